Background: an optimization exercise with open tools, aiming at small area, a short achievable clock period and few clock cycles per item. Do not read the settings as production practice. Function was checked by simulation only, so behaviour that the tests miss may differ from the original. The runs stand in the order in which they began. Some may have run side by side, so a run need not build on the results above it, and the first need not be the original design. Not every run is shown, and edits may drop behaviour that the tests do not exercise.

### design/flow/design.v
module fp64_mul (
    input  wire        clk,
    input  wire        rst,
    input  wire        start,
    input  wire [63:0] a,
    input  wire [63:0] b,
    output reg         busy,
    output reg         done,
    output reg  [63:0] y
);
    reg        sgn;
    reg        res_nan, res_inf, res_zero;
    reg [12:0] exp_sum;       
    reg [52:0] ma;            
    reg [105:0] prod;         
    reg [5:0]  cnt;
    reg        rnd;           
    wire        a_sgn = a[63], b_sgn = b[63];
    wire [10:0] a_exp = a[62:52], b_exp = b[62:52];
    wire [51:0] a_frc = a[51:0],  b_frc = b[51:0];
    wire a_nan  = (a_exp == 11'h7ff) && (a_frc != 0);
    wire b_nan  = (b_exp == 11'h7ff) && (b_frc != 0);
    wire a_inf  = (a_exp == 11'h7ff) && (a_frc == 0);
    wire b_inf  = (b_exp == 11'h7ff) && (b_frc == 0);
    wire a_zero = (a_exp == 0) && (a_frc == 0);
    wire b_zero = (b_exp == 0) && (b_frc == 0);
    wire [53:0] psum = {1'b0, prod[105:53]} + (prod[0] ? {1'b0, ma} : 54'd0);
    reg  [6:0]   lz;
    integer      k;
    always @* begin
        lz = 7'd106;
        for (k = 0; k < 106; k = k + 1)
            if (prod[k]) lz = 7'd105 - k[6:0];
    end
    wire [105:0]        pn    = prod << lz;
    wire signed [14:0]  e_n   = $signed({2'b00, exp_sum}) - 15'sd1022 - $signed({8'd0, lz});
    wire signed [14:0]  dsh   = 15'sd1 - e_n;
    wire [7:0]          dsh_c = (e_n >= 1) ? 8'd0 : ((dsh > 15'sd108) ? 8'd108 : dsh[7:0]);
    wire [107:0]        pd    = {pn, 2'b00} >> dsh_c;
    wire                lost  = ({pn, 2'b00} & ~(pd << dsh_c)) != 0;
    wire [52:0]         man   = pd[107:55];
    wire                grd   = pd[54];
    wire                stk   = (pd[53:0] != 0) || lost;
    wire                rup   = grd && (stk || man[0]);
    wire [10:0]         e_fld = (e_n >= 1) ? e_n[10:0] - 11'd1 : 11'd0;
    wire [63:0]         mag   = {1'b0, e_fld, 52'd0} + {11'd0, man} + {63'd0, rup};
    wire                ovf   = (e_n > 15'sd2046);
    always @(posedge clk) begin
        done <= 1'b0;
        if (rst) begin
            busy <= 1'b0;
            rnd  <= 1'b0;
        end else if (start && !busy) begin
            busy     <= 1'b1;
            sgn      <= a_sgn ^ b_sgn;
            res_nan  <= a_nan || b_nan || (a_inf && b_zero) || (b_inf && a_zero);
            res_inf  <= a_inf || b_inf;
            res_zero <= a_zero || b_zero;
            exp_sum  <= {2'b00, (a_exp == 0) ? 11'd1 : a_exp} + {2'b00, (b_exp == 0) ? 11'd1 : b_exp};
            ma       <= {a_exp != 0, a_frc};
            prod     <= {53'd0, b_exp != 0, b_frc};
            cnt      <= 6'd0;
        end else if (busy && !rnd) begin
            prod <= {psum, prod[52:1]};
            cnt  <= cnt + 6'd1;
            if (cnt == 6'd52) rnd <= 1'b1;
        end else if (rnd) begin
            rnd  <= 1'b0;
            busy <= 1'b0;
            done <= 1'b1;
            if (res_nan)
                y <= 64'h7ff8000000000000;
            else if (res_inf)
                y <= {sgn, 11'h7ff, 52'd0};
            else if (res_zero)
                y <= {sgn, 63'd0};
            else if (ovf)
                y <= {sgn, 11'h7ff, 52'd0};
            else
                y <= {sgn, mag[62:0]};
        end
    end
endmodule
module fp64_add (
    input  wire [63:0] a,
    input  wire [63:0] b,
    input  wire        sub,
    output reg  [63:0] y
);
    wire        a_sgn = a[63];
    wire        b_sgn = b[63] ^ sub;
    wire [10:0] a_exp = a[62:52], b_exp = b[62:52];
    wire [51:0] a_frc = a[51:0],  b_frc = b[51:0];
    wire a_nan = (a_exp == 11'h7ff) && (a_frc != 0);
    wire b_nan = (b_exp == 11'h7ff) && (b_frc != 0);
    wire a_inf = (a_exp == 11'h7ff) && (a_frc == 0);
    wire b_inf = (b_exp == 11'h7ff) && (b_frc == 0);
    wire        swap  = {b_exp, b_frc} > {a_exp, a_frc};
    wire        s_big = swap ? b_sgn : a_sgn;
    wire        s_sml = swap ? a_sgn : b_sgn;
    wire [10:0] e_big_r = swap ? b_exp : a_exp;
    wire [10:0] e_sml_r = swap ? a_exp : b_exp;
    wire [51:0] f_big = swap ? b_frc : a_frc;
    wire [51:0] f_sml = swap ? a_frc : b_frc;
    wire [10:0] e_big = (e_big_r == 0) ? 11'd1 : e_big_r;
    wire [10:0] e_sml = (e_sml_r == 0) ? 11'd1 : e_sml_r;
    wire [52:0] m_big = {e_big_r != 0, f_big};
    wire [52:0] m_sml = {e_sml_r != 0, f_sml};
    wire [10:0] d     = e_big - e_sml;
    wire [6:0]  d_c   = (d > 11'd56) ? 7'd56 : d[6:0];
    wire [55:0] ms_x  = {m_sml, 3'b000};
    wire [55:0] ms_sh = ms_x >> d_c;
    wire        ms_lost = (ms_x & ~(ms_sh << d_c)) != 0;
    wire [55:0] mb_al = {m_big, 3'b000};
    wire [55:0] ms_al = {ms_sh[55:1], ms_sh[0] | ms_lost};
    wire        eff_sub = s_big ^ s_sml;
    wire [56:0] sum = eff_sub ? ({1'b0, mb_al} - {1'b0, ms_al})
                              : ({1'b0, mb_al} + {1'b0, ms_al});
    reg  [5:0]  lz;
    integer     k;
    always @* begin
        lz = 6'd56;
        for (k = 0; k < 56; k = k + 1)
            if (sum[k]) lz = 6'd55 - k[5:0];
    end
    wire [11:0] lsh_max = {1'b0, e_big} - 12'd1;
    wire [5:0]  lsh     = ({6'd0, lz} > lsh_max) ? lsh_max[5:0] : lz;
    wire [55:0] sn_l    = sum[55:0] << lsh;
    wire [55:0] sn      = sum[56] ? {sum[56:2], sum[1] | sum[0]} : sn_l;
    wire [11:0] e_res   = sum[56] ? ({1'b0, e_big} + 12'd1) : ({1'b0, e_big} - {6'd0, lsh});
    wire [52:0] man = sn[55:3];
    wire        rup = sn[2] && (sn[1] || sn[0] || man[0]);
    wire [63:0] mag = {1'b0, e_res[10:0] - 11'd1, 52'd0} + {11'd0, man} + {63'd0, rup};
    always @* begin
        if (a_nan || b_nan || (a_inf && b_inf && (a_sgn != b_sgn)))
            y = 64'h7ff8000000000000;
        else if (a_inf)
            y = {a_sgn, 11'h7ff, 52'd0};
        else if (b_inf)
            y = {b_sgn, 11'h7ff, 52'd0};
        else if (sum == 0)
            y = {eff_sub ? 1'b0 : s_big, 63'd0};
        else if (e_res >= 12'd2047)
            y = {s_big, 11'h7ff, 52'd0};
        else
            y = {s_big, mag[62:0]};
    end
endmodule
module lorenc_ks (
    input  wire        clk,
    input  wire        rst,
    input  wire        load,
    input  wire [63:0] pos0_in,
    input  wire [63:0] pos1_in,
    input  wire [63:0] pos2_in,
    input  wire [5:0]  mix_in,      
    input  wire [5:0]  tap_in,      
    input  wire        in_valid,
    output wire        in_ready,
    input  wire [7:0]  in_byte,
    input  wire        in_dec,
    output reg         out_valid,
    output reg  [7:0]  out_byte,
    output reg  [9:0]  out_digit,
    output reg         out_nx
);
    localparam [63:0] EXT_SCALE = 64'h42D6BCC41E900000;  
    localparam [63:0] C_X0      = 64'hC022000000000000;  
    localparam [63:0] C_Y0      = 64'h4024000000000000;  
    localparam [63:0] C_X1      = 64'h403C000000000000;  
    localparam [63:0] C_Y1      = 64'h4000000000000000;  
    localparam [63:0] C_Z2      = 64'hBFFAAAAAAAAAAAAB;  
    localparam [63:0] DT        = 64'h3F847AE147AE147B;  
    localparam [3:0] R_X = 4'd0, R_Y = 4'd1, R_Z = 4'd2,
                     R_T0 = 4'd3, R_T1 = 4'd4,
                     R_F0 = 4'd5, R_F1 = 4'd6, R_F2 = 4'd7,
                     R_A0 = 4'd8, R_A1 = 4'd9, R_A2 = 4'd10,    
                     K_EXT = 4'd11, K_CX0 = 4'd12, K_CY0 = 4'd13,
                     K_CX1 = 4'd14, K_CY1 = 4'd15;
    localparam [1:0] OP_MUL = 2'd0, OP_ADD = 2'd1, OP_SUB = 2'd2;
    localparam [1:0] S_IDLE = 2'd0, S_RUN = 2'd1, S_WAIT = 2'd2, S_OUT = 2'd3;
    reg [63:0] pos [0:2];
    reg [1:0]  mix [0:2];
    reg [1:0]  tap [0:2];
    reg [63:0] t0, t1, f0, f1, f2;
    reg [7:0]  ext [0:2];
    reg        oor [0:2];
    reg [7:0]  byte_r;
    reg        dec_r;
    reg [1:0]  state;
    reg [4:0]  step;
    assign in_ready = (state == S_IDLE);
    reg [1:0]  op;
    reg [3:0]  src_a, src_b, dst;
    reg        b_cz2, b_dt;
    always @* begin
        op = OP_MUL; src_a = R_X; src_b = R_X; dst = R_T0; b_cz2 = 1'b0; b_dt = 1'b0;
        case (step)
            5'd0:  begin op = OP_MUL; src_a = R_A0; src_b = K_EXT; end
            5'd1:  begin op = OP_MUL; src_a = R_A1; src_b = K_EXT; end
            5'd2:  begin op = OP_MUL; src_a = R_A2; src_b = K_EXT; end
            5'd3:  begin op = OP_MUL; src_a = K_CX0; src_b = R_X;  dst = R_T0; end
            5'd4:  begin op = OP_MUL; src_a = K_CY0; src_b = R_Y;  dst = R_T1; end
            5'd5:  begin op = OP_ADD; src_a = R_T0;  src_b = R_T1; dst = R_F0; end
            5'd6:  begin op = OP_MUL; src_a = K_CX1; src_b = R_X;  dst = R_T0; end
            5'd7:  begin op = OP_MUL; src_a = K_CY1; src_b = R_Y;  dst = R_T1; end
            5'd8:  begin op = OP_SUB; src_a = R_T0;  src_b = R_T1; dst = R_T0; end
            5'd9:  begin op = OP_MUL; src_a = R_X;   src_b = R_Z;  dst = R_T1; end
            5'd10: begin op = OP_SUB; src_a = R_T0;  src_b = R_T1; dst = R_F1; end
            5'd11: begin op = OP_MUL; src_a = R_X;   src_b = R_Y;  dst = R_T0; end
            5'd12: begin op = OP_MUL; src_a = R_Z;   b_cz2 = 1'b1; dst = R_T1; end
            5'd13: begin op = OP_ADD; src_a = R_T0;  src_b = R_T1; dst = R_F2; end
            5'd14: begin op = OP_MUL; src_a = R_F0;  b_dt = 1'b1;  dst = R_F0; end
            5'd15: begin op = OP_MUL; src_a = R_F1;  b_dt = 1'b1;  dst = R_F1; end
            5'd16: begin op = OP_MUL; src_a = R_F2;  b_dt = 1'b1;  dst = R_F2; end
            5'd17: begin op = OP_ADD; src_a = R_X;   src_b = R_F0; dst = R_X;  end
            5'd18: begin op = OP_ADD; src_a = R_Y;   src_b = R_F1; dst = R_Y;  end
            default: begin op = OP_ADD; src_a = R_Z; src_b = R_F2; dst = R_Z;  end
        endcase
    end
    function [63:0] rd;
        input [3:0] sel;
        begin
            case (sel)
                R_X:   rd = pos[0];
                R_Y:   rd = pos[1];
                R_Z:   rd = pos[2];
                R_T0:  rd = t0;
                R_T1:  rd = t1;
                R_F0:  rd = f0;
                R_F1:  rd = f1;
                R_F2:  rd = f2;
                R_A0:  rd = pos[mix[0]];
                R_A1:  rd = pos[mix[1]];
                R_A2:  rd = pos[mix[2]];
                K_EXT: rd = EXT_SCALE;
                K_CX0: rd = C_X0;
                K_CY0: rd = C_Y0;
                K_CX1: rd = C_X1;
                default: rd = C_Y1;
            endcase
        end
    endfunction
    wire [63:0] opa = rd(src_a);
    wire [63:0] opb = b_cz2 ? C_Z2 : (b_dt ? DT : rd(src_b));
    wire        mul_busy, mul_done;
    wire [63:0] mul_y;
    wire        mul_start = (state == S_RUN) && (op == OP_MUL);
    fp64_mul u_mul (
        .clk(clk), .rst(rst), .start(mul_start), .a(opa), .b(opb),
        .busy(mul_busy), .done(mul_done), .y(mul_y)
    );
    wire [63:0] add_y;
    fp64_add u_add (.a(opa), .b(opb), .sub(op == OP_SUB), .y(add_y));
    wire [1:0]  cur_tap  = (step == 5'd0) ? tap[0] : (step == 5'd1) ? tap[1] : tap[2];
    wire        p_sgn = mul_y[63];
    wire [10:0] p_exp = mul_y[62:52];
    wire [52:0] p_man = {1'b1, mul_y[51:0]};
    wire        p_big = (p_exp >= 11'd1086);
    wire        p_oor = p_big && !(p_sgn && (p_exp == 11'd1086) && (mul_y[51:0] == 0));
    wire [63:0] p_mag = (p_exp < 11'd1023) ? 64'd0 :
                        (p_exp >= 11'd1075) ? ({11'd0, p_man} << (p_exp - 11'd1075)) :
                                              ({11'd0, p_man} >> (11'd1075 - p_exp));
    wire [63:0] p_int = p_big ? 64'h8000000000000000 : (p_sgn ? -p_mag : p_mag);
    wire [7:0]  p_byte = p_int[8*cur_tap +: 8];
    wire [9:0]  digit = {2'b00, ext[0]} + {2'b00, ext[1]} + {2'b00, ext[2]};
    function [1:0] mix_next;
        input [1:0] m;
        input [7:0] e;
        reg   [9:0] s;
        begin
            s = ({8'd0, m} + {2'd0, e}) % 10'd3;
            mix_next = s[1:0];
        end
    endfunction
    integer i;
    always @(posedge clk) begin
        out_valid <= 1'b0;
        if (rst) begin
            state <= S_IDLE;
            step  <= 5'd0;
        end else begin
            case (state)
                S_IDLE: begin
                    if (load) begin
                        pos[0] <= pos0_in;
                        pos[1] <= pos1_in;
                        pos[2] <= pos2_in;
                        for (i = 0; i < 3; i = i + 1) begin
                            mix[i] <= mix_in[2*i +: 2];
                            tap[i] <= tap_in[2*i +: 2];
                        end
                    end else if (in_valid) begin
                        byte_r <= in_byte;
                        dec_r  <= in_dec;
                        step   <= 5'd0;
                        state  <= S_RUN;
                    end
                end
                S_RUN: begin
                    if (op == OP_MUL) begin
                        state <= S_WAIT;
                    end else begin
                        case (dst)
                            R_X:  pos[0] <= add_y;
                            R_Y:  pos[1] <= add_y;
                            R_Z:  pos[2] <= add_y;
                            R_T0: t0 <= add_y;
                            R_T1: t1 <= add_y;
                            R_F0: f0 <= add_y;
                            R_F1: f1 <= add_y;
                            default: f2 <= add_y;
                        endcase
                        if (step == 5'd19) state <= S_IDLE;
                        step <= step + 5'd1;
                    end
                end
                S_OUT: begin
                    out_valid <= 1'b1;
                    out_digit <= digit;
                    out_byte  <= dec_r ? (byte_r - digit[7:0]) : (byte_r + digit[7:0]);
                    out_nx    <= oor[0] | oor[1] | oor[2];
                    for (i = 0; i < 3; i = i + 1) begin
                        mix[i] <= mix_next(mix[i], ext[i]);
                        tap[i] <= tap[i] + ext[i][1:0];
                    end
                    state <= S_RUN;
                end
                default: begin  
                    if (mul_done) begin
                        if (step <= 5'd2) begin
                            ext[step[1:0]] <= p_byte;
                            oor[step[1:0]] <= p_oor;
                        end else begin
                            case (dst)
                                R_T0: t0 <= mul_y;
                                R_T1: t1 <= mul_y;
                                R_F0: f0 <= mul_y;
                                R_F1: f1 <= mul_y;
                                default: f2 <= mul_y;
                            endcase
                        end
                        if (step == 5'd2) state <= S_OUT;
                        else state <= S_RUN;
                        step <= step + 5'd1;
                    end
                end
            endcase
        end
    end
endmodule
### design/flow/constraint.sdc
create_clock -name core_clock -period 30.0 [get_ports {clk}]
set_input_delay 6.0000 -clock core_clock [delete_from_list [all_inputs] [get_ports {clk}]]
set_output_delay 6.0000 -clock core_clock [all_outputs]
set_load 0.01 [all_outputs]
### design/flow/run.sh
#!/bin/bash
# synth_recipe.tcl (not shown) runs the flow's synth.tcl, then flattens the netlist and writes it again
# the make line also repeats each setting of config.mk as NAME=value (left out here)
make -C /OpenROAD-flow-scripts/flow DESIGN_CONFIG=/design/flow/config.mk WORK_HOME=/design/flow/orfs CLKGATE_MAP_FILE= SYNTH_SCRIPT=/design/flow/synth_recipe.tcl finish
### design/flow/config.mk
export PLATFORM = sky130hd
export DESIGN_NAME = lorenc_ks
export DESIGN_NICKNAME = lorenc_ks
export VERILOG_FILES = /design/flow/design.v
export SDC_FILE = /design/flow/constraint.sdc
export NUM_CORES = 8
export LEC_CHECK = 0
export CAP_MARGIN = 20
export CORE_MARGIN = 2
export CORE_UTILIZATION = 25
export SLEW_MARGIN = 20
==> results.py, run 1 <==
metrics = {
    "critical_path": {
        "critical-path-slowest-cell": "nor3_1",
        "crit_fanout": 62,
        "end_kind": "register",
        "slowest_delay_ps": 1130,
        "cp.arrival_ps": 29370,
        "worstPathRequired_ps": 30420,
        "reg2reg_setup_slack_ps": 1050,
        "crit_top_cell": "buf_4",
        "crit_type": "reg2reg",
        "start_kind": "register",
    },
    "route": {
        "routedWlPerCell_um": 39.5,
        "wl_met2_um": 356000,
        "antenna_left": 0,
        "topRoutingLayerUsed": "met5",
        "drc_errors": 0,
        "wl_met1_um": 318000,
        "firstDrtPassIters": 12,
        "drtIter0Drc": 29300,
        "vias": 154000,
        "drt-total-wl_um": 892000,
        "met3_length_um": 124000,
        "viasPerCell": 6.81,
    },
    "place": {
        "dpl.hpwl_um": 676000,
        "post-place-ws_ps": 2670,
        "gp_congestion": 1.10,
        "io_buffers": 237,
    },
    "final_layout": {
        "fin_nets": 16700,
        "drive_above_1_share_pct": 12.4,
        "fillers": 50600,
        "area_delta_synth_final_pct": 16.4,
        "final_util_pct": 29.2,
    },
    "logic_synthesis": {
        "avgSynthCellArea_um2": 7.33,
        "syn_nets": 16500,
        "synth-edff-count": 824,
        "yosysWarnings": 6,
        "ys.flop_type": "edfxtp_1",
        "netlist_instances": 15900,
        "async_flop_share_pct": 0,
        "synth_top_area_cell": "edfxtp_1",
        "ys_ff_latch": 850,
        "ys_top_cells_by_count": "nor2_1, nand2_1, o21ai_0",
        "synth_top_area_share_pct": 21.2,
        "ys_types": 144,
        "synth_area_mm2": 0.117,
        "synth_most_common_cell": "nor2_1",
        "ys_seq_area_share_pct": 21.7,
        "synthTopCellsByArea": "edfxtp_1, o21ai_0, nor2_1",
    },
    "run": {
        "cap_violations": 0,
    },
    "floorplan": {
        "dieArea_mm2": 0.471,
        "core_area_mm2": 0.464,
        "initial_core_util_pct": 25.1,
        "rows": 250,
        "die_y_um": 687,
        "fp.dieW_um": 687,
        "io_pins": 238,
    },
    "global_routing": {
        "grt_pass1_wl_um": 1190000,
        "grt_use_total_pct": 35.8,
        "grt_pass1_vias": 138000,
        "grt_max_degree": 104,
        "antenna_found_initial": 170,
        "grt_remaining_overflow": 0,
    },
    "timing": {
        "setup_ws_ps": 1050,
        "period_minus_slack_ps": 28950,
        "max_freq_mhz": 34.5,
        "worstMarginPinSlew_ps": 1400,
        "final_max_slew_viol_count": 0,
        "finClkSkew_ps": 73.3,
        "setup_violations": 0,
        "slew_headroom_pct": 6.05,
        "grt_setup_unrepaired": "no",
        "tns_ps": 0,
        "fin_crit_sh_pct": 96.5,
        "hold_viol_final": 0,
    },
    "outcome": {
        "status": "complete, no violations",
    },
    "clock_tree": {
        "numCtsBuffers": 89,
        "post_cts_resize_count": 0,
        "post_cts_buffers": 0,
        "cts_sinks": 850,
        "cts_root_buf": "clkbuf_16",
        "clkSlewWorstSetupHoldPaths_ps": 70,
        "cts_hold_buf": 0,
        "clock_path_buffers": 3,
        "tritoncts": "built",
        "clk_latency_ps": 760,
        "htreeDepth": 3,
    },
    "min_path": {
        "hold_class": "reg2reg",
    },
}
[stage by stage]
step	instances	hold WS (ps)	cell area, um^2
3_3_place_gp	22200	522	132000
5_1_grt	22500	595	135000
2_1_floorplan	15900	469	117000
6_report	22600	528	136000
3_5_place_dp	22200	524	132000
4_1_cts	22400	533	135000
[cell usage in the layout, fill, tap and decap left out, types with 106 or more instances in the layout]
cell / n
edfxtp_1: 824
nor2_1: 1619
a22oi_1: 418
ha_1: 329
a221o_1: 192
diode_2: 213
o211ai_1: 267
nand3_1: 552
o31ai_1: 136
nand2b_1: 106
a211oi_1: 293
mux2i_1: 561
o221ai_1: 132
a21oi_1: 1069
xnor2_1: 213
a31oi_1: 204
nand4_1: 208
and2_1: 188
a221oi_1: 185
buf_4: 1156
clkdlybuf4s50_1: 237
inv_1: 629
a21o_1: 113
mux2_2: 152
nor3_1: 561
a22o_1: 110
nor4_1: 144
o21ai_0: 1355
o22ai_1: 319
and3_1: 120
nand2_1: 1541
xor2_1: 120
[layer usage]
metal	global-route usage, %	vias to the layer above
met5	0.0612	-
met4	30.5	74
met3	13.5	3882
met2	50.7	13900
met1	42.4	74100
li1	-	61700
[final timing paths]
path,from,end,cells after the start
min reg2reg,u_mul.sgn,u_mul.y[63],1
max,mix[0][1],t1[60],98
max reg2reg,mix[0][1],t1[60],98
min,u_mul.sgn,u_mul.y[63],1
[cell families after synthesis]
kind of cell               share of synthesized area, %
DFF                                                21.7
xor gates and xnor gates                           2.56
buffers and inverters                              6.52
adders and majority gates                          3.95
AOI/OAI and AO/OA                                  34.6
muxes                                              7.93
and+or+nand+nor                                    22.8
[critical path, delay by kind of cell, from the launching register on]
kind	cells	cell delay [ps]
compound gates	40	12620
simple gates	35	8990
buf+inv	15	3410
fa+ha+maj	6	2640
flops	1	510
mux	1	120
xor+xnor	1	120
[state kept, by name, indices dropped and copies added (netlist names), 3 cells and up]
signal and cells:
t0 64, byte_r 8, out_byte 8, mix 6, u_mul.y 64, u_mul.exp_sum 12
dst 3, pos 192, u_mul.prod 106, u_mul.ma 53, tap 6, t1 64
out_digit 10, f0 64, src_b 4, oor 3, src_a 4, step 5
f2 64, u_mul.cnt 6, ext 24, f1 64
[area by class of cell]
class	instances	area [um^2]	area share, %
multi-input cells	13100	84900	62.7
flip-flops and latches	850	25300	18.6
repair buffers	1425	11600	8.56
well taps	6174	7720	5.70
inverters	652	2460	1.81
clock buffers	103	2320	1.71
clock inverters	64	728	0.537
diodes	213	533	0.393
Testbench counts, summed over its fixed seeds: cycles 1,128,684, items 1,536.
Power of run 1 is left out: the tool's default activity adds up to more than one toggle a clock period on the data nets, which glitch-free logic cannot reach.
--- run 2: outline of the changes from run 1 ---
design/flow/design.v: 351 -> 6089 lines; modules unchanged: 0
  fp64_mul: edited, 83 -> 88 lines
  fp64_mul_tree: new, 5690 lines, shown in part
  fp64_add: edited, 65 -> 108 lines
  lorenc_ks: edited, 203 -> 203 lines
==> module fp64_mul as of run 2 <==
module fp64_mul (
    input  wire        clk,
    input  wire        kill,
    input  wire [63:0] a,
    input  wire [63:0] b,
    output reg  [63:0] y,
    output wire        frz
);
    wire        a_sgn = a[63], b_sgn = b[63];
    wire [10:0] a_exp = a[62:52], b_exp = b[62:52];
    wire [51:0] a_frc = a[51:0],  b_frc = b[51:0];
    wire a_nan  = (a_exp == 11'h7ff) && (a_frc != 0);
    wire b_nan  = (b_exp == 11'h7ff) && (b_frc != 0);
    wire a_inf  = (a_exp == 11'h7ff) && (a_frc == 0);
    wire b_inf  = (b_exp == 11'h7ff) && (b_frc == 0);
    wire a_zero = (a_exp == 0) && (a_frc == 0);
    wire b_zero = (b_exp == 0) && (b_frc == 0);
    wire [52:0] ma = {a_exp != 0, a_frc};
    wire [52:0] mb = {b_exp != 0, b_frc};
    wire [11:0] esum = {1'b0, (a_exp == 0) ? 11'd1 : a_exp} + {1'b0, (b_exp == 0) ? 11'd1 : b_exp};
    wire        spec = a_nan || b_nan || a_inf || b_inf || a_zero || b_zero;
    wire        rare = !spec && ((a_exp == 0) || (b_exp == 0) || (esum <= 12'd1024));
    wire [105:0] ps, pc;
    fp64_mul_tree u_tree (.a(ma), .b(mb), .s(ps), .c(pc));
    reg [105:0] s_r, c_r;
    reg [11:0]  e_r;
    reg         sgn_r, nan_r, inf_r, zero_r;
    reg         rare_r, done_r, res_r, stk_r, dn_r;
    wire [105:0] p = s_r + c_r;
    assign frz = rare_r && !done_r;
    always @(posedge clk) begin
        if (kill) begin
            rare_r <= 1'b0;
            done_r <= 1'b0;
        end else if (!frz) begin
            s_r    <= ps;
            c_r    <= pc;
            e_r    <= esum;
            sgn_r  <= a_sgn ^ b_sgn;
            nan_r  <= a_nan || b_nan || (a_inf && b_zero) || (b_inf && a_zero);
            inf_r  <= a_inf || b_inf;
            zero_r <= a_zero || b_zero;
            rare_r <= rare;
            done_r <= 1'b0;
            res_r  <= 1'b0;
            stk_r  <= 1'b0;
            dn_r   <= 1'b0;
        end else if (!res_r) begin
            s_r   <= p;
            c_r   <= 106'd0;
            res_r <= 1'b1;
        end else if (s_r[105:104] == 2'b00 && e_r > 12'd1023) begin
            s_r <= {s_r[104:0], 1'b0};
            e_r <= e_r - 12'd1;
        end else if (e_r < 12'd913) begin
            s_r   <= 106'd0;
            stk_r <= 1'b1;
            e_r   <= 12'd1023;
        end else if (e_r < 12'd1023) begin
            s_r   <= {1'b0, s_r[105:1]};
            stk_r <= stk_r | s_r[0];
            e_r   <= e_r + 12'd1;
        end else begin
            dn_r   <= (e_r == 12'd1023);
            done_r <= 1'b1;
        end
    end
    wire         hi   = p[105] || dn_r;
    wire [52:0]  man  = hi ? p[105:53] : p[104:52];
    wire         grd  = hi ? p[52] : p[51];
    wire         stk  = (hi ? (p[51:0] != 0) : (p[50:0] != 0)) || stk_r;
    wire         rup  = grd && (stk || man[0]);
    wire [11:0]  e_fld = dn_r ? {11'd0, man[52]} : (p[105] ? e_r - 12'd1022 : e_r - 12'd1023);
    wire [62:0]  mag  = {e_fld[10:0], man[51:0]} + {62'd0, rup};
    wire         ovf  = (e_fld >= 12'd2047);
    always @* begin
        if (nan_r)
            y = 64'h7ff8000000000000;
        else if (inf_r)
            y = {sgn_r, 11'h7ff, 52'd0};
        else if (zero_r)
            y = {sgn_r, 63'd0};
        else if (ovf)
            y = {sgn_r, 11'h7ff, 52'd0};
        else
            y = {sgn_r, mag};
    end
endmodule
==> module fp64_mul_tree as of run 2, first 52 of 5690 lines <==
module fp64_mul_tree (
    input  wire [52:0]  a,
    input  wire [52:0]  b,
    output wire [105:0] s,
    output wire [105:0] c
);
  wire [55:0] bx = {2'b00, b, 1'b0};
  wire [26:0] ng, nn, one, two;
  wire [53:0] pp0;
  wire [53:0] pp1;
  wire [53:0] pp2;
  wire [53:0] pp3;
  wire [53:0] pp4;
  wire [53:0] pp5;
  wire [53:0] pp6;
  wire [53:0] pp7;
  wire [53:0] pp8;
  wire [53:0] pp9;
  wire [53:0] pp10;
  wire [53:0] pp11;
  wire [53:0] pp12;
  wire [53:0] pp13;
  wire [53:0] pp14;
  wire [53:0] pp15;
  wire [53:0] pp16;
  wire [53:0] pp17;
  wire [53:0] pp18;
  wire [53:0] pp19;
  wire [53:0] pp20;
  wire [53:0] pp21;
  wire [53:0] pp22;
  wire [53:0] pp23;
  wire [53:0] pp24;
  wire [53:0] pp25;
  wire [53:0] pp26;
  wire [54:0] ax = {1'b0, a, 1'b0};
  genvar i;
  generate for (i = 0; i < 27; i = i + 1) begin : g_booth
    wire b2 = bx[2*i+2], b1 = bx[2*i+1], b0 = bx[2*i];
    assign ng[i]  = b2 & ~(b1 & b0);
    assign nn[i]  = ~ng[i];
    assign one[i] = b1 ^ b0;
    assign two[i] = (~b2 & b1 & b0) | (b2 & ~b1 & ~b0);
  end endgenerate
  assign pp0 = (({54{one[0]}} & ax[54:1]) | ({54{two[0]}} & ax[53:0])) ^ {54{ng[0]}};
  assign pp1 = (({54{one[1]}} & ax[54:1]) | ({54{two[1]}} & ax[53:0])) ^ {54{ng[1]}};
  assign pp2 = (({54{one[2]}} & ax[54:1]) | ({54{two[2]}} & ax[53:0])) ^ {54{ng[2]}};
  assign pp3 = (({54{one[3]}} & ax[54:1]) | ({54{two[3]}} & ax[53:0])) ^ {54{ng[3]}};
  assign pp4 = (({54{one[4]}} & ax[54:1]) | ({54{two[4]}} & ax[53:0])) ^ {54{ng[4]}};
  assign pp5 = (({54{one[5]}} & ax[54:1]) | ({54{two[5]}} & ax[53:0])) ^ {54{ng[5]}};
  assign pp6 = (({54{one[6]}} & ax[54:1]) | ({54{two[6]}} & ax[53:0])) ^ {54{ng[6]}};
  assign pp7 = (({54{one[7]}} & ax[54:1]) | ({54{two[7]}} & ax[53:0])) ^ {54{ng[7]}};
==> module fp64_add as of run 2 <==
module fp64_add (
    input  wire        clk,
    input  wire        a_s,
    input  wire [11:0] a_e,
    input  wire [52:0] a_m,
    input  wire        a_inf,
    input  wire        a_nan,
    input  wire        b_s,
    input  wire [11:0] b_e,
    input  wire [52:0] b_m,
    input  wire        b_inf,
    input  wire        b_nan,
    input  wire        pair,
    input  wire        pr,
    input  wire [11:0] p_e,
    input  wire        hold,
    output reg  [63:0] y
);
    wire [12:0] dab   = {1'b0, a_e} - {1'b0, b_e};
    wire [12:0] dba   = {1'b0, b_e} - {1'b0, a_e};
    wire        swap  = !pr && dab[12];             
    wire [11:0] e_big = pr ? p_e : swap ? b_e : a_e;
    wire [52:0] m_big = swap ? b_m : a_m;
    wire [52:0] m_sml = swap ? a_m : b_m;
    wire [11:0] d     = swap ? dba[11:0] : dab[11:0];
    wire [5:0]  d_c   = pr ? 6'd3 : (d[11:6] != 0) ? 6'd63 : d[5:0];
    wire [55:0] ms_x  = {m_sml, 3'b000};
    wire [55:0] ms_sh = ms_x >> d_c;
    function [5:0] tzc;
        input [52:0] v;
        integer j;
        begin
            tzc = 6'd63;
            for (j = 52; j >= 0; j = j - 1)
                if (v[j]) tzc = j[5:0];
        end
    endfunction
    wire [5:0]  tz_a  = tzc(a_m);
    wire [5:0]  tz_b  = tzc(b_m);
    wire [6:0]  tz_s  = {1'b0, swap ? tz_a : tz_b} + 7'd3;
    wire        ms_lost = tz_s < {1'b0, d_c};
    wire [11:0] lmax  = e_big - 12'd1;
    reg  [52:0] mb1;
    reg  [55:0] ms1;
    reg  [11:0] e1;
    reg  [5:0]  lmax1;
    reg         eq1, sub1, sb1, bs1, nan1, inf1, infs1, pair1;
    always @(posedge clk) if (!hold) begin
        mb1   <= m_big;
        ms1   <= {ms_sh[55:1], ms_sh[0] | ms_lost};
        e1    <= e_big;
        lmax1 <= (lmax[11:6] != 0) ? 6'd63 : lmax[5:0];
        eq1   <= !pr && (a_e == b_e);
        sub1  <= a_s ^ b_s;
        sb1   <= swap ? b_s : a_s;
        bs1   <= b_s;
        nan1  <= a_nan || b_nan || (a_inf && b_inf && (a_s != b_s) && !pair);
        inf1  <= a_inf || b_inf;
        infs1 <= a_inf ? a_s : b_s;
        pair1 <= pair;
    end
    wire [56:0] ms_x2 = {1'b0, ms1} ^ {57{sub1}};
    wire [56:0] sum_f = {1'b0, mb1, 3'b000} + ms_x2 + {56'd0, sub1};
    wire [52:0] dn    = ms1[55:3] - mb1;
    wire        neg   = eq1 && sub1 && sum_f[56];
    wire [56:0] sum   = neg ? {1'b0, dn, 3'b000} : sum_f;
    reg  [5:0]  lz;
    integer     k;
    always @* begin
        lz = 6'd56;
        for (k = 0; k < 56; k = k + 1)
            if (sum[k]) lz = 6'd55 - k[5:0];
    end
    reg  [56:0] sum_r;
    reg  [11:0] e_r;
    reg  [5:0]  lsh;
    reg         s_r, sub_r, nan_r, inf_r, infs_r, pair_r;
    always @(posedge clk) if (!hold) begin
        sum_r  <= sum;
        e_r    <= e1;
        lsh    <= (lz > lmax1) ? lmax1 : lz;
        s_r    <= neg ? bs1 : sb1;
        sub_r  <= sub1;
        nan_r  <= nan1;
        inf_r  <= inf1;
        infs_r <= infs1;
        pair_r <= pair1;
    end
    wire [55:0] sn_l  = sum_r[55:0] << lsh;
    wire [55:0] sn    = sum_r[56] ? {sum_r[56:2], sum_r[1] | sum_r[0]} : sn_l;
    wire [12:0] e_res = sum_r[56] ? ({1'b0, e_r} + 13'd1) : ({1'b0, e_r} - {7'd0, lsh});
    wire [52:0] man   = sn[55:3];
    wire        rup   = sn[2] && (sn[1] || sn[0] || man[0]);
    wire [10:0] e_fld = man[52] ? e_res[10:0] : 11'd0;
    wire [62:0] mag   = {e_fld, man[51:0]} + {62'd0, rup};
    always @* begin
        if (nan_r)
            y = 64'h7ff8000000000000;
        else if (inf_r)
            y = {infs_r, 11'h7ff, 52'd0};
        else if (sum_r == 0)
            y = {(sub_r && !pair_r) ? 1'b0 : s_r, 63'd0};
        else if (e_res >= 13'd2047)
            y = {s_r, 11'h7ff, 52'd0};
        else
            y = {s_r, mag};
    end
endmodule
==> module lorenc_ks as of run 2 <==
module lorenc_ks (
    input  wire        clk,
    input  wire        rst,
    input  wire        load,
    input  wire [63:0] pos0_in,
    input  wire [63:0] pos1_in,
    input  wire [63:0] pos2_in,
    input  wire [5:0]  mix_in,      
    input  wire [5:0]  tap_in,      
    input  wire        in_valid,
    output wire        in_ready,
    input  wire [7:0]  in_byte,
    input  wire        in_dec,
    output reg         out_valid,
    output reg  [7:0]  out_byte,
    output reg  [9:0]  out_digit,
    output reg         out_nx
);
    localparam [63:0] EXT_SCALE = 64'h42D6BCC41E900000;  
    localparam [63:0] C_Y0      = 64'h4024000000000000;  
    localparam [63:0] C_Z2      = 64'hBFFAAAAAAAAAAAAB;  
    localparam [63:0] DT        = 64'h3F847AE147AE147B;  
    reg [63:0] px, py, pz;
    reg [1:0]  mix0, mix1, mix2;
    reg [1:0]  tap0, tap1, tap2;
    reg [63:0] ra, rm, rt;
    reg [7:0]  e0, e1, e2;
    reg        o0, o1, o2;
    reg [13:0] st;
    reg        running;
    reg [1:0]  ahead;       
    reg a_px32, a_px8n, a_px, a_ra, a_rt, a_py, a_pz;    
    reg b_px4n, b_pxn, b_py2n, b_rm, b_rmn;              
    reg m_px, m_py, m_pz, m_ra;                          
    reg mb_ext, mb_cy0, mb_pz, mb_py, mb_cz2, mb_dt;     
    function [11:0] ex1;
        input [63:0] v;
        ex1 = (v[62:52] == 11'd0) ? 12'd1 : {1'b0, v[62:52]};
    endfunction
    function [52:0] sig;
        input [63:0] v;
        sig = {v[62:52] != 11'd0, v[51:0]};
    endfunction
    function isinf;
        input [63:0] v;
        isinf = (v[62:52] == 11'h7ff) && (v[51:0] == 52'd0);
    endfunction
    function isnan;
        input [63:0] v;
        isnan = (v[62:52] == 11'h7ff) && (v[51:0] != 52'd0);
    endfunction
    wire [11:0] px_e1 = ex1(px);
    wire [52:0] px_m  = sig(px);
    reg  [11:0] py2_e;    
    wire [52:0] py2_m = (py[62:52] == 11'd0) ? {py[51:0], 1'b0} : {1'b1, py[51:0]};
    wire        py2_i = isinf(py) || (py[62:52] == 11'd2046);
    wire        a_s   = (px[63] & (a_px32 | a_px)) | (~px[63] & a_px8n) | (ra[63] & a_ra)
                      | (rt[63] & a_rt) | (py[63] & a_py) | (pz[63] & a_pz);
    wire [11:0] p_e   = px_e1 + (a_px32 ? 12'd5 : 12'd3);
    wire [11:0] a_e   = ({12{a_px32 | a_px8n | a_px}} & px_e1) | ({12{a_ra}} & ex1(ra)) | ({12{a_rt}} & ex1(rt))
                      | ({12{a_py}} & ex1(py)) | ({12{a_pz}} & ex1(pz));
    wire [52:0] a_m   = ({53{a_px32 | a_px8n | a_px}} & px_m) | ({53{a_ra}} & sig(ra))
                      | ({53{a_rt}} & sig(rt)) | ({53{a_py}} & sig(py)) | ({53{a_pz}} & sig(pz));
    wire        a_inf = ((a_px32 | a_px8n | a_px) & isinf(px)) | (a_ra & isinf(ra)) | (a_rt & isinf(rt))
                      | (a_py & isinf(py)) | (a_pz & isinf(pz));
    wire        a_nan = ((a_px32 | a_px8n | a_px) & isnan(px)) | (a_ra & isnan(ra)) | (a_rt & isnan(rt))
                      | (a_py & isnan(py)) | (a_pz & isnan(pz));
    wire        b_s   = (~px[63] & (b_px4n | b_pxn)) | (~py[63] & b_py2n) | ((rm[63] ^ b_rmn) & b_rm);
    wire [11:0] b_e   = ({12{b_px4n | b_pxn}} & px_e1)
                      | ({12{b_py2n}} & py2_e) | ({12{b_rm}} & ex1(rm));
    wire [52:0] b_m   = ({53{b_px4n | b_pxn}} & px_m) | ({53{b_py2n}} & py2_m) | ({53{b_rm}} & sig(rm));
    wire        b_inf = ((b_px4n | b_pxn) & isinf(px)) | (b_py2n & py2_i) | (b_rm & isinf(rm));
    wire        b_nan = ((b_px4n | b_pxn) & isnan(px)) | (b_py2n & isnan(py)) | (b_rm & isnan(rm));
    wire [63:0] add_y;
    fp64_add u_add (
        .clk(clk),
        .a_s(a_s), .a_e(a_e), .a_m(a_m), .a_inf(a_inf), .a_nan(a_nan),
        .b_s(b_s), .b_e(b_e), .b_m(b_m), .b_inf(b_inf), .b_nan(b_nan),
        .pair(a_px32), .pr(a_px32 | a_px8n), .p_e(p_e), .hold(frz), .y(add_y)
    );
    wire [63:0] ma = ({64{m_px}} & px) | ({64{m_py}} & py) | ({64{m_pz}} & pz) | ({64{m_ra}} & ra);
    wire [63:0] mb = ({64{mb_ext}} & EXT_SCALE) | ({64{mb_cy0}} & C_Y0) | ({64{mb_pz}} & pz)
                   | ({64{mb_py}} & py) | ({64{mb_cz2}} & C_Z2) | ({64{mb_dt}} & DT);
    wire [63:0] mul_y;
    wire        frz;     
    fp64_mul u_mul (.clk(clk), .kill(rst | load), .a(ma), .b(mb), .y(mul_y), .frz(frz));
    wire        p_sgn = rm[63];
    wire [10:0] p_exp = rm[62:52];
    wire        p_big = (p_exp >= 11'd1086);
    wire        p_oor = p_big && !(p_sgn && (p_exp == 11'd1086) && (rm[51:0] == 0));
    wire        p_in  = (p_exp >= 11'd1023) && !p_big;
    wire [5:0]  p_sh  = 6'd61 - p_exp[5:0];    
    wire [62:0] p_w   = {1'b1, rm[51:0], 10'd0} >> p_sh;
    wire [31:0] p_mag = p_in ? p_w[31:0] : 32'd0;
    wire [31:0] p_int = p_sgn ? (32'd0 - p_mag) : p_mag;
    function [7:0] tbyte;
        input [31:0] v;
        input [1:0]  t;
        begin
            case (t)
                2'd0: tbyte = v[7:0];
                2'd1: tbyte = v[15:8];
                2'd2: tbyte = v[23:16];
                default: tbyte = v[31:24];
            endcase
        end
    endfunction
    function [1:0] mix_next;
        input [1:0] m;
        input [7:0] e;
        reg   [9:0] s;
        begin
            s = ({8'd0, m} + {2'd0, e}) % 10'd3;
            mix_next = s[1:0];
        end
    endfunction
    wire        x_pos0 = st[2], x_pos1 = st[7], x_pos2 = st[8];
    function sel;
        input [1:0] m;
        input       s0, s1, s2;
        begin
            sel = (s0 && m == 2'd0) || (s1 && m == 2'd1) || (s2 && m == 2'd2);
        end
    endfunction
    wire we0 = sel(mix0, x_pos0, x_pos1, x_pos2);
    wire we1 = sel(mix1, x_pos0, x_pos1, x_pos2);
    wire we2 = sel(mix2, x_pos0, x_pos1, x_pos2);
    reg [10:0] q0, q1;       
    reg [1:0]  qn;
    reg        br_v;
    reg [7:0]  br_b;
    reg        br_d;
    wire [9:0] digit = {2'b00, e0} + {2'b00, e1} + {2'b00, e2};
    wire       nx    = o0 | o1 | o2;
    wire       push  = st[9] && !frz;
    wire       fire  = br_v && (qn != 2'd0);
    wire       take  = in_valid && in_ready;
    assign in_ready = !br_v || (qn != 2'd0);
    wire start = running && !frz && (ahead <= 2'd1) && (st[10:0] == 11'd0);
    wire [13:0] stn = rst ? 14'd0 : load ? 14'd1 : frz ? st : {st[12:0], start};
    always @(posedge clk) begin
        a_px32 <= stn[0]; a_px8n <= stn[1]; a_px <= stn[9]; a_ra <= stn[3] | stn[4] | stn[6];
        a_rt <= stn[5]; a_py <= stn[11]; a_pz <= stn[10];
        b_px4n <= stn[0]; b_pxn <= stn[1]; b_py2n <= stn[3]; b_rmn <= stn[6];
        b_rm <= ~(stn[0] | stn[1] | stn[3]);
        m_px <= stn[0] | stn[3] | stn[4]; m_py <= stn[2] | stn[5]; m_pz <= stn[1] | stn[6];
        m_ra <= stn[7] | stn[8] | stn[9];
        mb_ext <= stn[0] | stn[5] | stn[6]; mb_cy0 <= stn[2]; mb_pz <= stn[4]; mb_py <= stn[3];
        mb_cz2 <= stn[1]; mb_dt <= stn[7] | stn[8] | stn[9];
        py2_e <= (py[62:52] == 11'd0) ? 12'd1 : {1'b0, py[62:52]} + 12'd1;
        if (!frz) rm <= mul_y;
        if ((st[2] | st[3] | st[5] | st[6] | st[7] | st[8]) && !frz) ra <= add_y;
        if (st[3] && !frz) rt <= rm;
        if (we0 && !frz) begin e0 <= tbyte(p_int, tap0); o0 <= p_oor; end
        if (we1 && !frz) begin e1 <= tbyte(p_int, tap1); o1 <= p_oor; end
        if (we2 && !frz) begin e2 <= tbyte(p_int, tap2); o2 <= p_oor; end
        if (load) begin
            px <= pos0_in;
            py <= pos1_in;
            pz <= pos2_in;
            mix0 <= mix_in[1:0]; mix1 <= mix_in[3:2]; mix2 <= mix_in[5:4];
            tap0 <= tap_in[1:0]; tap1 <= tap_in[3:2]; tap2 <= tap_in[5:4];
        end else begin
            if (st[11] && !frz) px <= add_y;
            if (st[12] && !frz) pz <= add_y;
            if (st[13] && !frz) py <= add_y;
            if (push) begin
                mix0 <= mix_next(mix0, e0); mix1 <= mix_next(mix1, e1); mix2 <= mix_next(mix2, e2);
                tap0 <= tap0 + e0[1:0];     tap1 <= tap1 + e1[1:0];     tap2 <= tap2 + e2[1:0];
            end
        end
        if (push && (qn == 2'd0 || (qn == 2'd1 && fire))) q0 <= {nx, digit};
        else if (fire) q0 <= q1;
        if (push) q1 <= {nx, digit};
        if (take) begin
            br_b <= in_byte;
            br_d <= in_dec;
        end
        out_byte  <= br_d ? (br_b - q0[7:0]) : (br_b + q0[7:0]);
        out_digit <= q0[9:0];
        out_nx    <= q0[10];
        if (rst) begin
            st        <= 14'd0;
            running   <= 1'b0;
            ahead     <= 2'd0;
            qn        <= 2'd0;
            br_v      <= 1'b0;
            out_valid <= 1'b0;
        end else begin
            out_valid <= fire;
            br_v      <= take || (br_v && !fire);
            st <= stn;
            if (load) begin
                running <= 1'b1;
                ahead   <= 2'd1;
                qn      <= 2'd0;
            end else begin
                ahead <= ahead + {1'b0, start} - {1'b0, fire};
                qn    <= qn + {1'b0, push} - {1'b0, fire};
            end
        end
    end
endmodule
--- a/design/flow/config.mk
+++ b/design/flow/config.mk
@@ -6,6 +6,8 @@
 export NUM_CORES = 8
 export LEC_CHECK = 0
+export ABC_CLOCK_PERIOD_IN_PS = 6000
 export CAP_MARGIN = 20
 export CORE_MARGIN = 2
-export CORE_UTILIZATION = 25
+export CORE_UTILIZATION = 50
+export PLACE_DENSITY = 0.65
 export SLEW_MARGIN = 20
==> results.py, run 2 <==
metrics = {
    "outcome": {
        "status": "complete, no violations",
    },
    "critical_path": {
        "crit_fanout": 52,
        "worstPathRequired_ps": 30520,
        "start_kind": "register",
        "end_kind": "register",
        "slowest_delay_ps": 860,
        "cp.arrival_ps": 10910,
        "reg2reg_to": "u_add.ms1[16]",
        "critical-path-slowest-cell": "clkinv_1",
        "reg2reg_setup_slack_ps": 19610,
        "cp-startpoint": "py[53]",
        "crit_type": "reg2reg",
        "crit_end": "u_add.ms1[16]",
        "reg2reg_from": "py[53]",
        "rr_worst_depth": 28,
    },
    "floorplan": {
        "core_area_mm2": 0.285,
        "die_y_um": 540,
        "dieArea_mm2": 0.291,
        "initial_core_util_pct": 50.3,
        "fp.dieW_um": 540,
        "rows": 196,
        "io_pins": 238,
    },
    "route": {
        "firstDrtPassIters": 17,
        "routedWlPerCell_um": 35.9,
        "drtIter0Drc": 22400,
        "drt-total-wl_um": 702000,
        "viasPerCell": 7.12,
        "antenna_left": 0,
        "drc_errors": 0,
        "vias": 139000,
    },
    "logic_synthesis": {
        "synth_top_area_cell": "edfxtp_1",
        "syn_nets": 18300,
        "yosysWarnings": 3,
        "synth_most_common_cell": "inv_1",
        "synth_top_area_share_pct": 18.8,
        "ys_ff_latch": 971,
        "async_flop_share_pct": 0,
        "synthTopCellsByArea": "edfxtp_1, fa_1, a22oi_1",
        "avgSynthCellArea_um2": 8.81,
        "synth-edff-count": 900,
        "ys_types": 124,
        "ys.flop_type": "edfxtp_1",
        "ys_seq_area_share_pct": 19.8,
        "netlist_instances": 16300,
        "ys_top_cells_by_count": "inv_1, a22oi_1, nand2_1",
        "synth_area_mm2": 0.143,
    },
    "clock_tree": {
        "tritoncts": "built",
        "clk_latency_ps": 830,
        "cts_sinks": 971,
        "numCtsBuffers": 108,
        "post_cts_resize_count": 0,
        "clock_path_buffers": 3,
        "htreeDepth": 3,
        "post_cts_buffers": 0,
        "cts_hold_buf": 0,
        "clkSlewWorstSetupHoldPaths_ps": 60,
        "cts_root_buf": "clkbuf_16",
    },
    "global_routing": {
        "grt_pass1_vias": 135000,
        "grt_pass1_wl_um": 987000,
        "grt_remaining_overflow": 0,
        "antenna_found_initial": 32,
        "grt_max_degree": 106,
        "grt_use_total_pct": 46.8,
    },
    "timing": {
        "tns_ps": 0,
        "slew_headroom_pct": 8.14,
        "worstMarginPinSlew_ps": 1370,
        "period_minus_slack_ps": 10390,
        "hold_viol_final": 0,
        "max_freq_mhz": 96.3,
        "final_max_slew_viol_count": 0,
        "finClkSkew_ps": 99.7,
        "setup_violations": 0,
        "fin_crit_sh_pct": 34.6,
        "hold_slack_ps": 343,
        "grt_setup_unrepaired": "no",
    },
    "final_layout": {
        "top_regs": "u_mul.s_r (106), u_mul.c_r (105)",
        "top_register": "u_mul.s_r",
        "fin_nets": 17600,
        "layout.cells.most_common_list": "inv_1, a22oi_1, fa_1, nand2_1, xnor2_1",
        "drive_above_1_share_pct": 7.15,
        "fillers": 26400,
        "area_delta_synth_final_pct": 6.77,
        "largest_reg_flops": 106,
        "layout_commonest_cell": "inv_1",
    },
    "run": {
        "cap_violations": 0,
    },
    "place": {
        "dpl.hpwl_um": 492000,
        "io_buffers": 237,
        "gp_congestion": 1.12,
    },
    "min_path": {
        "hold_class": "reg2reg",
    },
}
-- run 2: changes by cell type after synthesis, moves of 208 or more --
| cell | delta |
|---|---|
| a21oi_1 | -392 |
| fa_1 | +1287 |
| xor2_1 | +774 |
| o21ai_0 | -762 |
| a22oi_1 | +1226 |
| nand2_1 | -244 |
| inv_1 | +1040 |
| a211oi_1 | -208 |
| nor3_1 | -350 |
| mux2i_1 | -335 |
| o22ai_1 | -238 |
| xnor2_1 | +765 |
| nor2_1 | -877 |
-- run 2: through the flow --
stage / utilization, % / instances / setup WS [ps] / cell area, um^2
3_3_place_gp: 52.3 / 19300 / 19980 / 149000
6_report: 53.7 / 19600 / 19610 / 153000
4_1_cts: 53.6 / 19500 / 19970 / 153000
3_5_place_dp: 52.3 / 19300 / 20090 / 149000
2_1_floorplan: - / 16300 / 17270 / 143000
5_1_grt: 53.7 / 19500 / 19390 / 153000
-- run 2: worst min-delay path by stage --
stage / start / end / depth (start not counted)
after global placement: q0[8] / out_digit[8] / 0
after floorplan: q0[8] / out_digit[8] / 0
after global routing: q0[10] / out_nx / 0
after CTS: q0[8] / out_digit[8] / 0
final: q0[8] / out_digit[8] / 0
after detailed placement: q0[8] / out_digit[8] / 0
-- run 2: cell families (layout without fill, tap and decap cells) --
group,Yosys count,after routing,share of synthesized area [%]
compound gates,4340,4340,20.9
simple gates,3799,3799,12.6
buf+inv,3058,2540,8.18
xor+xnor,1883,1883,11.5
fa+ha+maj,1751,1751,22.1
flops,971,971,19.8
mux,485,485,4.78
other cells,0,26,0
-- run 2: final cells by class --
cell class                      count  area [um^2]  area share, %
Antenna cell                       26         65.1         0.0425
Tap cell                         3762         4710           3.07
Inverter                         1684         6320           4.13
Sequential cell                   971        28500           18.6
Timing Repair Buffer              652         5560           3.63
Clock buffer                      128         2850           1.86
Multi-Input combinational cell  12300       104000           68.1
Clock inverter                     76          891          0.582
-- run 2: critical path, delay by kind of cell, from the launching register on --
kind | cells | cell delay [ps]
mux | 2 | 840
buf+inv | 5 | 1970
simple gates | 9 | 3510
fa+ha+maj | 3 | 840
compound gates | 9 | 2330
flops | 1 | 560
-- run 2: metal layers --
metal	GRT usage, %	vias up	wire length [um]
met5	1.58	-	651
li1	-	56200	-
met4	39.7	37	78400
met3	18.6	3980	103000
met2	67.6	12200	286000
met1	53.9	66800	233000
Testbench counts for the RTL of run 2, summed over its fixed seeds: cycles 18,480, items 1,536.
Power of run 2 is not shown: the default activity estimate is doubtful for this run.
==> run 3: changes to the inputs <==
--- a/design/flow/design.v
+++ b/design/flow/design.v
@@ -3,6 +3,9 @@
     input  wire        kill,
     input  wire [63:0] a,
+    input  wire        ah,       
     input  wire [63:0] b,
+    input  wire        bh,       
     output reg  [63:0] y,
+    output wire        yh,       
     output wire        frz
 );
@@ -14,13 +17,13 @@
     wire a_inf  = (a_exp == 11'h7ff) && (a_frc == 0);
     wire b_inf  = (b_exp == 11'h7ff) && (b_frc == 0);
-    wire a_zero = (a_exp == 0) && (a_frc == 0);
-    wire b_zero = (b_exp == 0) && (b_frc == 0);
-    wire [52:0] ma = {a_exp != 0, a_frc};
-    wire [52:0] mb = {b_exp != 0, b_frc};
-    wire [11:0] esum = {1'b0, (a_exp == 0) ? 11'd1 : a_exp} + {1'b0, (b_exp == 0) ? 11'd1 : b_exp};
+    wire a_zero = !ah && (a_frc == 0);
+    wire b_zero = !bh && (b_frc == 0);
+    wire [52:0] ma = {ah, a_frc};
+    wire [52:0] mb = {bh, b_frc};
+    wire [11:0] esum = {1'b0, a_exp[10:1], a_exp[0] | !ah} + {1'b0, b_exp[10:1], b_exp[0] | !bh};
     wire        spec = a_nan || b_nan || a_inf || b_inf || a_zero || b_zero;
-    wire        rare = !spec && ((a_exp == 0) || (b_exp == 0) || (esum <= 12'd1024));
+    wire        rare = !spec && (!ah || !bh || (esum <= 12'd1024));
     wire [105:0] ps, pc;
-    fp64_mul_tree u_tree (.a(ma), .b(mb), .s(ps), .c(pc));
+    fp64_mul_tree u_tree (.a(mb), .b(ma), .s(ps), .c(pc));
     reg [105:0] s_r, c_r;
     reg [11:0]  e_r;
@@ -34,4 +37,12 @@
             done_r <= 1'b0;
         end else if (!frz) begin
+            rare_r <= rare;
+            done_r <= 1'b0;
+        end else if (res_r && !(s_r[105:104] == 2'b00 && e_r > 12'd1023) && !(e_r < 12'd1023)) begin
+            done_r <= 1'b1;
+        end
+    end
+    always @(posedge clk) begin
+        if (!frz) begin
             s_r    <= ps;
             c_r    <= pc;
@@ -41,6 +52,4 @@
             inf_r  <= a_inf || b_inf;
             zero_r <= a_zero || b_zero;
-            rare_r <= rare;
-            done_r <= 1'b0;
             res_r  <= 1'b0;
             stk_r  <= 1'b0;
@@ -63,5 +72,4 @@
         end else begin
             dn_r   <= (e_r == 12'd1023);
-            done_r <= 1'b1;
         end
     end
@@ -74,4 +82,5 @@
     wire [62:0]  mag  = {e_fld[10:0], man[51:0]} + {62'd0, rup};
     wire         ovf  = (e_fld >= 12'd2047);
+    assign yh = nan_r || inf_r || (!zero_r && (!dn_r || man[52] || (rup && man[51:0] == {52{1'b1}})));
     always @* begin
         if (nan_r)
@@ -5793,14 +5802,17 @@
     input  wire [11:0] p_e,
     input  wire        hold,
-    output reg  [63:0] y
+    output reg  [63:0] y,
+    output wire        yh        
 );
     wire [12:0] dab   = {1'b0, a_e} - {1'b0, b_e};
     wire [12:0] dba   = {1'b0, b_e} - {1'b0, a_e};
     wire        swap  = !pr && dab[12];             
+    wire        flip  = !pr && (a_e == b_e) && (b_m > a_m) && (a_s ^ b_s);
     wire [11:0] e_big = pr ? p_e : swap ? b_e : a_e;
     wire [52:0] m_big = swap ? b_m : a_m;
     wire [52:0] m_sml = swap ? a_m : b_m;
-    wire [11:0] d     = swap ? dba[11:0] : dab[11:0];
-    wire [5:0]  d_c   = pr ? 6'd3 : (d[11:6] != 0) ? 6'd63 : d[5:0];
+    wire [5:0]  dab_c = (dab[11:6] != 0) ? 6'd63 : dab[5:0];
+    wire [5:0]  dba_c = (dba[11:6] != 0) ? 6'd63 : dba[5:0];
+    wire [5:0]  d_c   = pr ? 6'd3 : swap ? dba_c : dab_c;
     wire [55:0] ms_x  = {m_sml, 3'b000};
     wire [55:0] ms_sh = ms_x >> d_c;
@@ -5819,18 +5831,16 @@
     wire        ms_lost = tz_s < {1'b0, d_c};
     wire [11:0] lmax  = e_big - 12'd1;
-    reg  [52:0] mb1;
-    reg  [55:0] ms1;
+    reg  [56:0] mb1;
+    reg  [56:0] ms1;
     reg  [11:0] e1;
     reg  [5:0]  lmax1;
-    reg         eq1, sub1, sb1, bs1, nan1, inf1, infs1, pair1;
+    reg         sub1, sb1, nan1, inf1, infs1, pair1;
     always @(posedge clk) if (!hold) begin
-        mb1   <= m_big;
-        ms1   <= {ms_sh[55:1], ms_sh[0] | ms_lost};
+        mb1   <= {1'b0, m_big, 3'b000} ^ {57{flip}};
+        ms1   <= {1'b0, ms_sh[55:1], ms_sh[0] | ms_lost} ^ {57{(a_s ^ b_s) && !flip}};
         e1    <= e_big;
         lmax1 <= (lmax[11:6] != 0) ? 6'd63 : lmax[5:0];
-        eq1   <= !pr && (a_e == b_e);
         sub1  <= a_s ^ b_s;
-        sb1   <= swap ? b_s : a_s;
-        bs1   <= b_s;
+        sb1   <= (swap || flip) ? b_s : a_s;
         nan1  <= a_nan || b_nan || (a_inf && b_inf && (a_s != b_s) && !pair);
         inf1  <= a_inf || b_inf;
@@ -5838,9 +5848,5 @@
         pair1 <= pair;
     end
-    wire [56:0] ms_x2 = {1'b0, ms1} ^ {57{sub1}};
-    wire [56:0] sum_f = {1'b0, mb1, 3'b000} + ms_x2 + {56'd0, sub1};
-    wire [52:0] dn    = ms1[55:3] - mb1;
-    wire        neg   = eq1 && sub1 && sum_f[56];
-    wire [56:0] sum   = neg ? {1'b0, dn, 3'b000} : sum_f;
+    wire [56:0] sum   = mb1 + ms1 + {56'd0, sub1};
     reg  [5:0]  lz;
     integer     k;
@@ -5858,5 +5864,5 @@
         e_r    <= e1;
         lsh    <= (lz > lmax1) ? lmax1 : lz;
-        s_r    <= neg ? bs1 : sb1;
+        s_r    <= sb1;
         sub_r  <= sub1;
         nan_r  <= nan1;
@@ -5872,4 +5878,5 @@
     wire [10:0] e_fld = man[52] ? e_res[10:0] : 11'd0;
     wire [62:0] mag   = {e_fld, man[51:0]} + {62'd0, rup};
+    assign yh = nan_r || inf_r || (sum_r != 0 && (man[52] || (rup && man[51:0] == {52{1'b1}}) || e_res >= 13'd2047));
     always @* begin
         if (nan_r)
@@ -5908,4 +5915,5 @@
     localparam [63:0] DT        = 64'h3F847AE147AE147B;  
     reg [63:0] px, py, pz;
+    reg        pxh, pyh, pzh, rah, rmh, rth;    
     reg [1:0]  mix0, mix1, mix2;
     reg [1:0]  tap0, tap1, tap2;
@@ -5919,12 +5927,14 @@
     reg b_px4n, b_pxn, b_py2n, b_rm, b_rmn;              
     reg m_px, m_py, m_pz, m_ra;                          
-    reg mb_ext, mb_cy0, mb_pz, mb_py, mb_cz2, mb_dt;     
+    reg mb_ext, mb_cy0, mb_px, mb_cz2, mb_dt;            
     function [11:0] ex1;
         input [63:0] v;
-        ex1 = (v[62:52] == 11'd0) ? 12'd1 : {1'b0, v[62:52]};
+        input        h;
+        ex1 = {1'b0, v[62:53], v[52] | !h};
     endfunction
     function [52:0] sig;
         input [63:0] v;
-        sig = {v[62:52] != 11'd0, v[51:0]};
+        input        h;
+        sig = {h, v[51:0]};
     endfunction
     function isinf;
@@ -5936,16 +5946,16 @@
         isnan = (v[62:52] == 11'h7ff) && (v[51:0] != 52'd0);
     endfunction
-    wire [11:0] px_e1 = ex1(px);
-    wire [52:0] px_m  = sig(px);
+    wire [11:0] px_e1 = ex1(px, pxh);
+    wire [52:0] px_m  = sig(px, pxh);
     reg  [11:0] py2_e;    
-    wire [52:0] py2_m = (py[62:52] == 11'd0) ? {py[51:0], 1'b0} : {1'b1, py[51:0]};
+    wire [52:0] py2_m = pyh ? {1'b1, py[51:0]} : {py[51:0], 1'b0};
     wire        py2_i = isinf(py) || (py[62:52] == 11'd2046);
     wire        a_s   = (px[63] & (a_px32 | a_px)) | (~px[63] & a_px8n) | (ra[63] & a_ra)
                       | (rt[63] & a_rt) | (py[63] & a_py) | (pz[63] & a_pz);
     wire [11:0] p_e   = px_e1 + (a_px32 ? 12'd5 : 12'd3);
-    wire [11:0] a_e   = ({12{a_px32 | a_px8n | a_px}} & px_e1) | ({12{a_ra}} & ex1(ra)) | ({12{a_rt}} & ex1(rt))
-                      | ({12{a_py}} & ex1(py)) | ({12{a_pz}} & ex1(pz));
-    wire [52:0] a_m   = ({53{a_px32 | a_px8n | a_px}} & px_m) | ({53{a_ra}} & sig(ra))
-                      | ({53{a_rt}} & sig(rt)) | ({53{a_py}} & sig(py)) | ({53{a_pz}} & sig(pz));
+    wire [11:0] a_e   = ({12{a_px32 | a_px8n | a_px}} & px_e1) | ({12{a_ra}} & ex1(ra, rah)) | ({12{a_rt}} & ex1(rt, rth))
+                      | ({12{a_py}} & ex1(py, pyh)) | ({12{a_pz}} & ex1(pz, pzh));
+    wire [52:0] a_m   = ({53{a_px32 | a_px8n | a_px}} & px_m) | ({53{a_ra}} & sig(ra, rah))
+                      | ({53{a_rt}} & sig(rt, rth)) | ({53{a_py}} & sig(py, pyh)) | ({53{a_pz}} & sig(pz, pzh));
     wire        a_inf = ((a_px32 | a_px8n | a_px) & isinf(px)) | (a_ra & isinf(ra)) | (a_rt & isinf(rt))
                       | (a_py & isinf(py)) | (a_pz & isinf(pz));
@@ -5954,21 +5964,25 @@
     wire        b_s   = (~px[63] & (b_px4n | b_pxn)) | (~py[63] & b_py2n) | ((rm[63] ^ b_rmn) & b_rm);
     wire [11:0] b_e   = ({12{b_px4n | b_pxn}} & px_e1)
-                      | ({12{b_py2n}} & py2_e) | ({12{b_rm}} & ex1(rm));
-    wire [52:0] b_m   = ({53{b_px4n | b_pxn}} & px_m) | ({53{b_py2n}} & py2_m) | ({53{b_rm}} & sig(rm));
+                      | ({12{b_py2n}} & py2_e) | ({12{b_rm}} & ex1(rm, rmh));
+    wire [52:0] b_m   = ({53{b_px4n | b_pxn}} & px_m) | ({53{b_py2n}} & py2_m) | ({53{b_rm}} & sig(rm, rmh));
     wire        b_inf = ((b_px4n | b_pxn) & isinf(px)) | (b_py2n & py2_i) | (b_rm & isinf(rm));
     wire        b_nan = ((b_px4n | b_pxn) & isnan(px)) | (b_py2n & isnan(py)) | (b_rm & isnan(rm));
     wire [63:0] add_y;
+    wire        add_h, mul_h;    
     fp64_add u_add (
         .clk(clk),
         .a_s(a_s), .a_e(a_e), .a_m(a_m), .a_inf(a_inf), .a_nan(a_nan),
         .b_s(b_s), .b_e(b_e), .b_m(b_m), .b_inf(b_inf), .b_nan(b_nan),
-        .pair(a_px32), .pr(a_px32 | a_px8n), .p_e(p_e), .hold(frz), .y(add_y)
+        .pair(a_px32), .pr(a_px32 | a_px8n), .p_e(p_e), .hold(frz), .y(add_y), .yh(add_h)
     );
     wire [63:0] ma = ({64{m_px}} & px) | ({64{m_py}} & py) | ({64{m_pz}} & pz) | ({64{m_ra}} & ra);
-    wire [63:0] mb = ({64{mb_ext}} & EXT_SCALE) | ({64{mb_cy0}} & C_Y0) | ({64{mb_pz}} & pz)
-                   | ({64{mb_py}} & py) | ({64{mb_cz2}} & C_Z2) | ({64{mb_dt}} & DT);
+    wire        mah = (m_px & pxh) | (m_py & pyh) | (m_pz & pzh) | (m_ra & rah);
+    wire        mbh = mb_ext | mb_cy0 | mb_cz2 | mb_dt | (mb_px & pxh);
+    wire [63:0] mb = ({64{mb_ext}} & EXT_SCALE) | ({64{mb_cy0}} & C_Y0) | ({64{mb_px}} & px)
+                   | ({64{mb_cz2}} & C_Z2) | ({64{mb_dt}} & DT);
     wire [63:0] mul_y;
     wire        frz;     
-    fp64_mul u_mul (.clk(clk), .kill(rst | load), .a(ma), .b(mb), .y(mul_y), .frz(frz));
+    fp64_mul u_mul (.clk(clk), .kill(rst | load), .a(ma), .ah(mah), .b(mb), .bh(mbh),
+                    .y(mul_y), .yh(mul_h), .frz(frz));
     wire        p_sgn = rm[63];
     wire [10:0] p_exp = rm[62:52];
@@ -6025,4 +6039,7 @@
     wire start = running && !frz && (ahead <= 2'd1) && (st[10:0] == 11'd0);
     wire [13:0] stn = rst ? 14'd0 : load ? 14'd1 : frz ? st : {st[12:0], start};
+    reg  [10:0] stm;
+    wire        startm = running && !frz && (ahead <= 2'd1) && (stm[10:0] == 11'd0);
+    wire [10:0] stnm = rst ? 11'd0 : load ? 11'd1 : frz ? stm : {stm[9:0], startm};
     always @(posedge clk) begin
         a_px32 <= stn[0]; a_px8n <= stn[1]; a_px <= stn[9]; a_ra <= stn[3] | stn[4] | stn[6];
@@ -6030,25 +6047,26 @@
         b_px4n <= stn[0]; b_pxn <= stn[1]; b_py2n <= stn[3]; b_rmn <= stn[6];
         b_rm <= ~(stn[0] | stn[1] | stn[3]);
-        m_px <= stn[0] | stn[3] | stn[4]; m_py <= stn[2] | stn[5]; m_pz <= stn[1] | stn[6];
-        m_ra <= stn[7] | stn[8] | stn[9];
-        mb_ext <= stn[0] | stn[5] | stn[6]; mb_cy0 <= stn[2]; mb_pz <= stn[4]; mb_py <= stn[3];
-        mb_cz2 <= stn[1]; mb_dt <= stn[7] | stn[8] | stn[9];
+        stm <= stnm;
+        m_px <= stnm[0]; m_py <= stnm[2] | stnm[3] | stnm[5]; m_pz <= stnm[1] | stnm[4] | stnm[6];
+        m_ra <= stnm[7] | stnm[8] | stnm[9];
+        mb_ext <= stnm[0] | stnm[5] | stnm[6]; mb_cy0 <= stnm[2]; mb_px <= stnm[3] | stnm[4];
+        mb_cz2 <= stnm[1]; mb_dt <= stnm[7] | stnm[8] | stnm[9];
         py2_e <= (py[62:52] == 11'd0) ? 12'd1 : {1'b0, py[62:52]} + 12'd1;
-        if (!frz) rm <= mul_y;
-        if ((st[2] | st[3] | st[5] | st[6] | st[7] | st[8]) && !frz) ra <= add_y;
-        if (st[3] && !frz) rt <= rm;
+        if (!frz) begin rm <= mul_y; rmh <= mul_h; end
+        if ((st[2] | st[3] | st[5] | st[6] | st[7] | st[8]) && !frz) begin ra <= add_y; rah <= add_h; end
+        if (st[3] && !frz) begin rt <= rm; rth <= rmh; end
         if (we0 && !frz) begin e0 <= tbyte(p_int, tap0); o0 <= p_oor; end
         if (we1 && !frz) begin e1 <= tbyte(p_int, tap1); o1 <= p_oor; end
         if (we2 && !frz) begin e2 <= tbyte(p_int, tap2); o2 <= p_oor; end
         if (load) begin
-            px <= pos0_in;
-            py <= pos1_in;
-            pz <= pos2_in;
+            px <= pos0_in; pxh <= (pos0_in[62:52] != 11'd0);
+            py <= pos1_in; pyh <= (pos1_in[62:52] != 11'd0);
+            pz <= pos2_in; pzh <= (pos2_in[62:52] != 11'd0);
             mix0 <= mix_in[1:0]; mix1 <= mix_in[3:2]; mix2 <= mix_in[5:4];
             tap0 <= tap_in[1:0]; tap1 <= tap_in[3:2]; tap2 <= tap_in[5:4];
         end else begin
-            if (st[11] && !frz) px <= add_y;
-            if (st[12] && !frz) pz <= add_y;
-            if (st[13] && !frz) py <= add_y;
+            if (st[11] && !frz) begin px <= add_y; pxh <= add_h; end
+            if (st[12] && !frz) begin pz <= add_y; pzh <= add_h; end
+            if (st[13] && !frz) begin py <= add_y; pyh <= add_h; end
             if (push) begin
                 mix0 <= mix_next(mix0, e0); mix1 <= mix_next(mix1, e1); mix2 <= mix_next(mix2, e2);
--- a/design/flow/config.mk
+++ b/design/flow/config.mk
@@ -6,8 +6,7 @@
 export NUM_CORES = 8
 export LEC_CHECK = 0
-export ABC_CLOCK_PERIOD_IN_PS = 6000
-export CAP_MARGIN = 20
+export CAP_MARGIN = 60
 export CORE_MARGIN = 2
 export CORE_UTILIZATION = 50
 export PLACE_DENSITY = 0.65
-export SLEW_MARGIN = 20
+export SLEW_MARGIN = 60
==> results.py, run 3 <==
metrics = {
    "outcome": {
        "status": "complete, no violations",
    },
    "logic_synthesis": {
        "yosysWarnings": 3,
        "async_flop_share_pct": 0,
        "synth_fa_ha_area_share_pct": 22.4,
        "synth_area_mm2": 0.142,
        "synth_top_area_cell": "edfxtp_1",
        "synth_xor_area_share_pct": 11.3,
        "synth_top_area_share_pct": 19.1,
        "synth-edff-count": 903,
        "ys_seq_area_share_pct": 20.3,
        "ys_top_cells_by_count": "a22oi_1, inv_1, fa_1",
        "syn_nets": 17800,
        "avgSynthCellArea_um2": 8.98,
        "synth-simple-area-share_pct": 11.7,
        "synth_compound_area_share_pct": 21.0,
        "synthMuxAreaShare_pct": 5.25,
        "netlist_instances": 15800,
        "synth_comb_area_leader": "adder cells",
        "ys_ff_latch": 986,
        "synthTopCellsByArea": "edfxtp_1, fa_1, a22oi_1",
        "ys.flop_type": "edfxtp_1",
        "synth_most_common_cell": "a22oi_1",
        "ys_types": 114,
    },
    "critical_path": {
        "cp.arrival_ps": 8830,
        "reg2reg_from": "stm[0]",
        "worstPathRequired_ps": 30530,
        "cp-startpoint": "stm[0]",
        "slowest_delay_ps": 600,
        "crit_top_cell": "fa_1",
        "end_kind": "register",
        "crit_type": "reg2reg",
        "rr_worst_depth": 25,
        "crit_fanout": 28,
        "start_kind": "register",
        "reg2reg_setup_slack_ps": 21700,
        "critical-path-slowest-cell": "buf_4",
        "reg2reg_to": "u_mul.s_r[61]",
    },
    "timing": {
        "worstMarginPinSlew_ps": 699,
        "finClkSkew_ps": 102,
        "slew_headroom_pct": 53.2,
        "grt_setup_unrepaired": "no",
        "setup_violations": 0,
        "fin_crit_sh_pct": 27.7,
        "period_minus_slack_ps": 8300,
        "tns_ps": 0,
        "max_freq_mhz": 121,
        "hold_viol_final": 0,
        "final_max_slew_viol_count": 0,
    },
    "route": {
        "antenna_left": 0,
        "firstDrtPassIters": 14,
        "wl_met1_um": 243000,
        "routedWlPerCell_um": 38.0,
        "viasPerCell": 7.21,
        "drt-total-wl_um": 734000,
        "met3_length_um": 103000,
        "vias": 139000,
        "topRoutingLayerUsed": "met5",
        "wl_met2_um": 303000,
        "drtIter0Drc": 21900,
        "drc_errors": 0,
    },
    "global_routing": {
        "grt_pass1_vias": 135000,
        "grt_use_total_pct": 49.8,
        "grt_remaining_overflow": 0,
        "grt_pass1_wl_um": 1020000,
        "grt_max_degree": 106,
        "antenna_found_initial": 56,
    },
    "final_layout": {
        "fin_nets": 17400,
        "layout_commonest_cell": "a22oi_1",
        "final_util_pct": 55.7,
        "top_regs": "u_mul.s_r (106), u_mul.c_r (105)",
        "largest_reg_flops": 106,
        "layout.cells.most_common_list": "a22oi_1, inv_1, fa_1, nand2_1, edfxtp_1",
        "drive_above_1_share_pct": 10.6,
        "top_register": "u_mul.s_r",
        "area_delta_synth_final_pct": 10.8,
    },
    "floorplan": {
        "rows": 195,
        "dieArea_mm2": 0.288,
        "initial_core_util_pct": 50.2,
        "core_area_mm2": 0.282,
        "io_pins": 238,
        "die_y_um": 536,
        "fp.dieW_um": 536,
    },
    "min_path": {
        "hold_class": "reg2reg",
        "min_to": "u_add.e_r[2]",
        "min_from": "u_add.e1[2]",
        "min_path_cells": 0,
    },
    "clock_tree": {
        "clkSlewWorstSetupHoldPaths_ps": 70,
        "htreeDepth": 3,
        "post_cts_buffers": 0,
        "post_cts_resize_count": 0,
        "cts_hold_buf": 0,
        "cts_root_buf": "clkbuf_16",
        "numCtsBuffers": 110,
        "clock_path_buffers": 3,
        "cts_sinks": 986,
        "tritoncts": "built",
        "clk_latency_ps": 870,
    },
    "run": {
        "cap_violations": 0,
    },
    "place": {
        "io_buffers": 237,
        "gp_congestion": 1.10,
        "dpl.hpwl_um": 527000,
    },
}
run 3: kinds of logic (layout without fill, tap and decap cells):
logic type | count (synthesis) | after routing
buffers and inverters | 3008 | 2752
AO/OA/AOI/OAI | 4209 | 4209
AND/OR/NAND/NOR | 3447 | 3447
flip-flops | 986 | 986
multiplexers | 552 | 552
other | 0 | 49
adder cells (fa/ha/maj) | 1752 | 1752
XOR/XNOR | 1829 | 1829
run 3: routing by layer:
metal / vias to the layer above / GRT usage, %
met5: - / 0.395
met3: 4035 / 19.2
met1: 67600 / 57.0
li1: 55300 / -
met4: 36 / 45.4
met2: 12300 / 71.8
run 3: how the worst max path moves through the flow:
stage | depth (start not counted) | end | slack [ps]
2_1_floorplan | 4 | rm[0] | 20350
3_3_place_gp | 23 | u_mul.s_r[55] | 21480
3_5_place_dp | 25 | u_mul.s_r[61] | 21850
4_1_cts | 25 | u_mul.s_r[61] | 21740
5_1_grt | 24 | u_add.ms1[5] | 21780
6_report | 25 | u_mul.s_r[61] | 21700
run 3: final cells by class:
class,count,area (um^2)
diodes,49,123
flip-flops and latches,986,28800
well taps,3743,4680
inverters,1658,6230
repair buffers,885,8650
multi-input cells,11800,104000
fillers,25900,125000
clock inverters,82,1220
clock buffers,127,2840
run 3: metrics by stage:
step | instances | area (um^2) | worst slack (ps) | hold WS [ps]
finish | 19300 | 157000 | 21700 | 337
floorplan | 15800 | 142000 | 20350 | 323
global placement | 18900 | 148000 | 21480 | 355
detailed placement | 19000 | 152000 | 21850 | 350
CTS | 19200 | 156000 | 21740 | 340
global route | 19300 | 157000 | 21780 | 367
run 3: critical path: cells and delay by family, from the launching register on:
kind | cells | cell delay (ps)
xor gates and xnor gates | 1 | 190
adders and majority gates | 7 | 3660
AOI/OAI and AO/OA | 6 | 1190
and+or+nand+nor | 2 | 630
DFF | 1 | 460
buffers and inverters | 9 | 1780
Testbench counts for the RTL of run 3, summed over its fixed seeds: cycles 18,480, items 1,536.
Power of run 3 is not shown: the default activity estimate is doubtful for this run.
==> run 4: changes to the inputs <==
--- a/design/flow/design.v
+++ b/design/flow/design.v
@@ -4,4 +4,5 @@
     input  wire [63:0] a,
     input  wire        ah,       
+    input  wire [80:0] aenc,     
     input  wire [63:0] b,
     input  wire        bh,       
@@ -25,5 +26,5 @@
     wire        rare = !spec && (!ah || !bh || (esum <= 12'd1024));
     wire [105:0] ps, pc;
-    fp64_mul_tree u_tree (.a(mb), .b(ma), .s(ps), .c(pc));
+    fp64_mul_tree u_tree (.a(mb), .benc(aenc), .s(ps), .c(pc));
     reg [105:0] s_r, c_r;
     reg [11:0]  e_r;
@@ -96,12 +97,25 @@
     end
 endmodule
+module fp64_booth_enc (
+    input  wire [52:0] b,
+    output wire [80:0] e
+);
+  wire [55:0] bx = {2'b00, b, 1'b0};
+  genvar i;
+  generate for (i = 0; i < 27; i = i + 1) begin : g_enc
+    wire b2 = bx[2*i+2], b1 = bx[2*i+1], b0 = bx[2*i];
+    assign e[i]      = b2 & ~(b1 & b0);
+    assign e[27 + i] = b1 ^ b0;
+    assign e[54 + i] = (~b2 & b1 & b0) | (b2 & ~b1 & ~b0);
+  end endgenerate
+endmodule
 module fp64_mul_tree (
     input  wire [52:0]  a,
-    input  wire [52:0]  b,
+    input  wire [80:0]  benc,
     output wire [105:0] s,
     output wire [105:0] c
 );
-  wire [55:0] bx = {2'b00, b, 1'b0};
-  wire [26:0] ng, nn, one, two;
+  wire [26:0] ng = benc[26:0], one = benc[53:27], two = benc[80:54];
+  wire [26:0] nn = ~ng;
   wire [53:0] pp0;
   wire [53:0] pp1;
@@ -132,12 +146,4 @@
   wire [53:0] pp26;
   wire [54:0] ax = {1'b0, a, 1'b0};
-  genvar i;
-  generate for (i = 0; i < 27; i = i + 1) begin : g_booth
-    wire b2 = bx[2*i+2], b1 = bx[2*i+1], b0 = bx[2*i];
-    assign ng[i]  = b2 & ~(b1 & b0);
-    assign nn[i]  = ~ng[i];
-    assign one[i] = b1 ^ b0;
-    assign two[i] = (~b2 & b1 & b0) | (b2 & ~b1 & ~b0);
-  end endgenerate
   assign pp0 = (({54{one[0]}} & ax[54:1]) | ({54{two[0]}} & ax[53:0])) ^ {54{ng[0]}};
   assign pp1 = (({54{one[1]}} & ax[54:1]) | ({54{two[1]}} & ax[53:0])) ^ {54{ng[1]}};
@@ -5812,9 +5818,8 @@
     wire [52:0] m_big = swap ? b_m : a_m;
     wire [52:0] m_sml = swap ? a_m : b_m;
-    wire [5:0]  dab_c = (dab[11:6] != 0) ? 6'd63 : dab[5:0];
-    wire [5:0]  dba_c = (dba[11:6] != 0) ? 6'd63 : dba[5:0];
-    wire [5:0]  d_c   = pr ? 6'd3 : swap ? dba_c : dab_c;
+    wire [5:0]  d_c   = pr ? 6'd3 : swap ? dba[5:0] : dab[5:0];
+    wire        far   = !pr && ((swap ? dba[11:6] : dab[11:6]) != 6'd0);
     wire [55:0] ms_x  = {m_sml, 3'b000};
-    wire [55:0] ms_sh = ms_x >> d_c;
+    wire [55:0] ms_sh = far ? 56'd0 : (ms_x >> d_c);
     function [5:0] tzc;
         input [52:0] v;
@@ -5829,5 +5834,5 @@
     wire [5:0]  tz_b  = tzc(b_m);
     wire [6:0]  tz_s  = {1'b0, swap ? tz_a : tz_b} + 7'd3;
-    wire        ms_lost = tz_s < {1'b0, d_c};
+    wire        ms_lost = far ? (m_sml != 53'd0) : (tz_s < {1'b0, d_c});
     wire [11:0] lmax  = e_big - 12'd1;
     reg  [56:0] mb1;
@@ -5978,4 +5983,10 @@
     wire [63:0] ma = ({64{m_px}} & px) | ({64{m_py}} & py) | ({64{m_pz}} & pz) | ({64{m_ra}} & ra);
     wire        mah = (m_px & pxh) | (m_py & pyh) | (m_pz & pzh) | (m_ra & rah);
+    wire [80:0] enc_x, enc_y, enc_z, enc_a;
+    fp64_booth_enc u_ex (.b({pxh, px[51:0]}), .e(enc_x));
+    fp64_booth_enc u_ey (.b({pyh, py[51:0]}), .e(enc_y));
+    fp64_booth_enc u_ez (.b({pzh, pz[51:0]}), .e(enc_z));
+    fp64_booth_enc u_ea (.b({rah, ra[51:0]}), .e(enc_a));
+    wire [80:0] maenc = ({81{m_px}} & enc_x) | ({81{m_py}} & enc_y) | ({81{m_pz}} & enc_z) | ({81{m_ra}} & enc_a);
     wire        mbh = mb_ext | mb_cy0 | mb_cz2 | mb_dt | (mb_px & pxh);
     wire [63:0] mb = ({64{mb_ext}} & EXT_SCALE) | ({64{mb_cy0}} & C_Y0) | ({64{mb_px}} & px)
@@ -5983,5 +5994,5 @@
     wire [63:0] mul_y;
     wire        frz;     
-    fp64_mul u_mul (.clk(clk), .kill(rst | load), .a(ma), .ah(mah), .b(mb), .bh(mbh),
+    fp64_mul u_mul (.clk(clk), .kill(rst | load), .a(ma), .ah(mah), .aenc(maenc), .b(mb), .bh(mbh),
                     .y(mul_y), .yh(mul_h), .frz(frz));
     wire        p_sgn = rm[63];
@@ -6036,5 +6047,8 @@
     wire       fire  = br_v && (qn != 2'd0);
     wire       take  = in_valid && in_ready;
-    assign in_ready = !br_v || (qn != 2'd0);
+    reg        ir;
+    assign in_ready = ir;
+    wire       br_vn = !rst && (take || (br_v && !fire));
+    wire [1:0] qn_n  = (rst || load) ? 2'd0 : qn + {1'b0, push} - {1'b0, fire};
     wire start = running && !frz && (ahead <= 2'd1) && (st[10:0] == 11'd0);
     wire [13:0] stn = rst ? 14'd0 : load ? 14'd1 : frz ? st : {st[12:0], start};
@@ -6090,8 +6104,10 @@
             qn        <= 2'd0;
             br_v      <= 1'b0;
+            ir        <= 1'b1;
             out_valid <= 1'b0;
         end else begin
             out_valid <= fire;
-            br_v      <= take || (br_v && !fire);
+            br_v      <= br_vn;
+            ir        <= !br_vn || (qn_n != 2'd0);
             st <= stn;
             if (load) begin
==> results.py, run 4 <==
metrics = {
    "route": {
        "viasPerCell": 7.20,
        "drt-total-wl_um": 741000,
        "drc_errors": 0,
        "antenna_left": 0,
        "drtIter0Drc": 24600,
        "firstDrtPassIters": 21,
        "routedWlPerCell_um": 36.9,
        "vias": 145000,
    },
    "run": {
        "cap_violations": 0,
    },
    "clock_tree": {
        "clock_path_buffers": 3,
        "post_cts_buffers": 0,
        "cts_sinks": 987,
        "htreeDepth": 3,
        "tritoncts": "built",
        "clk_latency_ps": 860,
        "cts_hold_buf": 0,
        "numCtsBuffers": 113,
        "clkSlewWorstSetupHoldPaths_ps": 70,
        "post_cts_resize_count": 0,
        "cts_root_buf": "clkbuf_16",
    },
    "outcome": {
        "status": "complete, no violations",
    },
    "final_layout": {
        "fin_nets": 18200,
        "largest_reg_flops": 106,
        "final-seq-area_mm2": 0.0288,
        "layout.cells.most_common_list": "inv_1, xnor2_1, a22oi_1, nand2_1, fa_1",
        "drive_above_1_share_pct": 10.2,
        "top_regs": "u_mul.s_r (106), u_mul.c_r (105)",
        "multi_input_area_mm2": 0.108,
        "top_register": "u_mul.s_r",
        "fillers": 26400,
        "area_delta_synth_final_pct": 10.7,
        "layout_commonest_cell": "inv_1",
    },
    "logic_synthesis": {
        "ys_types": 109,
        "synth_top_area_share_pct": 18.7,
        "synth_compound_area_share_pct": 19.7,
        "netlist_instances": 16500,
        "synth_most_common_cell": "inv_1",
        "syn_nets": 18500,
        "async_flop_share_pct": 0,
        "ys_ff_latch": 987,
        "ys_seq_area_share_pct": 19.9,
        "synthMuxAreaShare_pct": 5.27,
        "yosysWarnings": 3,
        "synth_fa_ha_area_share_pct": 22.6,
        "synth-simple-area-share_pct": 13.4,
        "ys_top_cells_by_count": "inv_1, xnor2_1, nand2_1",
        "synth_xor_area_share_pct": 11.4,
        "avgSynthCellArea_um2": 8.81,
        "synth_comb_area_leader": "adder cells",
        "synth-edff-count": 903,
        "synth_area_mm2": 0.145,
        "synthTopCellsByArea": "edfxtp_1, fa_1, xnor2_1",
        "ys.flop_type": "edfxtp_1",
        "synth_top_area_cell": "edfxtp_1",
    },
    "floorplan": {
        "rows": 197,
        "die_y_um": 542,
        "fp.dieW_um": 542,
        "initial_core_util_pct": 50.3,
        "dieArea_mm2": 0.294,
        "core_area_mm2": 0.288,
        "io_pins": 238,
    },
    "global_routing": {
        "grt_pass1_wl_um": 1030000,
        "grt_use_total_pct": 49.2,
        "grt_max_degree": 98,
        "antenna_found_initial": 56,
        "grt_remaining_overflow": 0,
        "grt_pass1_vias": 138000,
    },
    "critical_path": {
        "start_kind": "register",
        "cp.arrival_ps": 8790,
        "rr_worst_depth": 25,
        "crit_type": "reg2reg",
        "reg2reg_setup_slack_ps": 21770,
        "slowest_delay_ps": 570,
        "end_kind": "register",
        "reg2reg_to": "u_mul.s_r[68]",
        "crit_top_cell": "fa_1",
        "crit_buf_inv": 12,
        "reg2reg_from": "m_py",
        "crit_fanout": 42,
        "worstPathRequired_ps": 30560,
        "cp_top_family": "adder cells",
        "critical-path-slowest-cell": "dfxtp_4",
    },
    "min_path": {
        "min_path_cells": 0,
        "min_from": "q0[8]",
        "min_to": "out_digit[8]",
        "hold_class": "reg2reg",
    },
    "timing": {
        "period_minus_slack_ps": 8230,
        "finClkSkew_ps": 84.8,
        "hold_viol_final": 0,
        "final_max_slew_viol_count": 0,
        "fin_crit_sh_pct": 27.4,
        "max_freq_mhz": 122,
        "tns_ps": 0,
        "grt_setup_unrepaired": "no",
        "setup_violations": 0,
        "worstMarginPinSlew_ps": 749,
        "slew_headroom_pct": 50.0,
    },
    "place": {
        "dpl.hpwl_um": 528000,
        "io_buffers": 237,
        "gp_congestion": 1.15,
    },
}
[run 4: cell count changes after synthesis, moves of 82 or more]
cell and delta:
a222oi_1 -85, a22oi_1 -248, and3b_1 +82, buf_1 -117
clkbuf_1 +115, nand2_1 +264, nand3_1 +181, nor3b_1 +85
o21ai_0 +153, o22ai_1 +259, xnor2_1 +570, xor2_1 -504
[run 4: routing by layer]
layer	vias to the layer above	global-route usage [%]	share of wire, %
li1	57400	-	-
met1	69700	57.3	33
met2	13300	67.3	39
met3	4143	21.5	16
met4	55	44.9	12
met5	-	3.83	0.22
[run 4: worst max-delay path by stage]
stage	from	to	cells past startpoint
2_1_floorplan	u_mul.done_r	py[0]	8
6_report	m_py	u_mul.s_r[68]	25
5_1_grt	mb_dt	u_mul.s_r[61]	25
3_5_place_dp	load	px[29]	7
3_3_place_gp	load	px[16]	5
4_1_cts	mb_dt	u_mul.s_r[61]	24
[run 4: logic make-up (layout without fill, tap and decap cells)]
| family | Yosys count | after routing |
|---|---|---|
| AO/OA/AOI/OAI | 4223 | 4223 |
| AND/OR/NAND/NOR | 4007 | 4007 |
| buffers and inverters | 2966 | 2755 |
| XOR/XNOR | 1894 | 1894 |
| adder cells (fa/ha/maj) | 1831 | 1831 |
| flip-flops | 987 | 987 |
| multiplexers | 549 | 549 |
| other | 0 | 53 |
[run 4: cell type report]
type / instances / area share (%)
Tap cell: 3781 / 2.95
Multi-Input combinational cell: 12500 / 67.0
Sequential cell: 987 / 18.0
Inverter: 1637 / 3.84
Timing Repair Buffer: 908 / 5.77
Clock buffer: 140 / 1.90
Antenna cell: 53 / 0.0826
Clock inverter: 70 / 0.506
[run 4: stage by stage]
step / hold slack (ps) / worst slack [ps] / utilization [%] / area [um^2] / instances
3_3_place_gp: 327 / 21540 / 52.5 / 151000 / 19600
4_1_cts: 342 / 21980 / 55.1 / 159000 / 20000
6_report: 341 / 21770 / 55.7 / 160000 / 20100
2_1_floorplan: 323 / 18270 / - / 145000 / 16500
5_1_grt: 344 / 21690 / 55.7 / 160000 / 20000
3_5_place_dp: 327 / 21670 / 53.8 / 155000 / 19800
Testbench counts for the RTL of run 4, summed over its fixed seeds: cycles 18,480, items 1,536.
Power of run 4 is not shown: the default activity estimate is doubtful for this run.

==> static timing again, ports no longer ideal <==
In the flow no input, the clock included, has a driving cell. The finished layouts below were timed again as built, in two steps.
Step 1 sets driving cells, clkbuf_16 on the clock port and buf_2 on the other inputs (assumed; they add their load-dependent delay and slew).
Step 2 times the ports against the registers' clock, not the clock port: input delays grow and output delays shrink by t, the midpoint of the rising clock arrivals with the driver on.
Three values: ideal ports, drivers, drivers and shift; two values: the first two.
run | shift t [ns] | setup slack, ns | slew at the worst register clock pin (ns)
run 1 | 0.829 | 1.047 / 1.047 / 1.047 | 0.08 / 0.08
run 2 | 0.892 | 19.613 / 19.613 / 19.613 | 0.08 / 0.08
run 3 | 0.927 | 21.705 / 21.705 / 21.697 | 0.08 / 0.08
run 4 | 0.927 | 21.772 / 21.772 / 21.458 | 0.07 / 0.07
After both steps every run listed still meets setup and hold. The setup slack of run 4, which loses most, moves by 0.000 ns with the drivers and by -0.314 ns with both steps.
